From an optimization exercise on the open Yosys and OpenROAD flow, aimed at small area, a short achievable clock period and few clock cycles; shortcuts taken in it are not production practice.
Function was checked by simulation only, so behaviour that the tests miss may differ from the original.
Order is by start time. A run may have started before the one above it ended, and the first run may already hold edits.
Not every run is shown, and edits may drop behaviour that the tests do not exercise.

### config.mk
export PLATFORM = sky130hd
export DESIGN_NAME = glz_model
export DESIGN_NICKNAME = glz_model
export VERILOG_FILES = /design/flow/design.v
export SDC_FILE = /design/flow/constraint.sdc
export NUM_CORES = 4
export LEC_CHECK = 0
export CAP_MARGIN = 20
export CORE_MARGIN = 2
export CORE_UTILIZATION = 40
export SLEW_MARGIN = 20
### constraint.sdc
create_clock -name core_clock -period 24.0 [get_ports {clk}]
set_input_delay 4.8000 -clock core_clock [delete_from_list [all_inputs] [get_ports {clk}]]
set_output_delay 4.8000 -clock core_clock [all_outputs]
set_load 0.01 [all_outputs]
### design.v
module glz_model (
    input  wire        clk,
    input  wire        rst,         
    input  wire        cmd_valid,
    output wire        cmd_ready,
    input  wire [7:0]  cmd_op,
    input  wire [31:0] cmd_arg,
    output reg         rsp_valid,
    output reg  [7:0]  rsp_err,
    output reg  [31:0] rsp_res0,
    output reg  [31:0] rsp_res1
);
    localparam NB = 32;             
    localparam CW = 16;             
    localparam OP_NOP         = 8'h00;
    localparam OP_HIST_CLEAR  = 8'h20;
    localparam OP_HIST_INC    = 8'h21;
    localparam OP_HIST_DEC    = 8'h22;
    localparam OP_HIST_GET    = 8'h23;
    localparam OP_HIST_BOUND  = 8'h24;
    localparam OP_HIST_SORT   = 8'h26;
    localparam OP_TABLE_CLEAR = 8'h32;
    localparam OP_MAP_ENC     = 8'h33;
    localparam OP_MAP_DEC     = 8'h34;
    localparam OP_TABLE_READ  = 8'h35;
    localparam OP_RICE_SEARCH = 8'h42;
    localparam E_OK        = 8'h00;
    localparam E_CAPACITY  = 8'h09;
    localparam E_UNDERFLOW = 8'h0C;
    localparam E_OVERFLOW  = 8'h0D;
    localparam E_ILLEGAL   = 8'h0E;
    localparam S_IDLE   = 2'd0;
    localparam S_SORT   = 2'd1;
    localparam S_SEARCH = 2'd2;
    localparam S_MAP    = 2'd3;
    reg [1:0]    state;
    reg [CW-1:0] cnt [0:NB-1];
    reg [5:0]    fixlen;            
    reg [5:0]    hwm;               
    reg [4:0]    enc_tbl [0:NB-1];  
    reg [4:0]    dec_tbl [0:NB-1];  
    reg          remap_en;
    reg [5:0]    tbl_b;             
    wire [5:0]   bound = (fixlen > hwm) ? fixlen : hwm;
    assign cmd_ready = (state == S_IDLE);
    wire accept = cmd_valid && cmd_ready;
    wire         arg_in_range = (cmd_arg < NB);
    wire [4:0]   arg_sym      = cmd_arg[4:0];
    reg [5:0]    sort_b;            
    reg [4:0]    sort_s;            
    reg [5:0]    sort_rank;
    integer      t;
    always @(*) begin
        sort_rank = 6'd0;
        for (t = 0; t < NB; t = t + 1) begin
            if (t < sort_b) begin
                if ((cnt[t] > cnt[sort_s]) ||
                    ((cnt[t] == cnt[sort_s]) && (t < sort_s)))
                    sort_rank = sort_rank + 6'd1;
            end
        end
    end
    reg [5:0]    srch_bnd;
    reg [2:0]    srch_kmax;
    reg [2:0]    srch_k;
    reg [4:0]    srch_n;
    reg [5:0]    srch_base;         
    reg [4:0]    srch_off;          
    reg [31:0]   srch_acc;
    reg [2:0]    srch_best;
    reg [31:0]   srch_bestcost;
    wire [5:0]   srch_m   = remap_en ? (srch_base + {1'b0, enc_tbl[srch_off]})
                                     : {1'b0, srch_n};
    wire [6:0]   srch_len = {1'b0, (srch_m >> srch_k)} + 7'd1 + {4'd0, srch_k};
    wire [31:0]  srch_term = cnt[srch_n] * srch_len;
    wire [31:0]  srch_sum  = srch_acc + srch_term;
    wire         srch_last_n = ({1'b0, srch_n} == srch_bnd - 6'd1);
    function [2:0] ceil_log2;
        input [5:0] b;
        begin
            if (b <= 6'd2)       ceil_log2 = 3'd1;
            else if (b <= 6'd4)  ceil_log2 = 3'd2;
            else if (b <= 6'd8)  ceil_log2 = 3'd3;
            else if (b <= 6'd16) ceil_log2 = 3'd4;
            else                 ceil_log2 = 3'd5;
        end
    endfunction
    reg [31:0]   map_n;
    reg          map_dir;           
    reg [31:0]   map_shift;         
    reg [5:0]    map_rem;
    reg [5:0]    map_i;
    wire [6:0]   map_trial = {map_rem, map_shift[31]};
    wire [5:0]   map_rem_next = (map_trial >= {1'b0, tbl_b}) ? (map_trial[5:0] - tbl_b)
                                                             : map_trial[5:0];
    wire [4:0]   map_r = map_rem_next[4:0];
    wire [32:0]  map_end = {1'b0, map_n} - {27'd0, map_rem_next} + {27'd0, tbl_b};
    wire         map_top = map_end[32] && (map_end[31:0] != 32'd0);
    wire [4:0]   map_perm = map_dir ? dec_tbl[map_r] : enc_tbl[map_r];
    wire [31:0]  map_result = map_top ? map_n
                                          : (map_n - {26'd0, map_rem_next} + {27'd0, map_perm});
    integer i;
    always @(posedge clk) begin
        if (rst) begin
            state     <= S_IDLE;
            fixlen    <= 6'd0;
            hwm       <= 6'd0;
            remap_en  <= 1'b0;
            tbl_b     <= 6'd0;
            for (i = 0; i < NB; i = i + 1)
                cnt[i] <= {CW{1'b0}};
            rsp_valid <= 1'b0;
            rsp_err   <= E_OK;
            rsp_res0  <= 32'd0;
            rsp_res1  <= 32'd0;
        end else begin
            rsp_valid <= 1'b0;
            case (state)
            S_IDLE: begin
                if (accept) begin
                    rsp_err  <= E_OK;
                    rsp_res0 <= 32'd0;
                    rsp_res1 <= 32'd0;
                    case (cmd_op)
                    OP_NOP: begin
                        rsp_valid <= 1'b1;
                    end
                    OP_HIST_CLEAR: begin
                        rsp_valid <= 1'b1;
                        if (cmd_arg > NB) begin
                            rsp_err <= E_CAPACITY;
                        end else begin
                            for (i = 0; i < NB; i = i + 1)
                                cnt[i] <= {CW{1'b0}};
                            fixlen <= cmd_arg[5:0];
                            hwm    <= 6'd0;
                        end
                    end
                    OP_HIST_INC: begin
                        rsp_valid <= 1'b1;
                        if (!arg_in_range) begin
                            rsp_err <= E_CAPACITY;
                        end else if (cnt[arg_sym] == {CW{1'b1}}) begin
                            rsp_err <= E_OVERFLOW;
                        end else begin
                            cnt[arg_sym] <= cnt[arg_sym] + 1'b1;
                            if ({1'b0, arg_sym} >= hwm)
                                hwm <= {1'b0, arg_sym} + 6'd1;
                        end
                    end
                    OP_HIST_DEC: begin
                        rsp_valid <= 1'b1;
                        if (!arg_in_range) begin
                            rsp_err <= E_CAPACITY;
                        end else if (cnt[arg_sym] == {CW{1'b0}}) begin
                            rsp_err <= E_UNDERFLOW;
                        end else begin
                            cnt[arg_sym] <= cnt[arg_sym] - 1'b1;
                        end
                    end
                    OP_HIST_GET: begin
                        rsp_valid <= 1'b1;
                        if (arg_in_range)
                            rsp_res0 <= {{(32-CW){1'b0}}, cnt[arg_sym]};
                    end
                    OP_HIST_BOUND: begin
                        rsp_valid <= 1'b1;
                        rsp_res0  <= {26'd0, bound};
                    end
                    OP_HIST_SORT: begin
                        if (bound == 6'd0) begin
                            rsp_valid <= 1'b1;
                            remap_en  <= 1'b0;
                            tbl_b     <= 6'd0;
                        end else begin
                            state  <= S_SORT;
                            sort_b <= bound;
                            sort_s <= 5'd0;
                        end
                    end
                    OP_TABLE_CLEAR: begin
                        rsp_valid <= 1'b1;
                        remap_en  <= 1'b0;
                        tbl_b     <= 6'd0;
                    end
                    OP_TABLE_READ: begin
                        rsp_valid <= 1'b1;
                        if (remap_en && (cmd_arg < {26'd0, tbl_b})) begin
                            rsp_res0 <= {27'd0, dec_tbl[arg_sym]};
                            rsp_res1 <= {27'd0, enc_tbl[arg_sym]};
                        end
                    end
                    OP_MAP_ENC, OP_MAP_DEC: begin
                        if (!remap_en) begin
                            rsp_valid <= 1'b1;
                            rsp_res0  <= cmd_arg;
                        end else begin
                            state     <= S_MAP;
                            map_n     <= cmd_arg;
                            map_dir   <= (cmd_op == OP_MAP_DEC);
                            map_shift <= cmd_arg;
                            map_rem   <= 6'd0;
                            map_i     <= 6'd0;
                        end
                    end
                    OP_RICE_SEARCH: begin
                        if (bound == 6'd0) begin
                            rsp_valid <= 1'b1;
                        end else begin
                            state         <= S_SEARCH;
                            srch_bnd      <= bound;
                            srch_kmax     <= (bound <= 6'd1) ? 3'd0 : ceil_log2(bound);
                            srch_k        <= 3'd0;
                            srch_n        <= 5'd0;
                            srch_base     <= 6'd0;
                            srch_off      <= 5'd0;
                            srch_acc      <= 32'd0;
                            srch_best     <= 3'd0;
                            srch_bestcost <= 32'd0;
                        end
                    end
                    default: begin
                        rsp_valid <= 1'b1;
                        rsp_err   <= E_ILLEGAL;
                    end
                    endcase
                end
            end
            S_SORT: begin
                enc_tbl[sort_s]         <= sort_rank[4:0];
                dec_tbl[sort_rank[4:0]] <= sort_s;
                sort_s <= sort_s + 5'd1;
                if ({1'b0, sort_s} == sort_b - 6'd1) begin
                    state     <= S_IDLE;
                    tbl_b     <= sort_b;
                    remap_en  <= 1'b1;
                    rsp_valid <= 1'b1;
                    rsp_res0  <= {26'd0, sort_b};
                end
            end
            S_SEARCH: begin
                if (srch_last_n) begin
                    if ((srch_k == 3'd0) || (srch_sum < srch_bestcost)) begin
                        srch_best     <= srch_k;
                        srch_bestcost <= srch_sum;
                    end
                    if (srch_k == srch_kmax) begin
                        state     <= S_IDLE;
                        rsp_valid <= 1'b1;
                        if ((srch_k == 3'd0) || (srch_sum < srch_bestcost)) begin
                            rsp_res0 <= {29'd0, srch_k};
                            rsp_res1 <= srch_sum;
                        end else begin
                            rsp_res0 <= {29'd0, srch_best};
                            rsp_res1 <= srch_bestcost;
                        end
                    end
                    srch_k    <= srch_k + 3'd1;
                    srch_n    <= 5'd0;
                    srch_base <= 6'd0;
                    srch_off  <= 5'd0;
                    srch_acc  <= 32'd0;
                end else begin
                    srch_n   <= srch_n + 5'd1;
                    srch_acc <= srch_sum;
                    if ({1'b0, srch_off} == tbl_b - 6'd1) begin
                        srch_off  <= 5'd0;
                        srch_base <= srch_base + tbl_b;
                    end else begin
                        srch_off  <= srch_off + 5'd1;
                    end
                end
            end
            S_MAP: begin
                map_rem   <= map_rem_next;
                map_shift <= {map_shift[30:0], 1'b0};
                map_i     <= map_i + 6'd1;
                if (map_i == 6'd31) begin
                    state     <= S_IDLE;
                    rsp_valid <= 1'b1;
                    rsp_res0  <= map_result;
                end
            end
            default: state <= S_IDLE;
            endcase
        end
    end
endmodule
### run.sh
#!/bin/bash
# synth_recipe.tcl (not shown) runs the flow's synth.tcl, then flattens the netlist and writes it again
# the make line also repeats each setting of config.mk as NAME=value (left out here)
make -C /OpenROAD-flow-scripts/flow DESIGN_CONFIG=/design/flow/config.mk WORK_HOME=/design/flow/orfs CLKGATE_MAP_FILE= SYNTH_SCRIPT=/design/flow/synth_recipe.tcl finish
==> metrics.cfg, run 1 <==
[run_status]
status = complete, no violations

[place]
dp_hpwl_um = 261000
port_buffers = 112
gp_congestion = 1.04
place_area_sq_mm = 0.0909
post-place-ws_ns = 1.04
dp_cells = 10500

[critical_path]
r2r_slack_ns = 1.35
cp.depth = 114
worstPathMaxFanout = 6
path_class = flop to flop
cp_num_buf_inv = 11
critical-path-slowest-cell = mux4_2
cp-end-kind = flop
crit_end = dec_tbl[9][2]
critPathLaunchType = flop
cp_top_family = compound AO/OA/AOI/OAI gates
max_stage_delay_ns = 0.62
reg2reg_to = dec_tbl[9][2]
crit_required_ns = 24.47
reg2regPathDepth = 114
arrival_ns = 23.12
critPathMostFrequentCell = ha_1

[global_route]
grt_use_met3_pct = 9.43
grt_usage_pct = 31.8
grt_pass1_wl_um = 497000
grt_busiest_layer = met2
grtUsageMet1_pct = 41.7
grt_pass1_vias = 66400
gr-usage-met2_pct = 47.1
grt_antenna_before_repair = 22
grt_max_degree = 82
overflow = 0

[clocking]
clk_pin_slew_ns = 0.07
htree_levels = 4
clk_latency_ns = 0.84
cts_tree = built
cts.path.max_buffers = 3
cts.sinks = 1120
cts_root_buffer = clkbuf_16
cts_buffers = 138

[floorplan]
die_w_um = 467
initial_core_util_pct = 40.3
ioPinCount = 117
placeableCoreArea_sq_mm = 0.213
dieArea_sq_mm = 0.218
rows = 169
fp.dieH_um = 467

[synth]
synth_most_common_cell = edfxtp_1
ys_seq_area_share_pct = 38.0
synth_cells = 7773
yosys.area.top_type = edfxtp_1
ys.flop_type = edfxtp_1
synth.distinct_cells = 104
yosys.area.top_type_share_pct = 35.6
ys_warn_count = 1
yosys-top-cells-count = edfxtp_1 (1015), nor2_1 (923), nand2_1 (725)
syn_area_sq_mm = 0.0857
async_reset_ff_share_pct = 0
ys_seq_elements = 1120
ys_top_cells_by_area = edfxtp_1 (36%), mux4_2 (15%), ha_1 (11%)
syn_avg_cell_area_sq_um = 11.0
synth_edf_count = 1015

[cells_and_area]
drive_gt1_share_pct = 16.3
syn2layout_area_growth_pct = 11.9
final_nets = 8676
fin_cells = 10800
fillers = 19600
final_cell_area_sq_mm = 0.0959

[timing]
setup_violations = 0
slew_viol_final = 0
fmax_ghz = 0.0442
holdWs_ns = 0.453
worst_pin_slew_ns = 1.30
fin_skew_ns = 0.0558
relSlewSlack_pct = 12.9
hold_viol = 0
period_share_pct = 94.4
min_period_ns = 22.65
fin_ws_ns = 1.35

[detailed_routing]
wl_per_cell_um = 32.9
wl_um = 354000
first_iter_violations = 9369
ant_nets = 0
viasPerCell = 6.51
drtPass1Iterations = 7
vias = 70000
drc = 0

[job]
maxCapViolations = 0

[hold_path]
worstHoldPathType = flop to flop

-- area by class of cell --
type | instances | area, sq um | area share, %
multi-input combinational | 5793 | 50500 | 52.7
antenna | 11 | 27.5 | 0.0287
sequential | 1120 | 32600 | 34.0
clock inverter | 94 | 965 | 1.01
tap | 2821 | 3530 | 3.68
clock buffer | 161 | 3600 | 3.76
timing repair buffer | 359 | 3130 | 3.26
inverter | 394 | 1480 | 1.55
-- metal layers --
metal / wire length, um / vias to the layer above
met5: 103 / -
met4: 23100 / 12
met3: 40800 / 869
met2: 152000 / 4489
met1: 137000 / 35100
li1: - / 29500
-- stage by stage --
stage	utilization (%)	TNS, ns
3_3_place_gp	42.8	0
2_1_floorplan	-	0
6_report	45.1	0
5_1_grt	45.1	-0.958
3_5_place_dp	42.8	0
4_1_cts	44.9	0
-- cell families (layout without fill, tap and decap cells) --
logic type                 after synthesis  after routing  synth area share [%]
DFF                                   1120           1120                  38.0
xor gates and xnor gates               288            289                  3.49
and+or+nand+nor                       2557           2557                  13.7
buffers and inverters                  864           1008                  3.86
muxes                                  736            736                  17.2
other                                    1             15               0.00438
adders and majority gates              827            827                  13.0
AOI/OAI and AO/OA                     1380           1380                  10.7
-- worst min path at each step --
| stage | start | end | slack [ns] | cells after the start |
|---|---|---|---|---|
| finish | rsp_res1[28] | rsp_res1[28] | 0.45 | 2 |
| floorplan | hwm[2] | hwm[2] | 0.44 | 2 |
| CTS | rsp_res1[28] | rsp_res1[28] | 0.45 | 2 |
| detailed placement | rsp_res1[28] | rsp_res1[28] | 0.44 | 2 |
| global route | rsp_res1[15] | rsp_res1[15] | 0.48 | 2 |
| global placement | rsp_res1[30] | rsp_res1[30] | 0.44 | 2 |
-- repair_timing --
action,CTS,global route
hold buffers,0,0
resized for setup,0,25
setup buffers,0,17
endpoints found under the setup margin,0,192
-- worst min-delay path, stage by stage, from the launching register on --
cell	delay [ns]
dfxtp_1	0.31
nand2_1	0.05
a21oi_1	0.05
-- cells in the final DEF, fill, tap and decap left out, types with 119 or more instances in the layout --
cell type,n
nand4_1,146
edfxtp_1,1015
ha_1,720
o21ai_0,198
inv_1,385
clkbuf_16,141
a21o_1,119
xnor2_1,168
a21oi_1,364
nand2_1,725
nor2_1,919
buf_4,234
nand3_1,176
mux4_2,585
-- registers in the layout, summed over array words and instances (netlist names), 32 cells and up, named ones only --
| signal | flops |
|---|---|
| enc_tbl | 160 |
| srch_bestcost | 32 |
| rsp_res0 | 32 |
| map_shift | 32 |
| srch_acc | 32 |
| map_n | 32 |
| cnt | 512 |
| rsp_res1 | 32 |
| dec_tbl | 160 |
Testbench counts, summed over its fixed seeds: cycles 47,734.
Power of run 1 is not shown: the default activity estimate is doubtful for this run.
==> run 2: changes to the inputs <==
==> design.v (replaced) <==
module glz_model (
    input  wire        clk,
    input  wire        rst,         
    input  wire        cmd_valid,
    output wire        cmd_ready,
    input  wire [7:0]  cmd_op,
    input  wire [31:0] cmd_arg,
    output reg         rsp_valid,
    output reg  [7:0]  rsp_err,
    output reg  [31:0] rsp_res0,
    output reg  [31:0] rsp_res1
);
    localparam NB = 32;
    localparam CW = 16;
    localparam OP_NOP         = 8'h00;
    localparam OP_HIST_CLEAR  = 8'h20;
    localparam OP_HIST_INC    = 8'h21;
    localparam OP_HIST_DEC    = 8'h22;
    localparam OP_HIST_GET    = 8'h23;
    localparam OP_HIST_BOUND  = 8'h24;
    localparam OP_HIST_SORT   = 8'h26;
    localparam OP_TABLE_CLEAR = 8'h32;
    localparam OP_MAP_ENC     = 8'h33;
    localparam OP_MAP_DEC     = 8'h34;
    localparam OP_TABLE_READ  = 8'h35;
    localparam OP_RICE_SEARCH = 8'h42;
    localparam E_OK        = 8'h00;
    localparam E_CAPACITY  = 8'h09;
    localparam E_UNDERFLOW = 8'h0C;
    localparam E_OVERFLOW  = 8'h0D;
    localparam E_ILLEGAL   = 8'h0E;
    reg [CW-1:0] cnt [0:NB-1];
    reg [5:0]    bound;             
    reg [4:0]    dec_tbl [0:NB-1];  
    reg          remap_en;
    reg [5:0]    tbl_b;
    reg [20:0]   tot;               
    reg [20:0]   sj [0:5];          
    reg          rdy;
    assign cmd_ready = rdy;
    wire         acc = cmd_valid & rdy;
    reg          e_v;
    reg          e_nop, e_clr, e_inc, e_dec, e_get, e_bnd, e_sort, e_tclr,
                 e_map, e_mdir, e_rd, e_srch, e_ill;
    reg [31:0]   e_arg;
    reg          e_lt32, e_le32;
    reg [2:0]    e_i0;              
    reg          e_wait;            
    reg [5:0]    e_cnt;
    reg [2:0]    e_idx;
    reg          e_fin;
    wire in_sort = (cmd_op == OP_HIST_SORT);
    wire in_tclr = (cmd_op == OP_TABLE_CLEAR);
    wire in_map  = (cmd_op == OP_MAP_ENC) | (cmd_op == OP_MAP_DEC);
    wire in_rd   = (cmd_op == OP_TABLE_READ);
    wire in_srch = (cmd_op == OP_RICE_SEARCH);
    wire in_known = (cmd_op == OP_NOP) | (cmd_op == OP_HIST_CLEAR) |
                    (cmd_op == OP_HIST_INC) | (cmd_op == OP_HIST_DEC) |
                    (cmd_op == OP_HIST_GET) | (cmd_op == OP_HIST_BOUND) |
                    in_sort | in_tclr | in_map | in_rd | in_srch;
    wire in_wait = in_rd & e_v & (e_inc | e_dec);
    wire in_multi = in_sort | in_tclr | in_map | in_srch | in_wait;
    wire [2:0] in_i0 = (|cmd_arg[31:28]) ? 3'd7 :
                       (|cmd_arg[27:24]) ? 3'd6 :
                       (|cmd_arg[23:20]) ? 3'd5 :
                       (|cmd_arg[19:16]) ? 3'd4 :
                       (|cmd_arg[15:12]) ? 3'd3 :
                       (|cmd_arg[11:8])  ? 3'd2 :
                       (|cmd_arg[7:4])   ? 3'd1 : 3'd0;
    wire         scan = e_sort | e_tclr;
    wire         first = (e_cnt == 6'd0);
    reg  [4:0]   key_p;             
    reg  [15:0]  key1;              
    wire [4:0]   rd_idx = scan ? e_cnt[4:0] : e_arg[4:0];
    wire [15:0]  cnt_rd = cnt[rd_idx];
    wire [4:0]   sym    = e_arg[4:0];
    wire         cnt_max  = &cnt_rd;
    wire         cnt_zero = ~|cnt_rd;
    wire         inc_ok = e_v & e_inc & e_lt32 & ~cnt_max;
    wire         dec_ok = e_v & e_dec & e_lt32 & ~cnt_zero;
    wire [15:0]  cnt_new = cnt_rd + (e_dec ? 16'hFFFF : 16'h0001);
    wire         clr_ok = e_v & e_clr & e_le32;
    reg  [4:0]   rem;
    function [4:0] mstep;
        input [4:0] r;
        input       b;
        input [5:0] d;
        reg   [5:0] t;
        begin
            t = {r, b};
            mstep = (t >= d) ? (t - d) : t[4:0];
        end
    endfunction
    wire [2:0]   m_idx = first ? e_i0 : e_idx;
    wire [3:0]   m_nib = e_arg[{m_idx, 2'b00} +: 4];
    wire [4:0]   ch_in  = e_map ? (first ? 5'd0 : rem) : {4'd0, sym[4] & (tbl_b != 6'd1)};
    wire [3:0]   ch_nib = e_map ? m_nib : sym[3:0];
    wire [4:0]   ch1 = mstep(ch_in, ch_nib[3], tbl_b);
    wire [4:0]   ch2 = mstep(ch1,   ch_nib[2], tbl_b);
    wire [4:0]   ch3 = mstep(ch2,   ch_nib[1], tbl_b);
    wire [4:0]   ch4 = mstep(ch3,   ch_nib[0], tbl_b);
    reg          w_v;
    reg          w_up;
    reg  [4:0]   w_s;
    reg  [4:0]   w_r;
    wire [4:0]   inv_key = w_v ? w_r : (e_rd ? sym : rem);
    reg  [4:0]   inv;
    integer      u;
    always @(*) begin
        inv = 5'd0;
        for (u = 0; u < NB; u = u + 1)
            if ((dec_tbl[u] == inv_key) && (u < tbl_b))
                inv = inv | u[4:0];
    end
    wire [4:0]   d_idx = e_rd ? sym : rem;
    wire [4:0]   d_rd  = dec_tbl[d_idx];
    wire [4:0]   m_x   = e_mdir ? d_rd : inv;
    wire [6:0]   m_end = {2'd0, e_arg[4:0]} + {1'b0, tbl_b} - {2'd0, rem};
    wire         m_top = (&e_arg[31:5]) && (m_end > 7'd32);
    wire [5:0]   m_d   = {1'b0, m_x} - {1'b0, rem};
    wire [31:0]  m_res = (m_top | ~remap_en) ? e_arg : (e_arg + {{26{m_d[5]}}, m_d});
    reg  [31:0]  beats;
    integer      t;
    always @(*) begin
        for (t = 0; t < NB; t = t + 1)
            beats[t] = (cnt[t] > key1) || ((cnt[t] == key1) && (t < key_p));
    end
    function [5:0] pop32;
        input [31:0] x;
        reg [1:0] a1 [0:15];
        reg [2:0] a2 [0:7];
        reg [3:0] a3 [0:3];
        reg [4:0] a4 [0:1];
        integer q;
        begin
            for (q = 0; q < 16; q = q + 1) a1[q] = x[2*q] + x[2*q+1];
            for (q = 0; q < 8; q = q + 1)  a2[q] = a1[2*q] + a1[2*q+1];
            for (q = 0; q < 4; q = q + 1)  a3[q] = a2[2*q] + a2[2*q+1];
            for (q = 0; q < 2; q = q + 1)  a4[q] = a3[2*q] + a3[2*q+1];
            pop32 = a4[0] + a4[1];
        end
    endfunction
    wire [5:0]   rank6 = pop32(beats);
    wire [4:0]   rank  = rank6[4:0];
    wire [5:0]   w_m = remap_en ? ({1'b0, w_s} - {1'b0, w_r} + {1'b0, inv}) : {1'b0, w_s};
    reg  [26:0]  s_a;
    reg  [23:0]  s_kt;
    reg  [26:0]  s_best;
    reg  [2:0]   s_bk;
    wire [2:0]   kmax = (bound <= 6'd1) ? 3'd0 :
                        (bound <= 6'd2) ? 3'd1 :
                        (bound <= 6'd4) ? 3'd2 :
                        (bound <= 6'd8) ? 3'd3 :
                        (bound <= 6'd16) ? 3'd4 : 3'd5;
    wire [2:0]   s_k   = 3'd5 - e_cnt[2:0];        
    wire [2:0]   s_kc  = 3'd6 - e_cnt[2:0];        
    wire [20:0]  s_sk  = sj[s_k];
    wire [26:0]  s_anew = (first ? 27'd0 : {s_a[25:0], 1'b0}) + {6'd0, s_sk};
    wire [23:0]  s_6t  = {1'b0, tot, 2'b00} + {2'd0, tot, 1'b0};
    wire [26:0]  s_c   = s_a + {3'd0, s_kt};
    wire         s_take = (s_kc == kmax) || ((s_kc < kmax) && (s_c <= s_best));
    wire         s_stall = e_srch & first & w_v;
    reg          e_last;
    reg          e_next_last;
    always @(*) begin
        e_last = 1'b1;
        e_next_last = 1'b0;
        if (scan) begin
            e_last = (e_cnt == bound);
            e_next_last = (e_cnt + 6'd1 == bound);
        end else if (e_srch) begin
            e_last = (e_cnt == 6'd6);
            e_next_last = (e_cnt == 6'd5);
        end else if (e_map) begin
            e_last = e_fin | ~remap_en;
            e_next_last = (m_idx == 3'd0);
        end else if (e_rd) begin
            e_last = ~(e_wait & first);
            e_next_last = 1'b1;
        end
    end
    integer i, j;
    always @(posedge clk) begin
        if (rst) begin
            rdy       <= 1'b1;
            e_v       <= 1'b0;
            w_v       <= 1'b0;
            rsp_valid <= 1'b0;
            bound     <= 6'd0;
            remap_en  <= 1'b0;
            tbl_b     <= 6'd0;
            tot       <= 21'd0;
            for (i = 0; i < NB; i = i + 1)
                cnt[i] <= {CW{1'b0}};
            for (j = 0; j < 6; j = j + 1)
                sj[j] <= 21'd0;
        end else begin
            if (acc)
                rdy <= ~in_multi;
            else if (e_v & ~e_last)
                rdy <= e_next_last;
            else
                rdy <= 1'b1;
            if (acc) begin
                e_v    <= 1'b1;
                e_nop  <= (cmd_op == OP_NOP);
                e_clr  <= (cmd_op == OP_HIST_CLEAR);
                e_inc  <= (cmd_op == OP_HIST_INC);
                e_dec  <= (cmd_op == OP_HIST_DEC);
                e_get  <= (cmd_op == OP_HIST_GET);
                e_bnd  <= (cmd_op == OP_HIST_BOUND);
                e_sort <= in_sort;
                e_tclr <= in_tclr;
                e_map  <= in_map;
                e_mdir <= (cmd_op == OP_MAP_DEC);
                e_rd   <= in_rd;
                e_srch <= in_srch;
                e_ill  <= ~in_known;
                e_arg  <= cmd_arg;
                e_lt32 <= (cmd_arg < 32'd32);
                e_le32 <= (cmd_arg <= 32'd32);
                e_i0   <= in_i0;
                e_wait <= in_wait;
                e_cnt  <= 6'd0;
                e_fin  <= 1'b0;
            end else if (e_v & e_last) begin
                e_v    <= 1'b0;
                e_nop  <= 1'b0;
                e_clr  <= 1'b0;
                e_inc  <= 1'b0;
                e_dec  <= 1'b0;
                e_get  <= 1'b0;
                e_bnd  <= 1'b0;
                e_sort <= 1'b0;
                e_tclr <= 1'b0;
                e_map  <= 1'b0;
                e_rd   <= 1'b0;
                e_srch <= 1'b0;
                e_ill  <= 1'b0;
            end else if (e_v & ~s_stall) begin
                e_cnt  <= e_cnt + 6'd1;
            end
            if (clr_ok) begin
                for (i = 0; i < NB; i = i + 1)
                    cnt[i] <= {CW{1'b0}};
                bound <= e_arg[5:0];
                tot   <= 21'd0;
            end else if (inc_ok | dec_ok) begin
                cnt[sym] <= cnt_new;
                tot <= tot + (e_dec ? 21'h1FFFFF : 21'd1);
                if (e_inc && ({1'b0, sym} >= bound))
                    bound <= {1'b0, sym} + 6'd1;
            end
            w_v  <= inc_ok | dec_ok;
            w_up <= e_inc;
            w_s  <= sym;
            w_r  <= ch4;
            for (j = 0; j < 6; j = j + 1) begin
                if (clr_ok || (e_v && scan && first))
                    sj[j] <= 21'd0;
                else if (e_v && scan && !first) begin
                    if (e_sort ? rank6[j] : (j < 5 && key_p[j%5]))
                        sj[j] <= sj[j] + {5'd0, key1};
                end else if (w_v && w_m[j])
                    sj[j] <= sj[j] + (w_up ? 21'd1 : 21'h1FFFFF);
            end
            key1  <= cnt_rd;
            key_p <= e_cnt[4:0];
            if (e_v && e_sort && !first)
                dec_tbl[rank] <= key_p;
            if (e_v && scan && e_last) begin
                tbl_b    <= e_sort ? bound : 6'd0;
                remap_en <= e_sort && (bound != 6'd0);
            end
            if (e_v && e_map && !e_fin) begin
                rem   <= ch4;
                e_idx <= m_idx - 3'd1;
                if (m_idx == 3'd0)
                    e_fin <= 1'b1;
            end
            if (e_v && e_srch && !s_stall) begin
                s_a  <= s_anew;
                s_kt <= first ? s_6t : (s_kt - {3'd0, tot});
                if (!first && s_take) begin
                    s_best <= s_c;
                    s_bk   <= s_kc;
                end
            end
            rsp_valid <= e_v & e_last;
            rsp_err   <= E_OK;
            rsp_res0  <= 32'd0;
            rsp_res1  <= 32'd0;
            if (e_ill)
                rsp_err <= E_ILLEGAL;
            if (e_clr && !e_le32)
                rsp_err <= E_CAPACITY;
            if ((e_inc | e_dec) && !e_lt32)
                rsp_err <= E_CAPACITY;
            else if (e_inc && cnt_max)
                rsp_err <= E_OVERFLOW;
            else if (e_dec && cnt_zero)
                rsp_err <= E_UNDERFLOW;
            if (e_get && e_lt32)
                rsp_res0 <= {16'd0, cnt_rd};
            if (e_bnd || e_sort)
                rsp_res0 <= {26'd0, (e_sort && !remap_en && 1'b0) ? 6'd0 : bound};
            if (e_map)
                rsp_res0 <= m_res;
            if (e_rd && remap_en && e_lt32 && ({1'b0, sym} < tbl_b)) begin
                rsp_res0 <= {27'd0, d_rd};
                rsp_res1 <= {27'd0, inv};
            end
            if (e_srch) begin
                rsp_res0 <= {29'd0, s_take ? s_kc : s_bk};
                rsp_res1 <= {5'd0, s_take ? s_c : s_best};
            end
        end
    end
endmodule
==> metrics.cfg, run 2 <==
[place]
place_area_sq_mm = 0.0804
dp_hpwl_um = 192000
gp_congestion = 1.00
port_buffers = 107

[synth]
synth_cells = 7755
yosys.area.top_type = edfxtp_1
ys_top_cells_by_area = edfxtp_1 (36%), ha_1 (14%), nor2_1 (5.1%)
ys_seq_elements = 1077
syn_avg_cell_area_sq_um = 9.85
synthMuxAreaShare_pct = 3.88
syn_area_sq_mm = 0.0764
synth.distinct_cells = 102
yosys.area.top_type_share_pct = 35.9
synthSimpleGateAreaFrac_pct = 17.3
synth_edf_count = 913
yosys-top-cells-count = nor2_1 (1034), edfxtp_1 (913), ha_1 (882)
async_reset_ff_share_pct = 0
synth_adder_area_share_pct = 15.8
ys_seq_area_share_pct = 40.2
ys_warn_count = 6
synth_comb_area_leader = simple AND/OR/NAND/NOR gates
synth_compound_area_share_pct = 14.3
synth_most_common_cell = nor2_1
ys.flop_type = edfxtp_1
synth_xor_area_share_pct = 4.90

[global_route]
grt_pass1_wl_um = 400000
grt_antenna_before_repair = 14
grt_use_met3_pct = 5.35
grt_busiest_layer = met2
overflow = 0
grt_max_degree = 118
gr-usage-met2_pct = 44.9
grtUsageMet1_pct = 33.7
grt_pass1_vias = 62000
grt_usage_pct = 27.4

[timing]
fmax_ghz = 0.0904
fin_skew_ns = 0.0327
period_share_pct = 46.1
min_period_ns = 11.06
hold_viol = 0
relSlewSlack_pct = 9.65
grt_setup_unrepaired = no
worst_pin_slew_ns = 1.34
slew_viol_final = 0
setup-tns-final_ns = 0
setup_violations = 0

[clocking]
cts.sinks = 1077
clk_pin_slew_ns = 0.06
cts_tree = built
cts_buffers = 131
clk_latency_ns = 0.79
htree_levels = 4
hold_buffers = 0
cts.path.max_buffers = 3
cts.repair.resized = 0
cts_setup_buffers = 0
cts_root_buffer = clkbuf_16

[detailed_routing]
viasPerCell = 6.06
vias = 63100
drc = 0
wl_per_cell_um = 26.1
drtPass1Iterations = 7
first_iter_violations = 6178
ant_nets = 0
wl_um = 272000

[job]
maxCapViolations = 0

[critical_path]
path_class = flop to flop
worstPathMaxFanout = 63
critical-path-slowest-cell = edfxtp_1
max_stage_delay_ns = 0.62
critPathLaunchType = flop
cp-end-kind = flop
reg2regPathDepth = 45
critPathMostFrequentCell = a21oi_1
arrival_ns = 11.57
crit_required_ns = 24.51

[cells_and_area]
largest_register = cnt
fillers = 17800
syn2layout_area_growth_pct = 10.8
seq_area_sq_mm = 0.0307
drive_gt1_share_pct = 7.30
largest_reg_flops = 512
multi_input_area_sq_mm = 0.0433
most-common-layout-cells = nor2_1 (1029), edfxtp_1 (913), ha_1 (878), nand2_1 (528), a21oi_1 (508)
final_nets = 8768
layout_commonest_cell = nor2_1
final_cell_area_sq_mm = 0.0847

[floorplan]
dieArea_sq_mm = 0.195
placeableCoreArea_sq_mm = 0.190
ioPinCount = 117
fp.dieH_um = 441
rows = 160
initial_core_util_pct = 40.2
die_w_um = 441

[run_status]
status = complete, no violations

[hold_path]
whs_path_depth = 2
worstHoldPathType = flop to flop

==> run 2: changes by cell type after synthesis, sizes merged, moves of 102 or more <==
cell | previous run | this run
a211oi | 58 | 173
edfxtp | 1015 | 913
mux4 | 585 | 52
a21oi | 368 | 512
nand2 | 725 | 532
nor2 | 923 | 1066
clkbuf | 380 | 245
ha | 722 | 882
inv | 392 | 274
o21ai | 210 | 336
==> run 2: per-stage QoR <==
step	worst slack, ns	cells	util (%)	hold slack, ns
global route	11.99	10400	44.6	0.496
CTS	13.00	10400	44.5	0.476
finish	12.94	10400	44.6	0.475
global placement	12.87	10200	42.3	0.460
detailed placement	13.07	10200	42.3	0.469
floorplan	14.72	7763	-	0.449
==> run 2: worst paths after layout <==
path                   from        end  slack (ns)
hold / removal    sj[0][18]  sj[0][18]        0.47
setup reg to reg   e_cnt[0]     w_r[1]       12.94
setup / recovery   e_cnt[0]     w_r[1]       12.94
hold reg to reg   sj[0][18]  sj[0][18]        0.47
==> run 2: cell families (layout without fill, tap and decap cells) <==
group | after synthesis | after routing
AOI/OAI and AO/OA | 1695 | 1695
and+or+nand+nor | 2759 | 2759
DFF | 1077 | 1077
buffers and inverters | 639 | 764
adders and majority gates | 934 | 934
other | 1 | 20
muxes | 223 | 223
xor gates and xnor gates | 427 | 427
==> run 2: cell type report <==
cell class	count	area share [%]
Sequential cell	1077	36.3
Tap cell	2511	3.71
Antenna cell	11	0.0325
Inverter	277	1.23
Clock buffer	161	4.21
Multi-Input combinational cell	6047	51.2
Timing Repair Buffer	257	2.67
Clock inverter	69	0.724
==> run 2: per-layer routing <==
| metal | wire (um) | up-vias |
|---|---|---|
| met4 | 17700 | 4 |
| met3 | 22800 | 794 |
| met2 | 126000 | 2875 |
| met1 | 106000 | 30700 |
| met5 | 22 | - |
| li1 | - | 28700 |
==> run 2: critical path: cells and delay by family (launching register included) <==
kind	cells	cell delay [ns]
buffers and inverters	7	1.46
flip-flops	1	0.62
AO/OA/AOI/OAI	22	4.58
multiplexers	3	1.10
AND/OR/NAND/NOR	7	0.98
adder cells (fa/ha/maj)	6	1.85
Testbench counts for the RTL of run 2, summed over its fixed seeds: cycles 14,894.
Power of run 2 is not shown: the default activity estimate is doubtful for this run.
==> run 3: changes to the inputs <==
==> design.v (replaced) <==
module glz_model (
    input  wire        clk,
    input  wire        rst,         
    input  wire        cmd_valid,
    output wire        cmd_ready,
    input  wire [7:0]  cmd_op,
    input  wire [31:0] cmd_arg,
    output reg         rsp_valid,
    output reg  [7:0]  rsp_err,
    output reg  [31:0] rsp_res0,
    output reg  [31:0] rsp_res1
);
    localparam NB = 32;
    localparam CW = 16;
    localparam OP_NOP         = 8'h00;
    localparam OP_HIST_CLEAR  = 8'h20;
    localparam OP_HIST_INC    = 8'h21;
    localparam OP_HIST_DEC    = 8'h22;
    localparam OP_HIST_GET    = 8'h23;
    localparam OP_HIST_BOUND  = 8'h24;
    localparam OP_HIST_SORT   = 8'h26;
    localparam OP_TABLE_CLEAR = 8'h32;
    localparam OP_MAP_ENC     = 8'h33;
    localparam OP_MAP_DEC     = 8'h34;
    localparam OP_TABLE_READ  = 8'h35;
    localparam OP_RICE_SEARCH = 8'h42;
    localparam E_OK        = 8'h00;
    localparam E_CAPACITY  = 8'h09;
    localparam E_UNDERFLOW = 8'h0C;
    localparam E_OVERFLOW  = 8'h0D;
    localparam E_ILLEGAL   = 8'h0E;
    reg [CW-1:0] cnt [0:NB-1];
    reg [NB-1:0] vld;               
    reg [5:0]    bound;             
    reg [4:0]    dec_tbl [0:NB-1];  
    reg          remap_en;
    reg [5:0]    tbl_b;
    reg [6:0]    tbl_b3;            
    reg [20:0]   tot;               
    reg [20:0]   sj [0:5];          
    reg          rst_q;
    reg          rdy;
    assign cmd_ready = rdy;
    wire         acc = cmd_valid & rdy;
    reg          e_v;
    reg          e_clr, e_inc, e_dec, e_get, e_bnd, e_sort, e_tclr,
                 e_map, e_mdir, e_rd, e_srch, e_ill;
    reg [31:0]   e_arg;
    reg  [1:0]   e_z6;
    wire         e_lt32 = &e_z6 & ~e_arg[5];
    wire         e_le32 = &e_z6 & (~e_arg[5] | ~|e_arg[4:0]);
    reg          e_wait;            
    reg [5:0]    e_cnt;
    reg [7:0]    e_pos;             
    reg          e_fin;             
    wire in_sort = (cmd_op == OP_HIST_SORT);
    wire in_tclr = (cmd_op == OP_TABLE_CLEAR);
    wire in_map  = (cmd_op == OP_MAP_ENC) | (cmd_op == OP_MAP_DEC);
    wire in_rd   = (cmd_op == OP_TABLE_READ);
    wire in_srch = (cmd_op == OP_RICE_SEARCH);
    wire in_known = (cmd_op == OP_NOP) | (cmd_op == OP_HIST_CLEAR) |
                    (cmd_op == OP_HIST_INC) | (cmd_op == OP_HIST_DEC) |
                    (cmd_op == OP_HIST_GET) | (cmd_op == OP_HIST_BOUND) |
                    in_sort | in_tclr | in_map | in_rd | in_srch;
    wire in_wait = in_rd & e_v & (e_inc | e_dec);
    wire in_multi = in_sort | in_tclr | in_map | in_srch | in_wait;
    wire       in_h16 = |cmd_arg[31:16];
    wire       in_h8  = |cmd_arg[15:8];
    wire [7:0] in_pos = {in_h16, 3'd0, ~in_h16 & in_h8, 1'b0, ~in_h16 & ~in_h8, 1'b0};
    wire [1:0] in_z6  = {~|cmd_arg[31:19], ~|cmd_arg[18:6]};
    wire         scan  = e_sort | e_tclr;
    wire         first = (e_cnt == 6'd0);
    wire [4:0]   sym   = e_arg[4:0];
    reg          w_v;               
    reg          w_up;
    reg  [4:0]   w_s;
    reg  [15:0]  w_val;
    reg  [4:0]   key_r;             
    wire [4:0]   rd_idx = scan ? e_cnt[4:0] : sym;
    wire [15:0]  cnt_raw = vld[rd_idx] ? cnt[rd_idx] : 16'd0;
    wire [15:0]  cnt_rd  = (w_v && (w_s == rd_idx)) ? w_val : cnt_raw;
    wire         cnt_max  = &cnt_rd;
    wire         cnt_zero = ~|cnt_rd;
    wire         inc_ok = e_v & e_inc & e_lt32 & ~cnt_max;
    wire         dec_ok = e_v & e_dec & e_lt32 & ~cnt_zero;
    wire [15:0]  cnt_new = cnt_rd + (e_dec ? 16'hFFFF : 16'h0001);
    wire         clr_ok = e_v & e_clr & e_le32;
    function [4:0] mstep;
        input [4:0] r;
        input [1:0] d;
        input [5:0] b1;
        input [6:0] b3;
        reg   [6:0] t;
        begin
            t = {r, d};
            if (t >= b3)
                mstep = t - b3;
            else if (t >= {b1, 1'b0})
                mstep = t - {b1, 1'b0};
            else if (t >= {1'b0, b1})
                mstep = t - {1'b0, b1};
            else
                mstep = t[4:0];
        end
    endfunction
    reg  [4:0]   rem;
    wire [3:0]   m_nib = ({4{e_pos[7]}} & e_arg[31:28]) | ({4{e_pos[6]}} & e_arg[27:24]) |
                         ({4{e_pos[5]}} & e_arg[23:20]) | ({4{e_pos[4]}} & e_arg[19:16]) |
                         ({4{e_pos[3]}} & e_arg[15:12]) | ({4{e_pos[2]}} & e_arg[11:8])  |
                         ({4{e_pos[1]}} & e_arg[7:4])   | ({4{e_pos[0]}} & e_arg[3:0]);
    wire [4:0]   mc2 = mstep(rem, m_nib[3:2], tbl_b, tbl_b3);
    wire [4:0]   mc4 = mstep(mc2, m_nib[1:0], tbl_b, tbl_b3);
    wire [4:0]   ic0 = {4'd0, sym[4] & (tbl_b != 6'd1)};
    wire [4:0]   ic2 = mstep(ic0, sym[3:2], tbl_b, tbl_b3);
    wire [4:0]   ic4 = mstep(ic2, sym[1:0], tbl_b, tbl_b3);
    reg  [4:0]   inv;
    integer      u;
    always @(*) begin
        inv = 5'd0;
        for (u = 0; u < NB; u = u + 1)
            if ((dec_tbl[u] == key_r) && (u < tbl_b))
                inv = inv | u[4:0];
    end
    wire [4:0]   d_rd = dec_tbl[key_r];
    wire [4:0]   m_x   = e_mdir ? d_rd : inv;
    wire [7:0]   m_lob = {2'd0, e_arg[5:0]} - {3'd0, rem};
    wire [7:0]   m_lo  = m_lob + {3'd0, m_x};
    wire [25:0]  m_hi  = e_arg[31:6];
    wire [25:0]  m_hip = m_hi + 26'd1;
    wire [25:0]  m_him = m_hi - 26'd1;
    wire [25:0]  m_hir = m_lo[7] ? m_him : (m_lo[6] ? m_hip : m_hi);
    wire [6:0]   m_end = {2'd0, e_arg[4:0]} + {1'b0, tbl_b} - {2'd0, rem};
    wire         m_top = (&e_arg[31:5]) && (m_end > 7'd32);
    wire [31:0]  m_res = (m_top | ~remap_en) ? e_arg : {m_hir, m_lo[5:0]};
    reg  [4:0]   key_p;             
    reg  [15:0]  key1;              
    reg  [31:0]  beats;
    wire         key1_zero = ~|key1;
    integer      t;
    always @(*) begin
        for (t = 0; t < NB; t = t + 1)
            beats[t] = vld[t] ? ((cnt[t] > key1) || ((cnt[t] == key1) && (t < key_p)))
                              : (key1_zero && (t < key_p));
    end
    function [5:0] pop32;
        input [31:0] x;
        reg [1:0] a1 [0:15];
        reg [2:0] a2 [0:7];
        reg [3:0] a3 [0:3];
        reg [4:0] a4 [0:1];
        integer q;
        begin
            for (q = 0; q < 16; q = q + 1) a1[q] = x[2*q] + x[2*q+1];
            for (q = 0; q < 8; q = q + 1)  a2[q] = a1[2*q] + a1[2*q+1];
            for (q = 0; q < 4; q = q + 1)  a3[q] = a2[2*q] + a2[2*q+1];
            for (q = 0; q < 2; q = q + 1)  a4[q] = a3[2*q] + a3[2*q+1];
            pop32 = a4[0] + a4[1];
        end
    endfunction
    reg  [31:0]  beats_r;           
    reg  [15:0]  key2;
    reg  [4:0]   key2_p;
    wire [5:0]   rank6 = pop32(beats_r);
    reg  [4:0]   rank;              
    reg  [15:0]  key3;
    reg  [4:0]   key3_p;
    reg          sv2, sv3, sv4;     
    wire         st4 = e_v & scan & sv4 & ~first;
    wire [4:0]   sgate = e_sort ? rank : key3_p;
    wire [5:0]   w_m = remap_en ? ({1'b0, w_s} - {1'b0, key_r} + {1'b0, inv}) : {1'b0, w_s};
    reg  [26:0]  s_a;
    reg  [23:0]  s_kt;
    reg  [26:0]  s_c;
    reg  [26:0]  s_best;
    reg  [2:0]   s_bk;
    wire [2:0]   kmax = (bound <= 6'd1) ? 3'd0 :
                        (bound <= 6'd2) ? 3'd1 :
                        (bound <= 6'd4) ? 3'd2 :
                        (bound <= 6'd8) ? 3'd3 :
                        (bound <= 6'd16) ? 3'd4 : 3'd5;
    wire [2:0]   s_k   = 3'd5 - e_cnt[2:0];        
    wire [2:0]   s_kc  = 3'd7 - e_cnt[2:0];        
    wire [20:0]  s_sk  = (s_k > 3'd5) ? 21'd0 : sj[s_k];
    wire [26:0]  s_anew = (first ? 27'd0 : {s_a[25:0], 1'b0}) + {6'd0, s_sk};
    wire [23:0]  s_6t  = {1'b0, tot, 2'b00} + {2'd0, tot, 1'b0};
    wire         s_take = (s_kc == kmax) || ((s_kc < kmax) && (s_c <= s_best));
    wire         s_stall = e_srch & first & w_v;
    reg          e_last;
    reg          e_next_last;
    always @(*) begin
        e_last = 1'b1;
        e_next_last = 1'b0;
        if (scan) begin
            e_last = (bound == 6'd0) ? first : (e_cnt == bound + 6'd2);
            e_next_last = (e_cnt == bound + 6'd1);
        end else if (e_srch) begin
            e_last = (e_cnt == 6'd7);
            e_next_last = (e_cnt == 6'd6);
        end else if (e_map) begin
            e_last = e_fin | ~remap_en;
            e_next_last = e_pos[0];
        end else if (e_rd) begin
            e_last = ~(e_wait & first);
            e_next_last = 1'b1;
        end
    end
    always @(posedge clk) begin
        rst_q <= rst;
        if (rst) begin
            rdy       <= 1'b1;
            e_v       <= 1'b0;
            w_v       <= 1'b0;
            rsp_valid <= 1'b0;
        end else begin
            if (acc)
                rdy <= ~in_multi;
            else if (e_v & ~e_last)
                rdy <= e_next_last;
            else
                rdy <= 1'b1;
            if (rdy)
                e_v <= cmd_valid;
            else if (e_last)
                e_v <= 1'b0;
            w_v       <= inc_ok | dec_ok;
            rsp_valid <= e_v & e_last;
        end
    end
    integer i, j;
    always @(posedge clk) begin
        if (rst_q) begin
            vld      <= {NB{1'b0}};
            bound    <= 6'd0;
            remap_en <= 1'b0;
            tbl_b    <= 6'd0;
            tbl_b3   <= 7'd0;
            tot      <= 21'd0;
            for (j = 0; j < 6; j = j + 1)
                sj[j] <= 21'd0;
        end else begin
            if (w_v)
                vld[w_s] <= 1'b1;
            if (clr_ok) begin
                vld   <= {NB{1'b0}};
                bound <= e_arg[5:0];
            end else if (inc_ok && ({1'b0, sym} >= bound)) begin
                bound <= {1'b0, sym} + 6'd1;
            end
            if (clr_ok)
                tot <= 21'd0;
            else if (w_v)
                tot <= tot + (w_up ? 21'd1 : 21'h1FFFFF);
            for (j = 0; j < 6; j = j + 1) begin
                if (clr_ok || (e_v && scan && first))
                    sj[j] <= 21'd0;
                else if (st4) begin
                    if (j < 5 && sgate[j%5])
                        sj[j] <= sj[j] + {5'd0, key3};
                end else if (w_v && w_m[j])
                    sj[j] <= sj[j] + (w_up ? 21'd1 : 21'h1FFFFF);
            end
            if (e_v && scan && e_last) begin
                tbl_b    <= e_sort ? bound : 6'd0;
                tbl_b3   <= e_sort ? ({1'b0, bound} + {bound, 1'b0}) : 7'd0;
                remap_en <= e_sort && (bound != 6'd0);
            end
        end
    end
    always @(posedge clk) begin
        if (rdy) begin
            e_clr  <= (cmd_op == OP_HIST_CLEAR);
            e_inc  <= (cmd_op == OP_HIST_INC);
            e_dec  <= (cmd_op == OP_HIST_DEC);
            e_get  <= (cmd_op == OP_HIST_GET);
            e_bnd  <= (cmd_op == OP_HIST_BOUND);
            e_sort <= in_sort;
            e_tclr <= in_tclr;
            e_map  <= in_map;
            e_mdir <= (cmd_op == OP_MAP_DEC);
            e_rd   <= in_rd;
            e_srch <= in_srch;
            e_ill  <= ~in_known;
            e_arg  <= cmd_arg;
            e_z6   <= in_z6;
            e_pos  <= in_pos;
            e_wait <= in_wait;
            e_cnt  <= 6'd0;
            e_fin  <= 1'b0;
            rem    <= 5'd0;
        end else begin
            if (!s_stall)
                e_cnt <= e_cnt + 6'd1;
            if (e_v && e_map && !e_last) begin
                rem   <= mc4;
                e_pos <= {1'b0, e_pos[7:1]};
                if (e_pos[0])
                    e_fin <= 1'b1;
            end
        end
        if (e_v && (e_inc || e_dec))
            key_r <= ic4;
        else if (e_v && e_map && !e_last)
            key_r <= mc4;
        else if (rdy)
            key_r <= cmd_arg[4:0];
        else
            key_r <= sym;
        w_up  <= e_inc;
        w_s   <= sym;
        w_val <= cnt_new;
        if (w_v)
            cnt[w_s] <= w_val;
        key1    <= cnt_rd;
        key_p   <= e_cnt[4:0];
        beats_r <= beats;
        key2    <= key1;
        key2_p  <= key_p;
        key3    <= key2;
        key3_p  <= key2_p;
        rank    <= rank6[4:0];
        sv2     <= e_v && scan && ({1'b0, e_cnt} < {1'b0, bound});
        sv3     <= sv2;
        sv4     <= sv3;
        if (st4 && e_sort)
            dec_tbl[rank] <= key3_p;
        if (e_v && e_srch && !s_stall) begin
            s_a  <= s_anew;
            s_kt <= first ? s_6t : (s_kt - {3'd0, tot});
            s_c  <= s_a + {3'd0, s_kt};
            if (e_cnt >= 6'd2 && s_take) begin
                s_best <= s_c;
                s_bk   <= s_kc;
            end
        end
        rsp_err  <= E_OK;
        rsp_res0 <= 32'd0;
        rsp_res1 <= 32'd0;
        if (e_ill)
            rsp_err <= E_ILLEGAL;
        if (e_clr && !e_le32)
            rsp_err <= E_CAPACITY;
        if ((e_inc | e_dec) && !e_lt32)
            rsp_err <= E_CAPACITY;
        else if (e_inc && cnt_max)
            rsp_err <= E_OVERFLOW;
        else if (e_dec && cnt_zero)
            rsp_err <= E_UNDERFLOW;
        if (e_get && e_lt32)
            rsp_res0 <= {16'd0, cnt_rd};
        if (e_bnd || e_sort)
            rsp_res0 <= {26'd0, bound};
        if (e_map)
            rsp_res0 <= m_res;
        if (e_rd && remap_en && e_lt32 && ({1'b0, sym} < tbl_b)) begin
            rsp_res0 <= {27'd0, d_rd};
            rsp_res1 <= {27'd0, inv};
        end
        if (e_srch) begin
            rsp_res0 <= {29'd0, s_take ? s_kc : s_bk};
            rsp_res1 <= {5'd0, s_take ? s_c : s_best};
        end
    end
endmodule
==> metrics.cfg, run 3 <==
[run_status]
status = complete, no violations

[critical_path]
reg2regPathDepth = 24
r2r-start = e_sort
critPathLaunchType = flop
arrival_ns = 8.90
worstPathMaxFanout = 60
r2r_slack_ns = 15.79
cp-end-kind = flop
path_class = flop to flop
crit_required_ns = 24.69
reg2reg_to = w_val[14]
crit_path_start = e_sort
crit_end = w_val[14]

[floorplan]
rows = 162
ioPinCount = 117
fp.dieH_um = 447
die_w_um = 447
placeableCoreArea_sq_mm = 0.195
initial_core_util_pct = 40.3
dieArea_sq_mm = 0.200

[detailed_routing]
first_iter_violations = 6496
drc = 0
routed-wl-met3_um = 21800
vias = 61800
met2WireLength_um = 125000
met1_length_um = 111000
wl_per_cell_um = 26.7
routed.top_layer = met5
drtPass1Iterations = 9
wl_um = 277000
ant_nets = 0
viasPerCell = 5.96

[cells_and_area]
drive_gt1_share_pct = 8.00
layout_commonest_cell = ha_1
final_nets = 8626
largest_reg_flops = 512
syn2layout_area_growth_pct = 12.3
largest_register = cnt
fillers = 18300
most-common-layout-cells = ha_1 (915), edfxtp_1 (830), nor2_1 (606), nand2_1 (510), a21oi_1 (502)

[clocking]
htree_levels = 4
clk_pin_slew_ns = 0.06
cts.repair.resized = 0
cts.sinks = 1243
cts_tree = built
cts_buffers = 147
clk_latency_ns = 0.85
hold_buffers = 0
cts_setup_buffers = 0
cts.path.max_buffers = 3
cts_root_buffer = clkbuf_16

[global_route]
grt_antenna_before_repair = 11
grt_usage_pct = 27.3
grt_max_degree = 96
overflow = 0
grt_pass1_vias = 59900
grt_pass1_wl_um = 402000

[synth]
ys_top_cells_by_area = edfxtp_1 (32%), ha_1 (15%), dfxtp_1 (11%)
async_reset_ff_share_pct = 0
syn_area_sq_mm = 0.0787
yosys-top-cells-count = ha_1 (916), edfxtp_1 (830), nor2_1 (607)
synth_most_common_cell = ha_1
ys_seq_area_share_pct = 42.2
syn_avg_cell_area_sq_um = 10.5
yosys.area.top_type_share_pct = 31.7
ys_seq_elements = 1243
synth_cells = 7462
ys_warn_count = 6
ys.flop_type = edfxtp_1
yosys.area.top_type = edfxtp_1
synth.distinct_cells = 101
synth_edf_count = 830

[timing]
setup_violations = 0
setup-tns-final_ns = 0
relSlewSlack_pct = 21.4
worst_pin_slew_ns = 1.17
min_period_ns = 8.21
slew_viol_final = 0
fin_skew_ns = 0.0483
hold_viol = 0
grt_setup_unrepaired = no
period_share_pct = 34.2
fmax_ghz = 0.122

[place]
dp_hpwl_um = 199000
gp_congestion = 0.986
port_buffers = 107

[hold_path]
worstHoldPathType = flop to flop

[job]
maxCapViolations = 0

-- run 3: cell count changes in the layout (fill, tap and decap cells not counted), sizes merged, moves of 37 or more --
cell	previous run	this run
nor2	1066	607
dfxtp	164	413
and3	163	64
a211oi	173	80
edfxtp	913	830
mux2i	154	225
mux4	52	109
inv	279	322
nand4	210	170
a311oi	9	46
-- run 3: layer usage --
layer,GRT usage (%),vias to the layer above
met3,4.61,678
met2,42.9,2774
met4,17.3,4
li1,-,28200
met1,34.7,30100
met5,0,-
-- run 3: cell families (layout without fill, tap and decap cells) --
group	count (synthesis)	count (layout)	share of synthesized area, %
simple gates	2221	2221	13.9
compound gates	1629	1629	13.5
flops	1243	1243	42.2
fa+ha+maj	977	977	16.1
buf+inv	602	865	3.20
xor+xnor	436	436	4.85
mux	353	353	6.26
other cells	1	23	0.00477
-- run 3: how the worst min path moves through the flow --
stage           endpoint  cells past startpoint  slack, ns      start
2_1_floorplan    key3[0]                      0       0.31    key2[0]
3_3_place_gp    key3[15]                      0       0.31   key2[15]
3_5_place_dp   key3_p[2]                      0       0.31  key2_p[2]
4_1_cts        key3_p[2]                      0       0.33  key2_p[2]
5_1_grt        key3_p[2]                      0       0.33  key2_p[2]
6_report         key3[5]                      0       0.32    key2[5]
-- run 3: worst max-delay path, stage by stage (launching register included) --
cell and delay, ns:
edfxtp_1 0.73, or3b_1 0.80, nand2_4 0.33, buf_4 0.74, buf_4 0.74, mux4_2 0.60, nand2_1 0.10, nand3_1 0.11
nand3_1 0.23, o31ai_1 0.18, a22oi_1 0.43, inv_1 0.17, ha_1 0.37, o21ai_0 0.15, a21boi_0 0.30, o21ai_0 0.16
a21boi_0 0.27, o21ai_0 0.17, a21boi_0 0.25, o21ai_0 0.14, a21oi_1 0.21, o21ai_0 0.14, a21boi_0 0.33, mux2i_1 0.24
nand2_1 0.08
-- run 3: final cells by class --
class | instances | area [sq um] | area share, %
multi-input combinational | 5625 | 43200 | 48.9
sequential | 1243 | 33200 | 37.6
clock buffer | 184 | 3960 | 4.48
tap | 2624 | 3280 | 3.72
timing repair buffer | 263 | 2260 | 2.56
inverter | 326 | 1220 | 1.38
clock inverter | 92 | 1180 | 1.34
antenna | 14 | 35.0 | 0.0396
-- run 3: metrics by stage --
stage	setup slack [ns]	util (%)	instances	hold WS, ns	area (sq um)
after CTS	16.13	45.2	10400	0.326	88300
after global placement	16.21	42.6	10100	0.310	83200
after floorplan	17.12	-	7470	0.310	78700
after global routing	15.29	45.3	10400	0.326	88400
after detailed placement	16.16	42.6	10100	0.312	83200
final	15.79	45.3	10400	0.324	88400
Testbench counts for the RTL of run 3, summed over its fixed seeds: cycles 15,438.
Power of run 3 is not shown: the default activity estimate is doubtful for this run.
==> run 4: changes to the inputs <==
--- a/config.mk
+++ b/config.mk
@@ -9,3 +9,3 @@
 export CORE_MARGIN = 2
-export CORE_UTILIZATION = 40
+export CORE_UTILIZATION = 65
 export SLEW_MARGIN = 20
==> metrics.cfg, run 4 <==
[cells_and_area]
layout_commonest_cell = ha_1
syn2layout_area_growth_pct = 9.84
largest_register = cnt
most-common-layout-cells = ha_1 (915), edfxtp_1 (830), nor2_1 (606), nand2_1 (510), a21oi_1 (502)
largest_reg_flops = 512
final_nets = 8617
drive_gt1_share_pct = 7.30
fin_cells = 9324

[floorplan]
ioPinCount = 117
placeableCoreArea_sq_mm = 0.120
fp.dieH_um = 352
rows = 127
die_w_um = 352
dieArea_sq_mm = 0.124
initial_core_util_pct = 65.6

[clocking]
cts.path.max_buffers = 3
cts_buffers = 139
clk_latency_ns = 0.79
cts.sinks = 1243
hold_buffers = 0
htree_levels = 4
cts_setup_buffers = 0
cts_tree = built
cts_root_buffer = clkbuf_16
cts.repair.resized = 0
clk_pin_slew_ns = 0.06

[hold_path]
worstHoldPathType = flop to flop
min_from = key2_p[3]
whs_path_depth = 0
hold_end = key3_p[3]

[timing]
setup_violations = 0
fmax_ghz = 0.134
grt_setup_unrepaired = no
relSlewSlack_pct = 22.9
slew_viol_final = 0
hold_viol = 0
fin_skew_ns = 0.0256
setup-tns-final_ns = 0
period_share_pct = 31.1
min_period_ns = 7.47
worst_pin_slew_ns = 1.16
fin_ws_ns = 16.53

[synth]
synth.distinct_cells = 101
ys_warn_count = 6
ys.flop_type = edfxtp_1
syn_area_sq_mm = 0.0787
synthMuxAreaShare_pct = 6.26
synth_xor_area_share_pct = 4.85
synthSimpleGateAreaFrac_pct = 13.9
ys_seq_area_share_pct = 42.2
yosys-top-cells-count = ha_1 (916), edfxtp_1 (830), nor2_1 (607)
synth_cells = 7462
synth_edf_count = 830
async_reset_ff_share_pct = 0
ys_seq_elements = 1243
ys_top_cells_by_area = edfxtp_1 (32%), ha_1 (15%), dfxtp_1 (11%)
syn_avg_cell_area_sq_um = 10.5
yosys.area.top_type = edfxtp_1
yosys.area.top_type_share_pct = 31.7
synth_compound_area_share_pct = 13.5
synth_most_common_cell = ha_1
synth_adder_area_share_pct = 16.1
synth_comb_area_leader = adder cells

[critical_path]
path_class = flop to flop
crit_required_ns = 24.67
worstPathMaxFanout = 47
cp-end-kind = flop
r2r-start = e_sort
reg2reg_to = w_val[14]
critPathLaunchType = flop
r2r_slack_ns = 16.53
reg2regPathDepth = 25
arrival_ns = 8.14

[detailed_routing]
wl_um = 257000
drtPass1Iterations = 8
vias = 63100
first_iter_violations = 8717
ant_nets = 0
viasPerCell = 6.77
drc = 0
wl_per_cell_um = 27.6

[place]
dp_cells = 9067
post-place-ws_ns = 16.74
dp_hpwl_um = 183000
gp_congestion = 1.01
port_buffers = 107

[global_route]
grt_pass1_wl_um = 379000
grt_antenna_before_repair = 16
grt_max_degree = 67
overflow = 0
grt_pass1_vias = 60500
grt_usage_pct = 41.2

[run_status]
status = complete, no violations

[job]
maxCapViolations = 0

[run 4: per-stage QoR]
stage	hold WS, ns	instance area [sq um]	utilization (%)
6_report	0.321	86400	72.0
5_1_grt	0.325	86400	72.0
4_1_cts	0.321	86400	72.0
3_5_place_dp	0.312	81800	68.2
3_3_place_gp	0.311	81800	68.2
2_1_floorplan	0.310	78700	-
[run 4: final cells by class]
type,count,area [sq um]
clock inverters,69,762
diodes,3,7.51
flip-flops and latches,1243,33200
repair buffers,262,2250
well taps,1612,2020
clock buffers,184,3780
fillers,8749,33600
multi-input cells,5625,43100
inverters,326,1220
[run 4: kinds of logic (layout without fill, tap and decap cells)]
kind of cell    after synthesis  in the layout
flops                      1243           1243
mux                         353            353
xor+xnor                    436            436
fa+ha+maj                   977            977
compound gates             1629           1629
simple gates               2221           2221
other cells                   1             12
buf+inv                     602            841
[run 4: how the worst max path moves through the flow]
stage / from / end / slack [ns] / depth (start not counted)
2_1_floorplan: e_cnt[1] / s_best[0] / 17.12 / 7
3_3_place_gp: e_sort / w_val[14] / 16.78 / 25
3_5_place_dp: e_sort / w_val[14] / 16.74 / 25
4_1_cts: e_sort / w_val[14] / 16.73 / 25
5_1_grt: e_sort / w_val[14] / 15.97 / 25
6_report: e_sort / w_val[14] / 16.53 / 25
[run 4: layer usage]
metal / GRT usage, % / wire, um / vias to the layer above
met4: 23.7 / 17800 / 22
met2: 63.5 / 113000 / 3856
met3: 10.5 / 30100 / 992
li1: - / - / 28200
met1: 52.9 / 96500 / 30100
met5: 0 / 156 / -
[run 4: worst max-delay path, stage by stage (launching register included)]
cell      delay [ns]
edfxtp_1        0.89
or3b_1          0.24
buf_4           0.22
and2_4          0.33
buf_4           0.66
buf_4           0.56
nor2_1          0.15
a32o_1          0.27
o21ai_0         0.50
o211ai_1        0.23
nand2_2         0.17
a21boi_0        0.25
fa_1            0.53
nor2b_1         0.13
o21ai_0         0.11
a21boi_0        0.24
o21ai_0         0.14
a21boi_0        0.23
o21ai_0         0.13
a21boi_0        0.23
o21ai_0         0.14
a21oi_1         0.20
o21ai_0         0.12
a21boi_0        0.32
mux2i_1         0.23
nand2_1         0.06
Power of run 4 is not shown: the default activity estimate is doubtful for this run.
==> run 5: changes to the inputs <==
--- a/design.v
+++ b/design.v
@@ -71,3 +71,5 @@
     wire         scan  = e_sort | e_tclr;
-    wire         first = (e_cnt == 6'd0);
+    reg          e_first;           
+    wire         first = e_first;
+    reg  [4:0]   ridx;              
     wire [4:0]   sym   = e_arg[4:0];
@@ -78,5 +80,5 @@
     reg  [4:0]   key_r;             
-    wire [4:0]   rd_idx = scan ? e_cnt[4:0] : sym;
-    wire [15:0]  cnt_raw = vld[rd_idx] ? cnt[rd_idx] : 16'd0;
-    wire [15:0]  cnt_rd  = (w_v && (w_s == rd_idx)) ? w_val : cnt_raw;
+    wire [15:0]  w_new   = w_val + (w_up ? 16'h0001 : 16'hFFFF);
+    wire [15:0]  cnt_raw = vld[ridx] ? cnt[ridx] : 16'd0;
+    wire [15:0]  cnt_rd  = (w_v && (w_s == ridx)) ? w_new : cnt_raw;
     wire         cnt_max  = &cnt_rd;
@@ -85,3 +87,2 @@
     wire         dec_ok = e_v & e_dec & e_lt32 & ~cnt_zero;
-    wire [15:0]  cnt_new = cnt_rd + (e_dec ? 16'hFFFF : 16'h0001);
     wire         clr_ok = e_v & e_clr & e_le32;
@@ -167,3 +168,4 @@
     reg          sv2, sv3, sv4;     
-    wire         st4 = e_v & scan & sv4 & ~first;
+    reg          st4_r;
+    wire         st4 = e_v & st4_r;
     wire [4:0]   sgate = e_sort ? rank : key3_p;
@@ -182,3 +184,6 @@
     wire [2:0]   s_kc  = 3'd7 - e_cnt[2:0];        
-    wire [20:0]  s_sk  = (s_k > 3'd5) ? 21'd0 : sj[s_k];
+    reg  [5:0]   s_oh;              
+    wire [20:0]  s_sk  = ({21{s_oh[5]}} & sj[5]) | ({21{s_oh[4]}} & sj[4]) |
+                         ({21{s_oh[3]}} & sj[3]) | ({21{s_oh[2]}} & sj[2]) |
+                         ({21{s_oh[1]}} & sj[1]) | ({21{s_oh[0]}} & sj[0]);
     wire [26:0]  s_anew = (first ? 27'd0 : {s_a[25:0], 1'b0}) + {6'd0, s_sk};
@@ -287,2 +292,5 @@
             e_cnt  <= 6'd0;
+            e_first <= 1'b1;
+            ridx   <= (in_sort | in_tclr) ? 5'd0 : cmd_arg[4:0];
+            s_oh   <= 6'b100000;
             e_fin  <= 1'b0;
@@ -292,2 +300,8 @@
                 e_cnt <= e_cnt + 6'd1;
+            if (!s_stall) begin
+                e_first <= 1'b0;
+                s_oh    <= {1'b0, s_oh[5:1]};
+            end
+            if (scan)
+                ridx <= ridx + 5'd1;
             if (e_v && e_map && !e_last) begin
@@ -309,7 +323,7 @@
         w_s   <= sym;
-        w_val <= cnt_new;
+        w_val <= cnt_rd;
         if (w_v)
-            cnt[w_s] <= w_val;
+            cnt[w_s] <= w_new;
         key1    <= cnt_rd;
-        key_p   <= e_cnt[4:0];
+        key_p   <= ridx;
         beats_r <= beats;
@@ -323,2 +337,3 @@
         sv4     <= sv3;
+        st4_r   <= e_v && scan && sv3 && !e_last;
         if (st4 && e_sort)
==> metrics.cfg, run 5 <==
[global_route]
overflow = 0
grt_pass1_vias = 60100
grt_usage_pct = 41.3
grt_max_degree = 87
grt_pass1_wl_um = 379000
grt_antenna_before_repair = 21

[place]
port_buffers = 107
dp_cells = 8878
post-place-ws_ns = 16.76
gp_congestion = 1.05
dp_hpwl_um = 187000

[synth]
ys.flop_type = edfxtp_1
synth_edf_count = 835
ys_seq_elements = 1243
ys_top_cells_by_area = edfxtp_1 (32%), ha_1 (14%), dfxtp_1 (10%)
syn_area_sq_mm = 0.0786
synth_cells = 7264
syn_avg_cell_area_sq_um = 10.8
async_reset_ff_share_pct = 0
synth_most_common_cell = ha_1
ys_seq_area_share_pct = 42.3
yosys.area.top_type_share_pct = 31.9
yosys-top-cells-count = ha_1 (910), edfxtp_1 (835), nor2_1 (506)
yosys.area.top_type = edfxtp_1
ys_warn_count = 6
synth.distinct_cells = 88

[hold_path]
worstHoldPathType = flop to flop
min_from = key2_p[0]
whs_path_depth = 0

[cells_and_area]
most-common-layout-cells = ha_1 (910), edfxtp_1 (835), nor2_1 (505), a21oi_1 (471), nand2_1 (433)
multi_input_area_sq_mm = 0.0434
fin_cells = 9140
seq_area_sq_mm = 0.0333
fillers = 8593
fin_util_pct = 72.3
largest_reg_flops = 512
final_nets = 8423
largest_register = cnt
drive_gt1_share_pct = 8.97
syn2layout_area_growth_pct = 10.4
layout_commonest_cell = ha_1

[critical_path]
path_class = flop to output pin
arrival_ns = 1.99
crit_required_ns = 19.20
cp_top_family = buffers and inverters
cp_num_buf_inv = 1
r2r_slack_ns = 17.31
cp-end-kind = output pin
critPathLaunchType = flop
worstPathMaxFanout = 19
cp.depth = 1
crit_path_start = rdy
reg2regPathDepth = 22
crit_end = cmd_ready
max_stage_delay_ns = 0.64
reg2reg_to = rsp_res0[30]
path_cells = clkdlybuf4s50_1
r2r-start = tbl_b[5]
critical-path-slowest-cell = clkdlybuf4s50_1

[timing]
fin_skew_ns = 0.0310
setup_violations = 0
min_period_ns = 6.79
hold_viol = 0
period_share_pct = 28.3
worst_pin_slew_ns = 1.32
grt_setup_unrepaired = no
relSlewSlack_pct = 11.1
fmax_ghz = 0.147
fin_ws_ns = 17.21
slew_viol_final = 0
setup-tns-final_ns = 0

[floorplan]
dieArea_sq_mm = 0.124
rows = 127
ioPinCount = 117
die_w_um = 352
initial_core_util_pct = 65.5
placeableCoreArea_sq_mm = 0.120
fp.dieH_um = 352

[detailed_routing]
vias = 62800
ant_nets = 0
drtPass1Iterations = 8
viasPerCell = 6.87
wl_um = 258000
wl_per_cell_um = 28.3
first_iter_violations = 8068
drc = 0

[job]
maxCapViolations = 0

[clocking]
clk_latency_ns = 0.81
htree_levels = 4
cts_root_buffer = clkbuf_16
cts_tree = built
hold_buffers = 0
cts_buffers = 140
cts.repair.resized = 0
clk_pin_slew_ns = 0.06
cts.sinks = 1243
cts_setup_buffers = 0
cts.path.max_buffers = 3

[run_status]
status = complete, no violations

==> run 5: cell types whose count changed after synthesis, sizes merged, moves of 40 or more <==
cell	delta
nor2	-101
o21a	+96
nand2	-82
mux2i	-72
a22oi	+69
mux4	+63
a21o	+59
nand2b	-47
buf	-42
inv	-40
==> run 5: how the worst min path moves through the flow <==
stage	slack, ns	to
after CTS	0.31	key3_p[0]
after floorplan	0.31	key3[0]
final	0.31	key3_p[0]
after global routing	0.33	key3_p[0]
after global placement	0.31	key3_p[4]
after detailed placement	0.31	key3[11]
==> run 5: cell type report <==
class,instances,share of cell area [%]
inverters,288,1.25
clock inverters,70,1.00
multi-input cells,5487,50.0
flip-flops and latches,1243,38.3
diodes,5,0.0144
repair buffers,249,2.48
clock buffers,186,4.56
well taps,1612,2.32
==> run 5: logic make-up (layout without fill, tap and decap cells) <==
| logic type | Yosys count | after routing | synth area share, % |
|---|---|---|---|
| compound gates | 1718 | 1718 | 14.3 |
| buf+inv | 542 | 793 | 2.73 |
| other cells | 1 | 14 | 0.00477 |
| fa+ha+maj | 971 | 971 | 16.0 |
| flops | 1243 | 1243 | 42.3 |
| xor+xnor | 446 | 446 | 4.97 |
| simple gates | 2001 | 2001 | 12.6 |
| mux | 342 | 342 | 7.12 |
==> run 5: metal layers <==
metal	global-route usage, %	routed length (um)
met5	0	118
met3	13.8	35500
met2	60.3	109000
met1	55.7	101000
met4	19.3	13200
==> run 5: per-stage QoR <==
step	cell area, sq um	hold slack [ns]
floorplan	78700	0.310
global placement	81900	0.310
detailed placement	81900	0.312
CTS	86800	0.314
global route	86800	0.328
finish	86800	0.311
Testbench counts for the RTL of run 5, summed over its fixed seeds: cycles 15,438.
Power of run 5 is not shown: the default activity estimate is doubtful for this run.
==> run 6: changes to the inputs <==
--- a/design.v
+++ b/design.v
@@ -41,5 +41,6 @@
     reg          rst_q;
-    reg          rdy;
+    reg          rdy;               
+    reg          busy;              
     assign cmd_ready = rdy;
-    wire         acc = cmd_valid & rdy;
+    wire         acc = cmd_valid & ~busy;
     reg          e_v;
@@ -138,2 +139,25 @@
     reg  [31:0]  beats;
+    function gt21;
+        input [20:0] a;
+        input [20:0] b;
+        reg   [6:0]  gg, ll;
+        reg          c;
+        integer      k, q;
+        begin
+            for (k = 0; k < 7; k = k + 1) begin
+                c = 1'b0;
+                for (q = 0; q < 3; q = q + 1)
+                    c = (a[3*k+q] & ~b[3*k+q]) | ((a[3*k+q] | ~b[3*k+q]) & c);
+                gg[k] = c;
+                c = 1'b0;
+                for (q = 0; q < 3; q = q + 1)
+                    c = (~a[3*k+q] & b[3*k+q]) | ((~a[3*k+q] | b[3*k+q]) & c);
+                ll[k] = c;
+            end
+            c = 1'b0;
+            for (k = 0; k < 7; k = k + 1)
+                c = gg[k] | (~ll[k] & c);
+            gt21 = c;
+        end
+    endfunction
     wire         key1_zero = ~|key1;
@@ -142,3 +166,3 @@
         for (t = 0; t < NB; t = t + 1)
-            beats[t] = vld[t] ? ((cnt[t] > key1) || ((cnt[t] == key1) && (t < key_p)))
+            beats[t] = vld[t] ? gt21({cnt[t], ~t[4:0]}, {key1, ~key_p})
                               : (key1_zero && (t < key_p));
@@ -172,5 +196,4 @@
     wire [5:0]   w_m = remap_en ? ({1'b0, w_s} - {1'b0, key_r} + {1'b0, inv}) : {1'b0, w_s};
-    reg  [26:0]  s_a;
-    reg  [23:0]  s_kt;
-    reg  [26:0]  s_c;
+    reg  [26:0]  s_c;               
+    reg  [23:0]  s_kt;              
     reg  [26:0]  s_best;
@@ -183,3 +206,3 @@
     wire [2:0]   s_k   = 3'd5 - e_cnt[2:0];        
-    wire [2:0]   s_kc  = 3'd7 - e_cnt[2:0];        
+    wire [2:0]   s_kc  = 3'd6 - e_cnt[2:0];        
     reg  [5:0]   s_oh;              
@@ -188,4 +211,6 @@
                          ({21{s_oh[1]}} & sj[1]) | ({21{s_oh[0]}} & sj[0]);
-    wire [26:0]  s_anew = (first ? 27'd0 : {s_a[25:0], 1'b0}) + {6'd0, s_sk};
-    wire [23:0]  s_6t  = {1'b0, tot, 2'b00} + {2'd0, tot, 1'b0};
+    wire [26:0]  s_2u  = first ? {3'd0, tot, 3'b000} : {s_c[25:0], 1'b0};
+    wire [23:0]  s_v   = first ? {2'd0, tot, 1'b0} : s_kt;
+    wire [26:0]  s_unew = s_2u + {6'd0, s_sk} - {3'd0, s_v};
+    wire [23:0]  s_vnew = (first ? {tot, 3'b000} : s_kt) - {3'd0, tot};
     wire         s_take = (s_kc == kmax) || ((s_kc < kmax) && (s_c <= s_best));
@@ -201,4 +226,4 @@
         end else if (e_srch) begin
-            e_last = (e_cnt == 6'd7);
-            e_next_last = (e_cnt == 6'd6);
+            e_last = (e_cnt == 6'd6);
+            e_next_last = (e_cnt == 6'd5);
         end else if (e_map) begin
@@ -215,2 +240,3 @@
             rdy       <= 1'b1;
+            busy      <= 1'b0;
             e_v       <= 1'b0;
@@ -219,9 +245,13 @@
         end else begin
-            if (acc)
-                rdy <= ~in_multi;
-            else if (e_v & ~e_last)
-                rdy <= e_next_last;
-            else
-                rdy <= 1'b1;
-            if (rdy)
+            if (acc) begin
+                rdy  <= ~in_multi;
+                busy <= in_multi;
+            end else if (e_v & ~e_last) begin
+                rdy  <= e_next_last;
+                busy <= ~e_next_last;
+            end else begin
+                rdy  <= 1'b1;
+                busy <= 1'b0;
+            end
+            if (!busy)
                 e_v <= cmd_valid;
@@ -274,3 +304,3 @@
     always @(posedge clk) begin
-        if (rdy) begin
+        if (!busy) begin
             e_clr  <= (cmd_op == OP_HIST_CLEAR);
@@ -317,3 +347,3 @@
             key_r <= mc4;
-        else if (rdy)
+        else if (!busy)
             key_r <= cmd_arg[4:0];
@@ -341,6 +371,5 @@
         if (e_v && e_srch && !s_stall) begin
-            s_a  <= s_anew;
-            s_kt <= first ? s_6t : (s_kt - {3'd0, tot});
-            s_c  <= s_a + {3'd0, s_kt};
-            if (e_cnt >= 6'd2 && s_take) begin
+            s_c  <= s_unew;
+            s_kt <= s_vnew;
+            if (!first && s_take) begin
                 s_best <= s_c;
==> metrics.cfg, run 6 <==
[run_status]
status = complete, no violations

[hold_path]
whs_path_depth = 0
worstHoldPathType = flop to flop

[clocking]
cts_root_buffer = clkbuf_16
cts.repair.resized = 0
cts.path.max_buffers = 3
cts_buffers = 136
htree_levels = 4
clk_latency_ns = 0.79
cts.sinks = 1217
cts_tree = built
hold_buffers = 0
clk_pin_slew_ns = 0.06
cts_setup_buffers = 0

[detailed_routing]
first_iter_violations = 6935
drtPass1Iterations = 7
ant_nets = 0
vias = 56700
wl_per_cell_um = 26.0
wl_um = 220000
drc = 0
viasPerCell = 6.71

[floorplan]
placeableCoreArea_sq_mm = 0.111
initial_core_util_pct = 65.6
ioPinCount = 117
dieArea_sq_mm = 0.115
rows = 122
fp.dieH_um = 338
die_w_um = 338

[cells_and_area]
largest_reg_flops = 512
most-common-layout-cells = edfxtp_1 (808), nor2_1 (560), nand2_1 (449), a21oi_1 (443), dfxtp_1 (395)
largest_register = cnt
syn2layout_area_growth_pct = 9.81
final_nets = 7342
layout_commonest_cell = edfxtp_1
drive_gt1_share_pct = 9.73

[critical_path]
critPathLaunchType = flop
crit_required_ns = 24.70
worstPathMaxFanout = 39
cp-end-kind = flop
arrival_ns = 7.44
path_class = flop to flop
reg2regPathDepth = 19

[timing]
fmax_ghz = 0.148
hold_viol = 0
slew_viol_final = 0
grt_setup_unrepaired = no
worst_pin_slew_ns = 1.19
relSlewSlack_pct = 20.4
period_share_pct = 28.1
setup_violations = 0
setup-tns-final_ns = 0
fin_skew_ns = 0.0308
min_period_ns = 6.74

[synth]
async_reset_ff_share_pct = 0
synth_edf_count = 808
syn_avg_cell_area_sq_um = 10.7
syn_area_sq_mm = 0.0727
ys_seq_area_share_pct = 44.6
ys_seq_elements = 1217
ys.flop_type = edfxtp_1
ys_warn_count = 6
yosys-top-cells-count = edfxtp_1 (808), nor2_1 (574), nand2_1 (450)
synth_most_common_cell = edfxtp_1
synth_cells = 6799
yosys.area.top_type_share_pct = 33.4
synth.distinct_cells = 88
ys_top_cells_by_area = edfxtp_1 (33%), dfxtp_1 (11%), mux4_2 (6.6%)
yosys.area.top_type = edfxtp_1

[place]
dp_hpwl_um = 159000
port_buffers = 107
gp_congestion = 0.981

[global_route]
overflow = 0
grt_antenna_before_repair = 10
grt_pass1_wl_um = 331000
grt_pass1_vias = 54500
grt_max_degree = 103
grt_usage_pct = 37.8

[job]
maxCapViolations = 0

==> run 6: changes by cell type in the layout (fill, tap and decap cells not counted), moves of 32 or more <==
cell / change
mux4_2: +41
ha_1: -546
a21o_1: -53
o21a_1: -119
nand3_1: -60
nor2b_1: -33
inv_1: +85
maj3_2: +32
maj3_1: +184
nor2_1: +55
nand4_1: -133
==> run 6: cells by family after synthesis <==
logic type / Yosys count / share of synthesized area, %
AOI/OAI and AO/OA: 1604 / 14.3
xor gates and xnor gates: 415 / 5.00
adders and majority gates: 659 / 11.5
buffers and inverters: 706 / 3.77
DFF: 1217 / 44.6
muxes: 397 / 9.18
other: 1 / 0.00516
and+or+nand+nor: 1800 / 11.7
==> run 6: path summary, 6_finish.rpt <==
| path | startpoint | end | slack (ns) |
|---|---|---|---|
| max | key_r[0] | rsp_res0[17] | 17.26 |
| max reg2reg | key_r[0] | rsp_res0[17] | 17.26 |
| min | key2_p[3] | key3_p[3] | 0.33 |
| min reg2reg | key2_p[3] | key3_p[3] | 0.33 |
==> run 6: final cells by class <==
type,count,area [sq um]
clock inverter,50,405
antenna,4,10.0
multi-input combinational,4884,37700
fill,7977,31000
clock buffer,198,3840
inverter,376,1410
timing repair buffer,241,2120
sequential,1217,32500
tap,1488,1860
==> run 6: critical path, cell delays in order, from the launching register on <==
cell and delay (ns):
dfxtp_4 0.78, buf_4 0.63, xnor2_1 0.16, nand4_1 0.12, nor3_1 0.08, or2_2 0.35
nor4_1 0.24, nand2_1 0.09, nor3_1 0.67, mux2i_1 0.27, ha_1 0.35, a21o_1 0.18
a21oi_1 0.23, o21bai_1 0.09, a21oi_1 0.30, o2111a_1 0.85, o21bai_1 0.40, buf_4 0.30
or3_1 0.36, a21oi_1 0.13
==> run 6: per-stage QoR <==
stage / cells / utilization [%] / hold slack (ns) / setup WS [ns] / area, sq um
floorplan: 6807 / - / 0.310 / 17.62 / 72700
global placement: 8202 / 68.1 / 0.311 / 17.00 / 75500
detailed placement: 8205 / 68.2 / 0.312 / 16.93 / 75600
CTS: 8453 / 72.0 / 0.326 / 17.43 / 79800
global route: 8454 / 72.0 / 0.328 / 16.87 / 79800
finish: 8458 / 72.0 / 0.325 / 17.26 / 79800
==> run 6: per-layer routing <==
layer | track usage, % | vias to the layer above | part of all wire [%]
met4 | 19.3 | 4 | 5.5
met3 | 7.06 | 637 | 10
met2 | 59.8 | 3168 | 46
met5 | 0 | - | 0.012
li1 | - | 25400 | -
met1 | 50.1 | 27500 | 38
Testbench counts for the RTL of run 6, summed over its fixed seeds: cycles 15,182.
Power of run 6 is not shown: the default activity estimate is doubtful for this run.
==> run 7: changes to the inputs <==
--- a/config.mk
+++ b/config.mk
@@ -9,3 +9,3 @@
 export CORE_MARGIN = 2
-export CORE_UTILIZATION = 65
+export CORE_UTILIZATION = 70
 export SLEW_MARGIN = 20
==> metrics.cfg, run 7 <==
[place]
port_buffers = 107
gp_congestion = 0.967
dp_hpwl_um = 152000
place_area_sq_mm = 0.0754

[cells_and_area]
largest_register = cnt
most-common-layout-cells = edfxtp_1 (808), nor2_1 (552), nand2_1 (448), a21oi_1 (443), dfxtp_1 (397)
largest_reg_flops = 512
final_nets = 7331
fillers = 6800
syn2layout_area_growth_pct = 9.74
layout_commonest_cell = edfxtp_1
drive_gt1_share_pct = 9.87
final_cell_area_sq_mm = 0.0798

[timing]
fmax_ghz = 0.144
grt_setup_unrepaired = no
period_share_pct = 29.0
hold_viol = 0
relSlewSlack_pct = 8.16
slew_viol_final = 0
setup-tns-final_ns = 0
min_period_ns = 6.96
fin_skew_ns = 0.0456
setup_violations = 0
worst_pin_slew_ns = 1.36

[detailed_routing]
wl_per_cell_um = 25.9
vias = 57300
ant_nets = 0
drtPass1Iterations = 9
viasPerCell = 6.87
first_iter_violations = 7463
wl_um = 216000
drc = 0

[clocking]
htree_levels = 4
hold_buffers = 0
clk_pin_slew_ns = 0.06
cts_tree = built
cts.path.max_buffers = 3
cts_buffers = 134
cts.sinks = 1217
cts.repair.resized = 0
cts_setup_buffers = 0
clk_latency_ns = 0.79
cts_root_buffer = clkbuf_16

[synth]
syn_avg_cell_area_sq_um = 10.7
synth_cells = 6799
syn_area_sq_mm = 0.0727
synth_most_common_cell = edfxtp_1
ys_seq_area_share_pct = 44.6
ys_seq_elements = 1217
yosys.area.top_type = edfxtp_1
yosys-top-cells-count = edfxtp_1 (808), nor2_1 (574), nand2_1 (450)
ys_warn_count = 6
synth_edf_count = 808
ys.flop_type = edfxtp_1
yosys.area.top_type_share_pct = 33.4
synth.distinct_cells = 88
async_reset_ff_share_pct = 0
ys_top_cells_by_area = edfxtp_1 (33%), dfxtp_1 (11%), mux4_2 (6.6%)

[critical_path]
reg2regPathDepth = 20
path_cells = buf_4, xor2_1, nor3_1, nand4_1, o21ai_0, or2_2, nor4_1, nand2_1, nor3_1, mux2i_1, ha_1, a21o_1, a21oi_1, o21bai_1, a21oi_1, o2111a_1, o21bai_1, buf_4, or3_1, a21oi_1
crit_required_ns = 24.68
reg2reg_to = rsp_res0[27]
max_stage_delay_ns = 0.84
arrival_ns = 7.64
critical-path-slowest-cell = nor3_1
path_class = flop to flop
cp_top_family = compound AO/OA/AOI/OAI gates
cp_num_buf_inv = 2
r2r-start = key_r[0]
cp-end-kind = flop
worstPathMaxFanout = 47
critPathLaunchType = flop
critPathMostFrequentCell = a21oi_1
r2r_slack_ns = 17.04

[floorplan]
die_w_um = 326
rows = 118
ioPinCount = 117
placeableCoreArea_sq_mm = 0.103
fp.dieH_um = 326
dieArea_sq_mm = 0.106
initial_core_util_pct = 70.5

[global_route]
grt_usage_pct = 40.1
grt_antenna_before_repair = 6
overflow = 0
grt_pass1_wl_um = 327000
grt_pass1_vias = 55100
grt_max_degree = 102

[hold_path]
hold_end = key3[13]
worstHoldPathType = flop to flop
whs_path_depth = 0
min_from = key2[13]

[job]
maxCapViolations = 0

[run_status]
status = complete, no violations

[run 7: cell counts after synthesis]
Identical to the previous run, type by type.
[run 7: how the worst max path moves through the flow]
| stage | start | endpoint | slack (ns) | cells after the start |
|---|---|---|---|---|
| final | key_r[0] | rsp_res0[27] | 17.04 | 20 |
| after floorplan | cmd_op[0] | rdy | 17.62 | 8 |
| after CTS | key_r[0] | rsp_res0[14] | 17.27 | 21 |
| after global placement | cmd_op[0] | rdy | 16.97 | 8 |
| after global routing | key_r[0] | rsp_res0[14] | 16.74 | 21 |
| after detailed placement | cmd_op[0] | rdy | 16.98 | 8 |
[run 7: layout make-up]
cell class	count	area (sq um)	share of cell area, %
inverter	376	1410	1.77
antenna	6	15.0	0.0188
clock inverter	60	599	0.751
sequential	1217	32500	40.7
tap	1380	1730	2.16
timing repair buffer	232	2030	2.54
multi-input combinational	4884	37800	47.3
clock buffer	182	3760	4.72
[run 7: logic make-up after synthesis]
logic type / after synthesis / share of synthesized area, %
flip-flops: 1217 / 44.6
adder cells (fa/ha/maj): 659 / 11.5
other: 1 / 0.00516
buffers and inverters: 706 / 3.77
AND/OR/NAND/NOR: 1800 / 11.7
AO/OA/AOI/OAI: 1604 / 14.3
XOR/XNOR: 415 / 5.00
multiplexers: 397 / 9.18
[run 7: through the flow]
stage	worst slack, ns	instances	utilization (%)	hold WS, ns
2_1_floorplan	17.62	6807	-	0.310
3_3_place_gp	16.97	8088	73.0	0.311
3_5_place_dp	16.98	8088	73.0	0.312
4_1_cts	17.27	8330	77.3	0.326
5_1_grt	16.74	8331	77.3	0.330
6_report	17.04	8337	77.3	0.325
[run 7: worst register-to-register path, cell delays in order, from the launching register on]
cell	delay, ns
dfxtp_4	0.64
buf_4	0.75
xor2_1	0.25
nor3_1	0.07
nand4_1	0.14
o21ai_0	0.10
or2_2	0.29
nor4_1	0.23
nand2_1	0.09
nor3_1	0.84
mux2i_1	0.37
ha_1	0.40
a21o_1	0.18
a21oi_1	0.26
o21bai_1	0.10
a21oi_1	0.33
o2111a_1	0.83
o21bai_1	0.24
buf_4	0.26
or3_1	0.37
a21oi_1	0.15
[run 7: routing by layer]
layer | part of all wire, % | track usage [%] | vias up
li1 | - | - | 25400
met1 | 38 | 53.7 | 27700
met2 | 45 | 62.0 | 3468
met3 | 11 | 8.17 | 745
met4 | 5.9 | 21.2 | 6
met5 | 0.016 | 0 | -
Power of run 7 is not shown: the default activity estimate is doubtful for this run.
==> run 8: changes to the inputs <==
--- a/config.mk
+++ b/config.mk
@@ -9,3 +9,4 @@
 export CORE_MARGIN = 2
-export CORE_UTILIZATION = 70
+export CORE_UTILIZATION = 65
+export PLACE_DENSITY = 0.75
 export SLEW_MARGIN = 20
==> metrics.cfg, run 8 <==
[detailed_routing]
drc = 0
wl_per_cell_um = 27.1
wl_um = 229000
ant_nets = 0
vias = 57400
drtPass1Iterations = 8
first_iter_violations = 7794
viasPerCell = 6.80

[critical_path]
r2r-start = key_r[0]
reg2reg_to = rsp_res0[19]
r2r_slack_ns = 17.33
arrival_ns = 7.37
crit_required_ns = 24.69
cp-end-kind = flop
critPathLaunchType = flop
reg2regPathDepth = 21
worstPathMaxFanout = 46
path_class = flop to flop

[cells_and_area]
most-common-layout-cells = edfxtp_1 (808), nor2_1 (554), nand2_1 (449), a21oi_1 (443), dfxtp_1 (393)
syn2layout_area_growth_pct = 10.1
layout_commonest_cell = edfxtp_1
drive_gt1_share_pct = 9.99
final_cell_area_sq_mm = 0.0800
largest_register = cnt
final_nets = 7336
largest_reg_flops = 512

[hold_path]
whs_path_depth = 0
worstHoldPathType = flop to flop
min_from = key2_p[0]
hold_end = key3_p[0]

[synth]
async_reset_ff_share_pct = 0
ys_top_cells_by_area = edfxtp_1 (33%), dfxtp_1 (11%), mux4_2 (6.6%)
synth_edf_count = 808
synth_xor_area_share_pct = 5.00
yosys.area.top_type = edfxtp_1
ys.flop_type = edfxtp_1
synth_adder_area_share_pct = 11.5
ys_seq_elements = 1217
syn_area_sq_mm = 0.0727
synthMuxAreaShare_pct = 9.18
ys_seq_area_share_pct = 44.6
synth_cells = 6799
ys_warn_count = 6
synth.distinct_cells = 88
yosys-top-cells-count = edfxtp_1 (808), nor2_1 (574), nand2_1 (450)
synth_most_common_cell = edfxtp_1
yosys.area.top_type_share_pct = 33.4
synthSimpleGateAreaFrac_pct = 11.7
synth_compound_area_share_pct = 14.3
synth_comb_area_leader = compound AO/OA/AOI/OAI gates
syn_avg_cell_area_sq_um = 10.7

[place]
port_buffers = 107
dp_hpwl_um = 162000
place_area_sq_mm = 0.0755
post-place-ws_ns = 16.88
gp_congestion = 0.972

[timing]
relSlewSlack_pct = 17.3
slew_viol_final = 0
fin_skew_ns = 0.0245
hold_viol = 0
holdWs_ns = 0.320
worst_pin_slew_ns = 1.23
period_share_pct = 27.8
setup_violations = 0
grt_setup_unrepaired = no
setup-tns-final_ns = 0
min_period_ns = 6.67
fmax_ghz = 0.150
fin_ws_ns = 17.33

[global_route]
grt_pass1_vias = 55100
grt_usage_pct = 39.5
grt_pass1_wl_um = 342000
grt_max_degree = 109
grt_antenna_before_repair = 6
overflow = 0

[run_status]
status = complete, no violations

[floorplan]
rows = 122
initial_core_util_pct = 65.6
ioPinCount = 117
placeableCoreArea_sq_mm = 0.111
die_w_um = 338
dieArea_sq_mm = 0.115
fp.dieH_um = 338

[clocking]
cts.sinks = 1217
cts_buffers = 136
cts_setup_buffers = 0
clk_pin_slew_ns = 0.06
htree_levels = 4
cts_tree = built
cts.repair.resized = 0
cts.path.max_buffers = 3
cts_root_buffer = clkbuf_16
hold_buffers = 0
clk_latency_ns = 0.80

[job]
maxCapViolations = 0

## run 8: area by class of cell
| class | count | area (sq um) |
|---|---|---|
| Fill cell | 7983 | 30800 |
| Sequential cell | 1217 | 32500 |
| Clock buffer | 183 | 3860 |
| Multi-Input combinational cell | 4884 | 37800 |
| Timing Repair Buffer | 235 | 2060 |
| Antenna cell | 4 | 10.0 |
| Tap cell | 1488 | 1860 |
| Clock inverter | 64 | 578 |
| Inverter | 376 | 1410 |
## run 8: worst max path at each step
stage	start	to	slack, ns	depth (start not counted)
detailed placement	cmd_op[0]	rdy	16.88	8
global placement	cmd_op[0]	rdy	16.85	8
floorplan	cmd_op[0]	rdy	17.62	8
CTS	key_r[0]	rsp_res0[19]	17.05	20
finish	key_r[0]	rsp_res0[19]	17.33	21
global route	key_r[0]	rsp_res0[19]	16.99	21
## run 8: through the flow
step,util [%],instances
finish,72.2,8451
CTS,72.2,8445
global placement,68.1,8196
floorplan,-,6807
detailed placement,68.2,8198
global route,72.2,8448
## run 8: per-layer routing
metal	track usage, %	wire [um]	up-vias	part of all wire, %
li1	-	-	25400	-
met3	7.79	23300	759	10
met1	51.2	86100	28000	38
met4	23.5	15300	4	6.7
met5	0	26	-	0.011
met2	61.7	104000	3351	46
## run 8: critical path, cell delays in order, from the launching register on
cell	delay, ns
dfxtp_4	0.66
buf_4	0.73
xor2_1	0.20
nor3_1	0.08
nand4_1	0.14
o21ai_0	0.15
or2_2	0.31
nor4_1	0.26
nand2_1	0.11
nor3_1	0.34
buf_2	0.29
mux2i_1	0.13
ha_1	0.33
a21o_1	0.17
a21oi_1	0.23
o21bai_1	0.10
a21oi_1	0.31
o2111a_1	0.79
o21bai_1	0.39
buf_4	0.30
or3_1	0.35
a21oi_1	0.14
## run 8: cell families after synthesis
logic type      Yosys count
other cells               1
mux                     397
simple gates           1800
compound gates         1604
xor+xnor                415
fa+ha+maj               659
buf+inv                 706
flops                  1217
Power of run 8 is not shown: the default activity estimate is doubtful for this run.
==> run 9: changes to the inputs <==
--- a/config.mk
+++ b/config.mk
@@ -9,4 +9,3 @@
 export CORE_MARGIN = 2
-export CORE_UTILIZATION = 65
-export PLACE_DENSITY = 0.75
+export CORE_UTILIZATION = 60
 export SLEW_MARGIN = 20
==> metrics.cfg, run 9 <==
[clocking]
cts.repair.resized = 0
clk_pin_slew_ns = 0.06
htree_levels = 4
cts_tree = built
clk_latency_ns = 0.78
cts_buffers = 138
cts_root_buffer = clkbuf_16
hold_buffers = 0
cts.sinks = 1217
cts_setup_buffers = 0
cts.path.max_buffers = 3

[synth]
syn_avg_cell_area_sq_um = 10.7
ys_seq_elements = 1217
synth_most_common_cell = edfxtp_1
synth.distinct_cells = 88
ys_top_cells_by_area = edfxtp_1 (33%), dfxtp_1 (11%), mux4_2 (6.6%)
yosys.area.top_type_share_pct = 33.4
yosys-top-cells-count = edfxtp_1 (808), nor2_1 (574), nand2_1 (450)
ys.flop_type = edfxtp_1
synth_edf_count = 808
ys_seq_area_share_pct = 44.6
yosys.area.top_type = edfxtp_1
syn_area_sq_mm = 0.0727
async_reset_ff_share_pct = 0
synth_cells = 6799
ys_warn_count = 6

[cells_and_area]
multi_input_area_sq_mm = 0.0378
largest_register = cnt
most-common-layout-cells = edfxtp_1 (808), nor2_1 (544), nand2_1 (449), a21oi_1 (443), dfxtp_1 (395)
layout_commonest_cell = edfxtp_1
final_cell_area_sq_mm = 0.0803
largest_reg_flops = 512
fillers = 9372
seq_area_sq_mm = 0.0325
drive_gt1_share_pct = 10.3
final_nets = 7344
syn2layout_area_growth_pct = 10.4

[critical_path]
cp-end-kind = flop
reg2reg_to = rsp_res0[27]
arrival_ns = 7.54
critPathLaunchType = flop
r2r_slack_ns = 17.15
critPathMostFrequentCell = a21oi_1
critical-path-slowest-cell = o2111a_1
path_cells = buf_4, xor2_1, nor3_1, nand4_1, o21ai_0, or2_2, nor4_1, nand2_1, nor3_1, mux2i_1, ha_1, a21o_1, a21oi_1, o21bai_1, a21oi_1, o2111a_1, o21bai_1, buf_4, or3_1, a21oi_1
max_stage_delay_ns = 0.81
path_class = flop to flop
r2r-start = key_r[0]
worstPathMaxFanout = 39
crit_required_ns = 24.69
reg2regPathDepth = 20

[timing]
setup-tns-final_ns = 0
fin_skew_ns = 0.0371
holdWs_ns = 0.325
grt_setup_unrepaired = no
period_share_pct = 28.6
slew_viol_final = 0
min_period_ns = 6.85
fmax_ghz = 0.146
hold_viol = 0
relSlewSlack_pct = 22.8
worst_pin_slew_ns = 1.16
setup_violations = 0

[job]
maxCapViolations = 0

[detailed_routing]
met1_length_um = 88400
first_iter_violations = 5910
routed.top_layer = met4
viasPerCell = 6.48
wl_um = 218000
routed-wl-met3_um = 18900
ant_nets = 0
met2WireLength_um = 101000
vias = 55600
drtPass1Iterations = 6
drc = 0
wl_per_cell_um = 25.3

[floorplan]
fp.dieH_um = 352
initial_core_util_pct = 60.5
rows = 127
die_w_um = 352
ioPinCount = 117
placeableCoreArea_sq_mm = 0.120
dieArea_sq_mm = 0.124

[hold_path]
hold_end = key3[1]
worstHoldPathType = flop to flop
min_from = key2[1]
whs_path_depth = 0

[global_route]
grt_pass1_vias = 53600
grt_pass1_wl_um = 329000
grt_usage_pct = 34.5
grt_max_degree = 87
grt_antenna_before_repair = 8
overflow = 0

[place]
gp_congestion = 0.969
place_area_sq_mm = 0.0757
dp_hpwl_um = 157000
port_buffers = 107

[run_status]
status = complete, no violations

==> run 9: cell counts after synthesis <==
No cell type changed its count.
==> run 9: final cells by class <==
type / count / share of cell area, %
multi-input cells: 4884 / 47.0
well taps: 1612 / 2.51
clock inverters: 76 / 0.862
repair buffers: 241 / 2.60
flip-flops and latches: 1217 / 40.5
diodes: 5 / 0.0156
inverters: 376 / 1.76
clock buffers: 179 / 4.75
==> run 9: metrics by stage <==
stage / util, % / setup slack (ns) / std cells
final: 66.8 / 17.15 / 8590
after global routing: 66.8 / 16.74 / 8585
after CTS: 66.8 / 17.25 / 8583
after detailed placement: 63.0 / 16.99 / 8328
after global placement: 63.0 / 16.90 / 8328
after floorplan: - / 17.62 / 6807
==> run 9: worst max-delay path by stage <==
stage | cells after the start | start | endpoint
4_1_cts | 20 | key_r[0] | rsp_res0[17]
3_5_place_dp | 8 | cmd_op[0] | rdy
2_1_floorplan | 8 | cmd_op[0] | rdy
5_1_grt | 21 | key_r[0] | rsp_res0[14]
3_3_place_gp | 8 | cmd_op[0] | rdy
6_report | 20 | key_r[0] | rsp_res0[27]
==> run 9: cell families (layout without fill, tap and decap cells) <==
family	count (synthesis)	count (layout)	share of synthesized area, %
buffers and inverters	706	872	3.77
and+or+nand+nor	1800	1800	11.7
adders and majority gates	659	659	11.5
xor gates and xnor gates	415	415	5.00
AOI/OAI and AO/OA	1604	1604	14.3
muxes	397	397	9.18
other	1	14	0.00516
DFF	1217	1217	44.6
==> run 9: critical path, delay by kind of cell, from the launching register on <==
| family | cells | cell delay (ns) |
|---|---|---|
| AND/OR/NAND/NOR | 7 | 1.96 |
| adder cells (fa/ha/maj) | 1 | 0.39 |
| multiplexers | 1 | 0.35 |
| buffers and inverters | 2 | 0.93 |
| AO/OA/AOI/OAI | 8 | 2.15 |
| XOR/XNOR | 1 | 0.20 |
| flip-flops | 1 | 0.74 |
==> run 9: per-layer routing <==
layer	global-route usage, %	vias to the layer above
li1	-	25400
met1	46.7	27200
met2	55.8	2557
met3	5.65	492
met4	13.7	0
met5	0.115	-
Power of run 9 is not shown: the default activity estimate is doubtful for this run.

[afterwards: timing with drivers on the ports]
No port has a modelled driver above. Below, the same layouts with a new extraction and two added sets of constraints.
Step 1, drivers: a clkbuf_16 drives clk and a buf_2 each remaining input, both assumed.
Step 2 times the ports against the registers' clock, not the clock port: input delays grow and output delays shrink by t, the midpoint of the rising clock arrivals with the driver on.
Slacks: ideal / step 1 / step 2; pairs: ideal / step 1.
| run | t (ns) | slack for setup (ns) | worst data-port slew with drivers (ns) |
|---|---|---|---|
| run 1 | 0.907 | 1.351 / 1.351 / 1.351 | 0.10 |
| run 2 | 0.853 | 12.944 / 12.944 / 12.944 | 0.17 |
| run 3 | 0.913 | 15.788 / 15.788 / 15.788 | 0.17 |
| run 4 | 0.857 | 16.527 / 16.527 / 16.527 | 0.05 |
| run 5 | 0.873 | 17.210 / 17.129 / 16.747 | 0.06 |
| run 6 | 0.858 | 17.256 / 17.256 / 16.841 | 0.18 |
| run 7 | 0.845 | 17.040 / 17.040 / 16.934 | 0.17 |
| run 8 | 0.870 | 17.326 / 17.256 / 16.821 | 0.13 |
| run 9 | 0.841 | 17.148 / 17.148 / 16.937 | 0.16 |
After both steps setup and hold are still met in every run listed. For run 8, which loses most, drivers alone change the setup slack by -0.070 ns; drivers and shift together by -0.505 ns.
